From an optimization exercise on the open Yosys and OpenROAD flow, aimed at small area; shortcuts taken in it are not production practice. Where RTL was checked, it was by simulation tests only, not by an equivalence proof against the original. The runs stand in the order in which they began. Some may have run side by side, so a run need not build on the results above it, and the first need not be the original design. The series may have gaps, and a smaller design here may also do less where the tests do not look. Only the layout flow was run in runs 2 and 3; the RTL was not checked for function there.

==> flow/run.sh <==
#!/bin/bash
# synth_recipe.tcl (not shown) runs the flow's synth.tcl, then flattens the netlist and writes it again
# the make line also repeats each setting of config.mk as NAME=value (left out here)
make -C /OpenROAD-flow-scripts/flow DESIGN_CONFIG=/design/flow/config.mk WORK_HOME=/design/flow/orfs CLKGATE_MAP_FILE= SYNTH_SCRIPT=/design/flow/synth_recipe.tcl finish
==> flow/config.mk <==
export PLATFORM = sky130hd
export DESIGN_NAME = simpleos_core
export DESIGN_NICKNAME = simpleos_core
export VERILOG_FILES = /design/flow/design.v
export SDC_FILE = /design/flow/constraint.sdc
export NUM_CORES = 4
export LEC_CHECK = 0
export CAP_MARGIN = 20
export CORE_MARGIN = 2
export CORE_UTILIZATION = 40
export PLACE_DENSITY = 0.6
export SLEW_MARGIN = 20
==> flow/constraint.sdc <==
create_clock -name core_clock -period 7.0 [get_ports {clk}]
set_input_delay 1.4000 -clock core_clock [delete_from_list [all_inputs] [get_ports {clk}]]
set_output_delay 1.4000 -clock core_clock [all_outputs]
set_load 0.01 [all_outputs]
==> flow/design.v <==
module simpleos_core (
    input  wire        clk,
    input  wire        rst,           
    output wire        mem_req,
    output wire        mem_we,
    output wire [10:0] mem_addr,
    output wire [31:0] mem_wdata,
    input  wire        mem_ack,
    input  wire [31:0] mem_rdata,
    input  wire [6:0]  rnd_value,
    output wire        rnd_take,
    output wire        out_valid,
    output wire [1:0]  out_port,
    output wire [31:0] out_data,
    output wire        anom_valid,
    output wire [31:0] anom_pc,
    output wire [31:0] anom_op,
    output wire        halted,
    output wire [1:0]  halt_code,     
    output wire [31:0] halt_addr,
    output wire [31:0] reg_ac,
    output wire [31:0] reg_x,
    output wire [31:0] reg_y,
    output wire [31:0] reg_sp,
    output wire [31:0] reg_pc,
    output wire [31:0] reg_ir,
    output wire        reg_mode       
);
    localparam [31:0] USER_LIMIT    = 32'd1000;
    localparam [31:0] TOTAL_SIZE    = 32'd2000;
    localparam [31:0] INT_HANDLER   = 32'd1500;
    localparam [31:0] SYS_STACK_TOP = 32'd2000;
    localparam [31:0] OP_LOAD_VAL   = 32'd1,  OP_LOAD_ADDR  = 32'd2,  OP_LOAD_IND   = 32'd3,
                      OP_LOAD_IDXX  = 32'd4,  OP_LOAD_IDXY  = 32'd5,  OP_LOAD_SPX   = 32'd6,
                      OP_STORE      = 32'd7,  OP_GET        = 32'd8,  OP_PUT        = 32'd9,
                      OP_ADDX       = 32'd10, OP_ADDY       = 32'd11, OP_SUBX       = 32'd12,
                      OP_SUBY       = 32'd13, OP_TOX        = 32'd14, OP_FROMX      = 32'd15,
                      OP_TOY        = 32'd16, OP_FROMY      = 32'd17, OP_TOSP       = 32'd18,
                      OP_FROMSP     = 32'd19, OP_JUMP       = 32'd20, OP_JEQ        = 32'd21,
                      OP_JNE        = 32'd22, OP_CALL       = 32'd23, OP_RET        = 32'd24,
                      OP_INCX       = 32'd25, OP_DECX       = 32'd26, OP_PUSH       = 32'd27,
                      OP_POP        = 32'd28, OP_INT        = 32'd29, OP_IRET       = 32'd30,
                      OP_END        = 32'd50;
    localparam [2:0] S_FETCH   = 3'd0,
                     S_DECODE  = 3'd1,
                     S_OPERAND = 3'd2,
                     S_EXEC    = 3'd3,
                     S_MEM     = 3'd4,
                     S_HALT    = 3'd5;
    localparam [1:0] H_CLEAN = 2'd0, H_PRIV = 2'd1, H_PROTO = 2'd2;
    reg  [2:0]  state;
    reg  [31:0] pc, sp, ir, ac, x, y;
    reg         mode;
    reg  [31:0] opr;         
    reg  [31:0] mar;         
    reg  [31:0] mdr;         
    reg         mwe;         
    reg         phase;       
    reg  [1:0]  hcode;
    reg  [31:0] haddr;
    reg has_operand, is_valid;
    always @(*) begin
        has_operand = 1'b0;
        is_valid    = 1'b1;
        case (ir)
            OP_LOAD_VAL, OP_LOAD_ADDR, OP_LOAD_IND, OP_LOAD_IDXX, OP_LOAD_IDXY,
            OP_STORE, OP_PUT, OP_JUMP, OP_JEQ, OP_JNE, OP_CALL:
                has_operand = 1'b1;
            OP_LOAD_SPX, OP_GET, OP_ADDX, OP_ADDY, OP_SUBX, OP_SUBY, OP_TOX, OP_FROMX,
            OP_TOY, OP_FROMY, OP_TOSP, OP_FROMSP, OP_RET, OP_INCX, OP_DECX, OP_PUSH,
            OP_POP, OP_INT, OP_IRET, OP_END:
                has_operand = 1'b0;
            default:
                is_valid = 1'b0;
        endcase
    end
    wire        acc_on_pc  = (state == S_FETCH) || (state == S_OPERAND);
    wire        acc_active = acc_on_pc || (state == S_MEM);
    wire [31:0] acc_addr   = acc_on_pc ? pc : mar;
    wire        priv_fault  = !mode && ($signed(acc_addr) >= $signed(USER_LIMIT));
    wire        range_fault = ($signed(acc_addr) < 0) || ($signed(acc_addr) >= $signed(TOTAL_SIZE));
    wire        acc_fault   = priv_fault || range_fault;
    assign mem_req   = acc_active && !acc_fault;
    assign mem_we    = (state == S_MEM) && mwe;
    assign mem_addr  = acc_addr[10:0];
    assign mem_wdata = mdr;
    assign rnd_take   = (state == S_EXEC) && (ir == OP_GET);
    assign out_valid  = (state == S_EXEC) && (ir == OP_PUT) && (opr == 32'd1 || opr == 32'd2);
    assign out_port   = opr[1:0];
    assign out_data   = ac;
    assign anom_valid = (state == S_DECODE) && !is_valid;
    assign anom_pc    = pc - 32'd1;
    assign anom_op    = ir;
    assign halted    = (state == S_HALT);
    assign halt_code = hcode;
    assign halt_addr = haddr;
    assign reg_ac    = ac;
    assign reg_x     = x;
    assign reg_y     = y;
    assign reg_sp    = sp;
    assign reg_pc    = pc;
    assign reg_ir    = ir;
    assign reg_mode  = mode;
    always @(posedge clk) begin
        if (rst) begin
            state <= S_FETCH;
            pc    <= 32'd0;
            sp    <= USER_LIMIT;
            ir    <= 32'hFFFF_FFFF;
            ac    <= 32'd0;
            x     <= 32'd0;
            y     <= 32'd0;
            mode  <= 1'b0;
            hcode <= H_CLEAN;
            haddr <= 32'd0;
        end else begin
            if (acc_active && acc_fault) begin
                state <= S_HALT;
                hcode <= priv_fault ? H_PRIV : H_PROTO;
                haddr <= acc_addr;
            end else begin
                case (state)
                    S_FETCH: if (mem_ack) begin
                        ir    <= mem_rdata;
                        pc    <= pc + 32'd1;
                        state <= S_DECODE;
                    end
                    S_DECODE: begin
                        if (ir == OP_END) begin
                            state <= S_HALT;
                            hcode <= H_CLEAN;
                            haddr <= 32'd0;
                        end else if (!is_valid)
                            state <= S_FETCH;           
                        else if (has_operand)
                            state <= S_OPERAND;
                        else
                            state <= S_EXEC;
                    end
                    S_OPERAND: if (mem_ack) begin
                        opr   <= mem_rdata;
                        pc    <= pc + 32'd1;
                        state <= S_EXEC;
                    end
                    S_EXEC: begin
                        state <= S_FETCH;
                        phase <= 1'b0;
                        mwe   <= 1'b0;
                        case (ir)
                            OP_LOAD_VAL:  ac <= opr;
                            OP_LOAD_ADDR,
                            OP_LOAD_IND:  begin mar <= opr;      state <= S_MEM; end
                            OP_LOAD_IDXX: begin mar <= opr + x;  state <= S_MEM; end
                            OP_LOAD_IDXY: begin mar <= opr + y;  state <= S_MEM; end
                            OP_LOAD_SPX:  begin mar <= sp + x;   state <= S_MEM; end
                            OP_STORE:     begin mar <= opr; mdr <= ac; mwe <= 1'b1; state <= S_MEM; end
                            OP_GET:       ac <= {25'd0, rnd_value};
                            OP_PUT:       ;                      
                            OP_ADDX:      ac <= ac + x;
                            OP_ADDY:      ac <= ac + y;
                            OP_SUBX:      ac <= ac - x;
                            OP_SUBY:      ac <= ac - y;
                            OP_TOX:       x  <= ac;
                            OP_FROMX:     ac <= x;
                            OP_TOY:       y  <= ac;
                            OP_FROMY:     ac <= y;
                            OP_TOSP:      sp <= ac;
                            OP_FROMSP:    ac <= sp;
                            OP_JUMP:      pc <= opr;
                            OP_JEQ:       if (ac == 32'd0) pc <= opr;
                            OP_JNE:       if (ac != 32'd0) pc <= opr;
                            OP_CALL: begin
                                sp  <= sp - 32'd1;
                                mar <= sp - 32'd1;
                                mdr <= pc;
                                mwe <= 1'b1;
                                state <= S_MEM;
                            end
                            OP_RET:       begin mar <= sp; state <= S_MEM; end
                            OP_INCX:      x <= x + 32'd1;
                            OP_DECX:      x <= x - 32'd1;
                            OP_PUSH: begin
                                sp  <= sp - 32'd1;
                                mar <= sp - 32'd1;
                                mdr <= ac;
                                mwe <= 1'b1;
                                state <= S_MEM;
                            end
                            OP_POP:       begin mar <= sp; state <= S_MEM; end
                            OP_INT: if (!mode) begin
                                mode <= 1'b1;
                                sp   <= SYS_STACK_TOP - 32'd1;
                                mar  <= SYS_STACK_TOP - 32'd1;
                                mdr  <= sp;
                                mwe  <= 1'b1;
                                state <= S_MEM;
                            end
                            OP_IRET: if (mode) begin
                                mar <= sp;
                                state <= S_MEM;
                            end
                            default: ;
                        endcase
                    end
                    S_MEM: if (mem_ack) begin
                        state <= S_FETCH;
                        case (ir)
                            OP_LOAD_IND: if (!phase) begin
                                mar   <= mem_rdata;
                                phase <= 1'b1;
                                state <= S_MEM;
                            end else
                                ac <= mem_rdata;
                            OP_LOAD_ADDR, OP_LOAD_IDXX, OP_LOAD_IDXY, OP_LOAD_SPX:
                                ac <= mem_rdata;
                            OP_CALL:
                                pc <= opr;
                            OP_RET: begin
                                pc <= mem_rdata;
                                sp <= sp + 32'd1;
                            end
                            OP_POP: begin
                                ac <= mem_rdata;
                                sp <= sp + 32'd1;
                            end
                            OP_INT: if (!phase) begin
                                sp    <= SYS_STACK_TOP - 32'd2;
                                mar   <= SYS_STACK_TOP - 32'd2;
                                mdr   <= pc;
                                phase <= 1'b1;
                                state <= S_MEM;
                            end else
                                pc <= INT_HANDLER;
                            OP_IRET: if (!phase) begin
                                pc    <= mem_rdata;
                                sp    <= sp + 32'd1;
                                mar   <= sp + 32'd1;
                                phase <= 1'b1;
                                state <= S_MEM;
                            end else begin
                                sp   <= mem_rdata;
                                mode <= 1'b0;
                            end
                            default: ;    
                        endcase
                    end
                    default: ;    
                endcase
            end
        end
    end
endmodule
==> results.txt, run 1 <==
* Seq/Total Area, Yosys at a little over a quarter
* Root buf cell: clkbuf_16
* Register clock-pin slew on the reported worst setup and hold paths at approximately 60 ps
* Number of cells on the critical path at 22
* First-pass GRT wire length at around 200000 µm
* FMAX at between 0.15 and 0.2 GHz
* Final ANT Viol Nets at 0
* Synth async-reset ratio at 0%
* CTS Hold Bufs at 0
* Final net count at roughly 4200
* Total global-route track usage at around a third
* CTS tree: done
* Die Wd at 272 µm
* Cell Chain, Critical Path: nor4_1 > nand3_1 > buf_4 > or4_1 > buf_4 > o21ai_2 > buf_4 > nor3_1 > o21ai_0 > o31ai_1 > nor3_1 > ha_1 > a21o_1 > a221oi_1 > o21ai_0 > a21oi_1 > o21ai_0 > a31oi_1 > o21ai_0 > a2111oi_0 > nor3_1 > a21oi_1
* Count of boundary I/O pins at 416
* Clk_skew at between 30 and 40 ps
* GP Congestion at 0.994
* Ys Warns at 1
* WL/cell at ~27 µm
* Tmin final at roughly 6400 ps
* Remaining DRCs at 0
* Count of input and output buffers at 415
* EDFF count, synth at 98
* Critical Path Max Stage Delay at just over 700 ps
* Syn nets at approximately 4000
* Top-area cell type share of the netlist area at approximately 16%
* Slew margin rel. at between 20% and 30%
* Status: no timing/DRC/antenna violations
* Drt pass-1 iters at 8
* Cell Area, Synth at around 29000 µm²
* Initial Utilization at between 40% and 50%
* Leading cell type in the layout, fill and taps excluded: nand2_1
* Worst Tran Pin Value at approximately 1200 ps
* Crit path max-delay family: compound AO/OA/AOI/OAI gates
* Initial antenna violation count at 3
* Hold Vio Cnt, Final at 0
* Final Max Tran Viols at 0
* H-tree depth at 2
* Setup repair after global routing missed its margin: false
* Grt ovf at 0
* Top FF cell, synth: dfxtp_1
* Hold depth at 2
* Starting DRT DRC Count at around 4000
* Clk sinks at 330
* Required time of the critical path at between 7000 and 8000 ps
* Clock Tree Buf Depth at 3
* Period utilisation layout at between 90% and 100%
* Worst EP arrival at around 7000 ps
* Post-CTS setup buffers at 0
* Critical Path Sink Type: register
* Cell count of the worst reg-to-reg path at 22
* Share of cells above drive strength 1 at roughly 6.4%
* Die H at between 200 and 300 µm
* Vias/cell at roughly 6.4
* Synth top area cells: dfxtp_1 16%, edfxtp_1 10%, nand2_1 6.3%
* Core Area at approximately 71000 µm²
* Full die area at between 70000 and 80000 µm²
* Most frequent cells in the layout: 481 x nand2_1, 414 x clkdlybuf4s50_1, 338 x nor2_1
* Crit path max fanout at 32
* WL final at ~140000 µm
* Avg Cell Area, Syn at about 7.5 µm²
* Area Growth Syn to Fin at 21.3%
* Worst hold slack at around 500 ps
* Filler cells at about 7100
* Setup TNS at 0 ps
* #FFs+latches synth at 330
* Largest net degree at the start of global routing at 71
* Critical path class: reg2reg
* Crit start category: register
* CTS buffer count at 42
* Number of global-route vias before repair at 29200
* Finish-stage setup viols at 0
* Slowest CP cell: nor4_1
* Number of core rows at 98
* Maxcap violations at 0
* Yosys cell types at between 80 and 90
* Post-CTS sizing at 0
* Crit path top cell by count: o21ai_0
* Leading area contributor after synthesis: dfxtp_1
* Worst min-delay path class: reg2reg
* WP buf/inv at 3
* Vias at between 30000 and 40000
* Later-pin clock latency in the skew report at roughly 610 ps
* HPWL after detailed placement at ~100000 µm
* Post-Synthesis Cells at roughly 3800
[worst min-delay path: stages (launching register included)]
cell and delay, ps:
dfxtp_1 330, a31oi_1 70, nor2_1 70
[area by class of cell]
class	instances	area [µm²]	share of cell area, %
inverters	47	178	0.510
repair buffers	512	4880	14.0
flip-flops and latches	330	7590	21.8
multi-input cells	3085	19400	55.8
clock buffers	58	1240	3.57
clock inverters	20	324	0.930
well taps	950	1190	3.41
diodes	1	2.50	0.00718
[final timing paths]
kind / slack [ps] / endpoint / start
min: 500 / haddr[21]$_SDFFE_PP0P_ / haddr[21]$_SDFFE_PP0P_
max reg2reg: 610 / ac[28]$_SDFFE_PP0P_ / ir[21]$_SDFFE_PP1P_
min reg2reg: 500 / haddr[21]$_SDFFE_PP0P_ / haddr[21]$_SDFFE_PP0P_
max: 610 / ac[28]$_SDFFE_PP0P_ / ir[21]$_SDFFE_PP1P_
[through the flow]
stage / worst slack, ps / cell area (µm²) / util (%) / std cells
6_report: 606 / 34800 / 48.9 / 5003
5_1_grt: 398 / 34800 / 48.9 / 5002
4_1_cts: 748 / 34800 / 48.9 / 5002
3_5_place_dp: 787 / 33300 / 46.7 / 4924
3_3_place_gp: 875 / 33300 / 46.7 / 4924
2_1_floorplan: 1400 / 28700 / - / 3830
[routing by layer]
metal	GRT usage [%]	routed length [µm]
met5	0	22
met4	14.5	6270
met3	5.74	13800
met2	53.7	58500
met1	48.6	56700
[cells by family (layout without fill, tap and decap cells)]
logic type	count (synthesis)	count (layout)	synth area share (%)
simple gates	1411	1411	23.3
compound gates	1273	1273	29.4
buf+inv	415	637	6.37
flops	330	330	26.4
xor+xnor	192	192	5.86
fa+ha+maj	133	133	5.90
mux	76	76	2.76
other cells	0	1	0
[Yosys cell counts (all sizes together), types with 50 or more instances]
library cell  count
xnor2           107
a31oi            67
a21o             65
nand3            97
nor3            135
a211oi           84
nor4             72
edfxtp           98
ha              129
clkbuf          273
buf              95
o211ai           55
dfxtp           232
nor2            342
nand2           482
a221oi           81
a22oi            86
xor2             85
o21ai           257
mux2i            50
a21oi           326
Power of run 1 is not shown: the default activity estimate is doubtful for this run.
==> inputs of run 2 (changes only) <==
==> flow/design.v (replaced) <==
module simpleos_core (
    input  wire        clk,
    input  wire        rst,           
    output wire        mem_req,
    output wire        mem_we,
    output wire [10:0] mem_addr,
    output wire [31:0] mem_wdata,
    input  wire        mem_ack,
    input  wire [31:0] mem_rdata,
    input  wire [6:0]  rnd_value,
    output wire        rnd_take,
    output wire        out_valid,
    output wire [1:0]  out_port,
    output wire [31:0] out_data,
    output wire        anom_valid,
    output wire [31:0] anom_pc,
    output wire [31:0] anom_op,
    output wire        halted,
    output wire [1:0]  halt_code,     
    output wire [31:0] halt_addr,
    output wire [31:0] reg_ac,
    output wire [31:0] reg_x,
    output wire [31:0] reg_y,
    output wire [31:0] reg_sp,
    output wire [31:0] reg_pc,
    output wire [31:0] reg_ir,
    output wire        reg_mode       
);
    localparam [4:0] S_INIT0 = 5'd0,    
                     S_INIT1 = 5'd1,    
                     S_F0    = 5'd2,    
                     S_F1    = 5'd3,    
                     S_F2    = 5'd4,    
                     S_O0    = 5'd5,    
                     S_O1    = 5'd6,    
                     S_O2    = 5'd7,    
                     S_E0    = 5'd8,
                     S_E1    = 5'd9,
                     S_E2    = 5'd10,
                     S_E3    = 5'd11,
                     S_E4    = 5'd12,
                     S_HFIX  = 5'd13,   
                     S_HALT  = 5'd14,
                     S_HEND  = 5'd15,   
                     S_C1    = 5'd16,   
                     S_C2    = 5'd17,   
                     S_C3    = 5'd18,   
                     S_C4    = 5'd19;   
    localparam [2:0] B_K  = 3'd0, B_AC = 3'd1, B_SP = 3'd2, B_PC = 3'd3,
                     B_IR = 3'd4, B_T  = 3'd5;
    localparam [2:0] K_0 = 3'd0, K_M1 = 3'd1, K_1000 = 3'd2, K_1500 = 3'd3,
                     K_1998 = 3'd4, K_1999 = 3'd5, K_RND = 3'd6, K_23 = 3'd7;
    reg  [4:0]  st;
    reg  [31:0] ac, x, y, sp, pc, ir, t;
    reg         mode;
    reg  [1:0]  hcode;
    reg        ax, ay, inva, cin, zr;
    reg  [2:0] bsel, ksel;
    reg        we_ac, we_x, we_y, we_sp, we_pc, we_ir, we_t;
    reg        acc, wr;
    reg  [4:0] nst;
    reg        set_kern, set_user;
    wire [4:0] op   = ir[4:0];
    wire       hi0  = (ir[31:6] == 26'd0);
    wire       lo31 = (ir[5] == 1'b0) && (ir[4:0] != 5'd0) && (ir[4:0] != 5'd31);
    wire       is_end   = hi0 && (ir[5:0] == 6'd50);
    wire       is_valid = hi0 && lo31;
    wire       has_opr  = (op <= 5'd5 && op != 5'd0 && op != 5'd6) || op == 5'd7 || op == 5'd9 ||
                          op == 5'd20 || op == 5'd21 || op == 5'd22 || op == 5'd23;
    wire       ac_zero  = (ac == 32'd0);
    wire       t_hi     = t[31] || (t[30:11] != 20'd0);
    wire       priv_f   = !mode && !t[31] && ((t[30:11] != 20'd0) || t[10:0] >= 11'd1000);
    wire       fault    = t_hi || t[10:0] >= 11'd2000 || priv_f;
    always @(*) begin
        ax = 1'b0; ay = 1'b0; inva = 1'b0; cin = 1'b0; zr = 1'b0;
        bsel = B_K; ksel = K_0;
        we_ac = 1'b0; we_x = 1'b0; we_y = 1'b0; we_sp = 1'b0;
        we_pc = 1'b0; we_ir = 1'b0; we_t = 1'b0;
        acc = 1'b0; wr = 1'b0;
        set_kern = 1'b0; set_user = 1'b0;
        nst = st;
        case (st)
            S_INIT0: begin
                we_ac = 1'b1; we_x = 1'b1; we_y = 1'b1; we_pc = 1'b1;
                nst = S_INIT1;
            end
            S_INIT1: begin
                ksel = K_1000; we_sp = 1'b1;
                nst = S_F0;
            end
            S_F0: begin
                bsel = B_PC; we_t = 1'b1;
                nst = S_F1;
            end
            S_F1: begin
                acc = 1'b1; zr = 1'b1; we_ir = mem_ack;
                if (mem_ack) nst = S_F2;
            end
            S_F2: begin
                bsel = B_PC; cin = 1'b1; we_pc = 1'b1;
                if (is_end)
                    nst = S_HEND;
                else if (!is_valid)
                    nst = S_F0;
                else if (has_opr)
                    nst = S_O0;
                else
                    nst = S_E0;
            end
            S_O0: begin
                bsel = B_PC; we_t = 1'b1;
                nst = S_O1;
            end
            S_O1: begin
                acc = 1'b1; zr = 1'b1; we_t = mem_ack;
                if (mem_ack) nst = S_O2;
            end
            S_O2: begin
                bsel = B_PC; cin = 1'b1; we_pc = 1'b1;
                nst = S_E0;
            end
            S_E0: begin
                nst = S_F0;
                case (op)
                    5'd1: begin bsel = B_T; we_ac = 1'b1; end
                    5'd2: begin acc = 1'b1; zr = 1'b1; we_ac = mem_ack; if (!mem_ack) nst = S_E0; end
                    5'd3: begin acc = 1'b1; zr = 1'b1; we_t = mem_ack; nst = mem_ack ? S_E1 : S_E0; end
                    5'd4: begin bsel = B_T; ax = 1'b1; we_t = 1'b1; nst = S_E1; end
                    5'd5: begin bsel = B_T; ay = 1'b1; we_t = 1'b1; nst = S_E1; end
                    5'd6: begin bsel = B_SP; ax = 1'b1; we_t = 1'b1; nst = S_E1; end
                    5'd7: begin acc = 1'b1; wr = 1'b1; bsel = B_AC; if (!mem_ack) nst = S_E0; end
                    5'd8: begin ksel = K_RND; we_ac = 1'b1; end
                    5'd9: ;
                    5'd10: begin bsel = B_AC; ax = 1'b1; we_ac = 1'b1; end
                    5'd11: begin bsel = B_AC; ay = 1'b1; we_ac = 1'b1; end
                    5'd12: begin bsel = B_AC; ax = 1'b1; inva = 1'b1; cin = 1'b1; we_ac = 1'b1; end
                    5'd13: begin bsel = B_AC; ay = 1'b1; inva = 1'b1; cin = 1'b1; we_ac = 1'b1; end
                    5'd14: begin bsel = B_AC; we_x = 1'b1; end
                    5'd15: begin ax = 1'b1; we_ac = 1'b1; end
                    5'd16: begin bsel = B_AC; we_y = 1'b1; end
                    5'd17: begin ay = 1'b1; we_ac = 1'b1; end
                    5'd18: begin bsel = B_AC; we_sp = 1'b1; end
                    5'd19: begin bsel = B_SP; we_ac = 1'b1; end
                    5'd20: begin bsel = B_T; we_pc = 1'b1; end
                    5'd21: begin bsel = B_T; we_pc = ac_zero; end
                    5'd22: begin bsel = B_T; we_pc = !ac_zero; end
                    5'd23: begin bsel = B_T; we_ir = 1'b1; nst = S_C1; end
                    5'd24, 5'd28: begin bsel = B_SP; we_t = 1'b1; nst = S_E1; end
                    5'd25: begin ax = 1'b1; cin = 1'b1; we_x = 1'b1; end
                    5'd26: begin ax = 1'b1; ksel = K_M1; we_x = 1'b1; end
                    5'd27: begin bsel = B_SP; inva = 1'b1; we_sp = 1'b1; we_t = 1'b1; nst = S_E1; end
                    5'd29: if (!mode) begin
                        ksel = K_1999; we_t = 1'b1; set_kern = 1'b1; nst = S_E1;
                    end
                    5'd30: if (mode) begin
                        bsel = B_SP; we_t = 1'b1; nst = S_E1;
                    end
                    default: ;
                endcase
            end
            S_E1: begin
                nst = S_F0;
                case (op)
                    5'd24, 5'd30: begin
                        acc = 1'b1; zr = 1'b1; we_pc = mem_ack; nst = mem_ack ? S_E2 : S_E1;
                    end
                    5'd27: begin acc = 1'b1; wr = 1'b1; bsel = B_AC; if (!mem_ack) nst = S_E1; end
                    5'd28: begin
                        acc = 1'b1; zr = 1'b1; we_ac = mem_ack; nst = mem_ack ? S_E2 : S_E1;
                    end
                    5'd29: begin acc = 1'b1; wr = 1'b1; bsel = B_SP; nst = mem_ack ? S_E2 : S_E1; end
                    default: begin    
                        acc = 1'b1; zr = 1'b1; we_ac = mem_ack; if (!mem_ack) nst = S_E1;
                    end
                endcase
            end
            S_E2: begin
                nst = S_F0;
                case (op)
                    5'd29: begin ksel = K_1998; we_sp = 1'b1; we_t = 1'b1; nst = S_E3; end
                    5'd30: begin bsel = B_SP; cin = 1'b1; we_sp = 1'b1; we_t = 1'b1; nst = S_E3; end
                    default: begin bsel = B_SP; cin = 1'b1; we_sp = 1'b1; end    
                endcase
            end
            S_E3: begin
                nst = S_F0;
                case (op)
                    5'd29: begin acc = 1'b1; wr = 1'b1; bsel = B_PC; nst = mem_ack ? S_E4 : S_E3; end
                    default: begin    
                        acc = 1'b1; zr = 1'b1; we_sp = mem_ack; set_user = mem_ack;
                        if (!mem_ack) nst = S_E3;
                    end
                endcase
            end
            S_E4: begin    
                ksel = K_1500; we_pc = 1'b1;
                nst = S_F0;
            end
            S_C1: begin
                bsel = B_SP; inva = 1'b1; we_sp = 1'b1; we_t = 1'b1;
                nst = S_C2;
            end
            S_C2: begin
                acc = 1'b1; wr = 1'b1; bsel = B_PC;
                if (mem_ack) nst = S_C3;
            end
            S_C3: begin
                bsel = B_IR; we_pc = 1'b1;
                nst = S_C4;
            end
            S_C4: begin
                ksel = K_23; we_ir = 1'b1;
                nst = S_F0;
            end
            S_HEND: begin
                we_t = 1'b1;
                nst = S_HALT;
            end
            S_HFIX: begin
                ksel = K_23; we_ir = 1'b1;
                nst = S_HALT;
            end
            default: ;    
        endcase
        if (acc && fault) begin
            we_ac = 1'b0; we_x = 1'b0; we_y = 1'b0; we_sp = 1'b0;
            we_pc = 1'b0; we_ir = 1'b0; we_t = 1'b0;
            set_user = 1'b0;
            nst = (st == S_C2) ? S_HFIX : S_HALT;
        end
    end
    reg [31:0] kval;
    always @(*) begin
        case (ksel)
            K_0:    kval = 32'd0;
            K_M1:   kval = 32'hFFFF_FFFF;
            K_1000: kval = 32'd1000;
            K_1500: kval = 32'd1500;
            K_1998: kval = 32'd1998;
            K_1999: kval = 32'd1999;
            K_RND:  kval = {25'd0, rnd_value};
            default: kval = 32'd23;
        endcase
    end
    reg [31:0] bval;
    always @(*) begin
        case (bsel)
            B_AC:    bval = ac;
            B_SP:    bval = sp;
            B_PC:    bval = pc;
            B_IR:    bval = ir;
            B_T:     bval = t;
            default: bval = kval;
        endcase
    end
    wire [31:0] aval = ({32{ax}} & x) | ({32{ay}} & y);
    wire [31:0] sum  = (aval ^ {32{inva}}) + bval + {31'd0, cin};
    wire [31:0] z    = zr ? mem_rdata : sum;
    always @(posedge clk) begin
        if (we_ac) ac <= z;
        if (we_x)  x  <= z;
        if (we_y)  y  <= z;
        if (we_sp) sp <= z;
        if (we_pc) pc <= z;
        if (we_ir) ir <= z;
        if (we_t)  t  <= z;
    end
    always @(posedge clk) begin
        if (rst) begin
            st    <= S_INIT0;
            mode  <= 1'b0;
        end else begin
            st <= nst;
            if (set_kern) mode <= 1'b1;
            if (set_user) mode <= 1'b0;
            if (acc && fault) hcode <= priv_f ? 2'd1 : 2'd2;
            if (st == S_HEND) hcode <= 2'd0;
        end
    end
    assign mem_req   = acc && !fault;
    assign mem_we    = wr;
    assign mem_addr  = t[10:0];
    assign mem_wdata = bval;
    assign rnd_take   = (st == S_E0) && (op == 5'd8);
    assign out_valid  = (st == S_E0) && (op == 5'd9) && (t == 32'd1 || t == 32'd2);
    assign out_port   = t[1:0];
    assign out_data   = ac;
    assign anom_valid = (st == S_F2) && !is_valid && !is_end;
    assign anom_pc    = t;
    assign anom_op    = ir;
    assign halted    = (st == S_HALT);
    assign halt_code = hcode;
    assign halt_addr = t;
    assign reg_ac    = ac;
    assign reg_x     = x;
    assign reg_y     = y;
    assign reg_sp    = sp;
    assign reg_pc    = pc;
    assign reg_ir    = ir;
    assign reg_mode  = mode;
endmodule
==> run 2 against run 1 <==
Compared with the run above:
- still clean on timing, DRC and antenna
- via count down 62%
- fmax down 0.58%
- critical path depth down 4
- cell count down 60%
- global-route usage down 2.6 points
- synthesized cell count down 68%
- setup slack worse by 37 ps
- area after synthesis down 54%
- flip-flop and latch count down 98
- die area down 53%
- first-iteration DRC count down 68%
- largest cell class is now sequential cells
==> results.txt, run 2 <==
* CTS Hold Bufs at 0
* Drt pass-1 iters at 8
* Tmin final at ~6400 ps
* ANT cells at 0
* WL/cell at ~29 µm
* Die Wd at 186 µm
* Crit start category: register
* Post-CTS sizing at 0
* Initial Utilization at between 40% and 50%
* Count of input and output buffers at around 420
* Seq/Total Area, Yosys at 51.9%
* Finish-stage setup viols at 0
* Crit path max fanout at 15
* Clock Tree Buf Depth at 3
* Count of boundary I/O pins at ~420
* Reg2Reg Setup Slack at between 500 and 600 ps
* Clk_skew at 11.1 ps
* WL final at between 50000 and 60000 µm
* Root buf cell: clkbuf_16
* Ys Warns at 1
* Cell Area, Synth at roughly 13000 µm²
* Filler cells at roughly 2800
* EDFF count, synth at 226
* Setup repair after global routing missed its margin: false
* Setup WS pre-CTS at approximately 660 ps
* Worst min-delay path class: reg2reg
* Hold Vio Cnt, Final at 0
* Synth top area cells: edfxtp_1 51%, buf_4 6.1%, nand2_1 3.5%
* Critical Path Sink Type: register
* CTS buffer count at 25
* Period utilisation layout at approximately nine tenths
* Yosys cell types at slightly above 80
* Number of core rows at between 60 and 70
* Share of cells above drive strength 1 at under 10%
* Final ANT Viol Nets at 0
* Worst setup endpoint: sp[30]$_DFFE_PP_
* Vias at 12100
* Post-Synthesis Cells at ~1200
* Full die area at between 30000 and 40000 µm²
* Worst setup startpoint: st[2]$_SDFFE_PP0P_
* Reg2reg end: sp[30]$_DFFE_PP_
* FMAX at between 0.15 and 0.2 GHz
* Remaining DRCs at 0
* Final Max Tran Viols at 0
* Setup TNS at 0 ps
* Final net count at about 1600
* Worst r2r src: st[2]$_SDFFE_PP0P_
* Avg Cell Area, Syn at around 11 µm²
* Top-area cell type share of the netlist area at about half
* Post-CTS setup buffers at 0
* Slew margin rel. at 28.9%
* Vias/cell at roughly 6
* Area occupied by multi-input gates at between 5000 and 6000 µm²
* CTS tree: done
* HPWL after detailed placement at between 40000 and 50000 µm
* Worst EP arrival at about 6700 ps
* Grt ovf at 0
* Cell count of the worst reg-to-reg path at 18
* Most common cell in the netlist: edfxtp_1
* Worst Tran Pin Value at between 1000 and 1500 ps
* GP Congestion at ~0.93
* Register clock-pin slew on the reported worst setup and hold paths at roughly 60 ps
* Initial antenna violation count at 0
* Area Growth Syn to Fin at 36.7%
* Top FF cell, synth: edfxtp_1
* H-tree depth at 1
* Total global-route track usage at around 32%
* Clk sinks at 232
* Reg area at between 6000 and 7000 µm²
* Largest net degree at the start of global routing at 38
* Most frequent cells in the layout: 415 x clkdlybuf4s50_1, 226 x edfxtp_1, 122 x nand2_1
* Syn nets at between 1000 and 1500
* Number of global-route vias before repair at 12000
* Required time of the critical path at between 7000 and 8000 ps
* Leading area contributor after synthesis: edfxtp_1
* Synth async-reset ratio at 0%
* Core Area at about 33000 µm²
* Maxcap violations at 0
* Leading cell type in the layout, fill and taps excluded: clkdlybuf4s50_1
* First-pass GRT wire length at roughly 84000 µm
* #FFs+latches synth at approximately 230
* Status: no timing/DRC/antenna violations
* Critical path class: reg2reg
* Die H at roughly 190 µm
* Top cells by count, synth: 226 x edfxtp_1, 124 x nand2_1, 109 x buf_4
* Starting DRT DRC Count at 1286
* Later-pin clock latency in the skew report at between 500 and 600 ps
* Final worst slack at 568 ps
run 2: changes by cell type in the layout (fill, tap and decap cells not counted), sizes merged, moves of 72 or more:
cell / delta
ha: -99
nor3: -117
a221oi: -72
nor2: -275
o21ai: -188
a211oi: -72
nand2: -358
edfxtp: +128
dfxtp: -226
a21oi: -264
xor2: -73
run 2: cell families (layout without fill, tap and decap cells):
kind of cell,count (synthesis),in the layout,synth area share (%)
simple gates,361,361,13.4
xor+xnor,57,57,3.75
flops,232,232,51.9
mux,5,5,0.385
fa+ha+maj,32,32,3.12
buf+inv,201,533,8.89
compound gates,345,345,18.5
run 2: layout make-up:
| cell class | instances | share of cell area [%] |
|---|---|---|
| Timing Repair Buffer | 466 | 24.9 |
| Multi-Input combinational cell | 800 | 29.4 |
| Clock inverter | 14 | 0.647 |
| Clock buffer | 30 | 3.54 |
| Tap cell | 442 | 3.04 |
| Inverter | 23 | 0.475 |
| Sequential cell | 232 | 38.0 |
run 2: per-layer routing:
layer  vias up  global-route usage [%]  part of all wire [%]
li1       5247                       -                     -
met1      5966                    43.6                    41
met2       750                    52.9                    47
met3       104                    5.79                   8.9
met4         0                    11.0                   3.6
met5         -                       0                     0
run 2: how the worst min path moves through the flow:
stage                            start                 end  slack, ps  depth (start not counted)
detailed placement  st[4]$_SDFFE_PP0P_  st[4]$_SDFFE_PP0P_        590                          2
finish              st[4]$_SDFFE_PP0P_  st[4]$_SDFFE_PP0P_        600                          2
CTS                 st[4]$_SDFFE_PP0P_  st[4]$_SDFFE_PP0P_        600                          2
floorplan            mode$_SDFFE_PP0P_   mode$_SDFFE_PP0P_        580                          2
global placement    st[4]$_SDFFE_PP0P_  st[4]$_SDFFE_PP0P_        580                          2
global route        st[4]$_SDFFE_PP0P_  st[4]$_SDFFE_PP0P_        630                          2
run 2: worst max-delay path, cell delays in order, from the launching register on:
cell and delay (ps):
dfxtp_1 450, or3b_1 600, nor3_4 450, nand3_1 270, o221ai_1 540, mux2i_1 490, nand3_1 190, ha_1 410
and3_1 210, a221oi_1 390, a2111oi_0 180, buf_4 170, o311a_1 350, o21ai_1 300, a31oi_1 160, buf_4 160
o41ai_1 340, mux2i_1 250, nand3_1 210
run 2: stage by stage:
step | std cells | util (%) | hold WS, ps | instance area, µm²
global placement | 1963 | 53.4 | 583 | 17400
CTS | 2007 | 55.8 | 595 | 18200
global route | 2007 | 55.8 | 629 | 18200
floorplan | 1233 | - | 582 | 13300
finish | 2007 | 55.8 | 595 | 18200
detailed placement | 1963 | 53.4 | 585 | 17400
Power of run 2 is not shown: the default activity estimate is doubtful for this run.
==> inputs of run 3 (changes only) <==
==> flow/flow/run.sh (new file) <==
#!/bin/bash
# The standard ORFS layout, with the smallest buffer on every port instead of
# the delay-cell buffers buffer_ports picks by default.
set -euo pipefail
export BUFFER_PORTS_ARGS="-buffer_cell sky130_fd_sc_hd__buf_1"
bash standard.sh > standard.log 2>&1
==> flow/standard.sh (new file) <==
#!/bin/bash
# synth_recipe.tcl (not shown) runs the flow's synth.tcl, then flattens the netlist and writes it again
# the make line also repeats each setting of config.mk as NAME=value (left out here)
make -C /OpenROAD-flow-scripts/flow DESIGN_CONFIG=/design/flow/config.mk WORK_HOME=/design/flow/orfs CLKGATE_MAP_FILE= SYNTH_SCRIPT=/design/flow/synth_recipe.tcl "${@:-finish}"
--- a/flow/config.mk
+++ b/flow/config.mk
@@ -9,4 +9,5 @@
 export CORE_MARGIN = 2
 export CORE_UTILIZATION = 40
+export CTS_BUF_LIST = sky130_fd_sc_hd__clkbuf_4
 export PLACE_DENSITY = 0.6
 export SLEW_MARGIN = 20
removed: flow/run.sh
==> run 3 against run 2 <==
Compared with the run above:
- flip-flop and latch count stayed put
- die area stayed put
- synthesized cell count stayed put
- area after synthesis stayed put
- final area is 14% lower
- sequential share of layout area is 6.4 points higher
- global-route usage is 1.5 points lower
- still clean
- first-iteration DRC count is 38% higher
- critical path depth stayed put
- count of clock-buffer cells in the layout is 49 higher
- fmax is 1.3% lower
- clock skew is 37 ps higher
==> results.txt, run 3 <==
* Worst min-delay path class: reg2reg
* Leading cell type in the layout, fill and taps excluded: buf_1
* Largest net degree at the start of global routing at 38
* Worst EP arrival at 6890 ps
* Core Area at roughly 33000 µm²
* Slowest CP cell: or3b_1
* WL/cell at between 20 and 30 µm
* Vias at ~12000
* Final Max Tran Viols at 0
* Crit path top cell by count: nand3_1
* WP buf/inv at 2
* Status: no timing/DRC/antenna violations
* Maxcap violations at 0
* Cell Chain, Critical Path: or3b_1 > nor3_4 > nand3_1 > o221ai_1 > mux2i_1 > nand3_1 > ha_1 > and3_1 > a221oi_1 > a2111oi_0 > buf_4 > o311a_1 > o21ai_1 > a31oi_1 > buf_4 > o41ai_1 > mux2i_1 > nand3_1
* Register clock-pin slew on the reported worst setup and hold paths at 70 ps
* Cell count of the worst reg-to-reg path at 18
* Final ANT Viol Nets at 0
* Seq/Total Area, Yosys at 51.9%
* Number of global-route vias before repair at between 10000 and 15000
* Number of core rows at 66
* Tmin final at roughly 6500 ps
* Clk_skew at roughly 48 ps
* Hold Vio Cnt, Final at 0
* FMAX at between 0.15 and 0.2 GHz
* Setup TNS at 0 ps
* First-pass GRT wire length at roughly 79000 µm
* Slew margin rel. at a little over a fifth
* Remaining DRCs at 0
* Top-area cell type share of the netlist area at between 50 and 60%
* Vias/cell at between 5 and 6
* Avg Cell Area, Syn at about 11 µm²
* Reg2reg end: ir[30]$_DFFE_PP_
* H-tree depth at 2
* Critical path class: reg2reg
* Count of input and output buffers at 415
* Area Growth Syn to Fin at 16.9%
* Synth top area cells: edfxtp_1 51%, buf_4 6.1%, nand2_1 3.5%
* Worst setup endpoint: ir[30]$_DFFE_PP_
* CTS tree: done
* CTS Hold Bufs at 0
* Full die area at ~35000 µm²
* WL final at around 56000 µm
* Post-Synthesis Cells at between 1000 and 1500
* Crit path max fanout at 11
* Finish-stage setup viols at 0
* Die Wd at around 190 µm
* Ys Warns at 1
* Initial antenna violation count at 1
* Reg2Reg Setup Slack at slightly below 500 ps
* Final net count at 1653
* Top cells by count, synth: 226 x edfxtp_1, 124 x nand2_1, 109 x buf_4
* CTS buffer count at between 60 and 70
* Clock Tree Buf Depth at 3
* Share of cells above drive strength 1 at between 10% and 20%
* Grt ovf at 0
* Total global-route track usage at between 30% and 40%
* Initial Utilization at 40.8%
* Worst Tran Pin Value at roughly 1200 ps
* Post-CTS sizing at 0
* HPWL after detailed placement at 41300 µm
* Period utilisation layout at 93.1%
* Reg area at around 6900 µm²
* Clk sinks at about 230
* Critical Path Sink Type: register
* Most frequent cells in the layout: 415 x buf_1, 226 x edfxtp_1, 122 x nand2_1
* Leading area contributor after synthesis: edfxtp_1
* Post-CTS setup buffers at 0
* Crit path max-delay family: compound AO/OA/AOI/OAI gates
* Synth async-reset ratio at 0%
* Filler cells at approximately 3100
* Worst r2r src: st[2]$_SDFFE_PP0P_
* Syn nets at ~1300
* Required time of the critical path at ~7400 ps
* Later-pin clock latency in the skew report at between 700 and 800 ps
* Yosys cell types at a little over 80
* Root buf cell: clkbuf_4
* Worst setup startpoint: st[2]$_SDFFE_PP0P_
* Drt pass-1 iters at 9
* Area occupied by multi-input gates at about 5300 µm²
* Die H at between 150 and 200 µm
* Setup repair after global routing missed its margin: false
* Most common cell in the netlist: edfxtp_1
* #FFs+latches synth at around 230
* GP Congestion at roughly 0.95
* Starting DRT DRC Count at 1771
* EDFF count, synth at ~230
* Count of boundary I/O pins at about 420
* Crit start category: register
* Number of cells on the critical path at 18
* Cell Area, Synth at between 10000 and 15000 µm²
* Critical Path Max Stage Delay at a little under 600 ps
* Top FF cell, synth: edfxtp_1
-- run 3: layout make-up --
| type | instances | area share, % |
|---|---|---|
| multi-input cells | 800 | 34.3 |
| repair buffers | 461 | 12.2 |
| diodes | 1 | 0.0161 |
| flip-flops and latches | 232 | 44.4 |
| clock inverters | 33 | 1.09 |
| clock buffers | 79 | 3.81 |
| inverters | 23 | 0.555 |
| well taps | 442 | 3.56 |
-- run 3: metal layers --
metal	up-vias	wire length, µm	GRT usage, %	part of all wire, %
met3	136	5570	5.42	10
met5	-	0	0	0
met4	0	2380	13.5	4.3
met1	6014	22000	41.6	40
met2	891	25700	49.0	46
li1	5374	-	-	-
-- run 3: worst register-to-register path: cells and delay by family, from the launching register on --
family / cells / cell delay (ps)
AO/OA/AOI/OAI: 7 / 2430
AND/OR/NAND/NOR: 6 / 1870
multiplexers: 2 / 730
flip-flops: 1 / 420
adder cells (fa/ha/maj): 1 / 400
buffers and inverters: 2 / 350
-- run 3: stage by stage --
step	setup WS (ps)	util [%]	instance area, µm²	instances	hold slack [ps]
after CTS	455	47.7	15600	2070	679
final	480	47.7	15600	2071	692
after global placement	734	45.3	14800	1958	657
after detailed placement	504	45.3	14800	1958	659
after floorplan	1560	-	13300	1233	582
after global routing	60.5	47.7	15600	2071	728
-- run 3: worst min path at each step --
stage                      startpoint                end  slack (ps)  cells after the start
finish              mode$_SDFFE_PP0P_  mode$_SDFFE_PP0P_         690                      2
global route        mode$_SDFFE_PP0P_  mode$_SDFFE_PP0P_         730                      2
CTS                 mode$_SDFFE_PP0P_  mode$_SDFFE_PP0P_         680                      2
detailed placement  mode$_SDFFE_PP0P_  mode$_SDFFE_PP0P_         660                      2
global placement    mode$_SDFFE_PP0P_  mode$_SDFFE_PP0P_         660                      2
floorplan           mode$_SDFFE_PP0P_  mode$_SDFFE_PP0P_         580                      2
-- run 3: cells by family after synthesis --
kind of cell	synth area share [%]
buffers and inverters	8.89
DFF	51.9
and+or+nand+nor	13.4
AOI/OAI and AO/OA	18.5
adders and majority gates	3.12
xor gates and xnor gates	3.75
muxes	0.385
Power of run 3 is not shown: the default activity estimate is doubtful for this run.
==> inputs of run 4 (changes only) <==
==> flow/design.v (replaced) <==
module simpleos_core (
    input  wire        clk,
    input  wire        rst,           
    output wire        mem_req,
    output wire        mem_we,
    output wire [10:0] mem_addr,
    output wire [31:0] mem_wdata,
    input  wire        mem_ack,
    input  wire [31:0] mem_rdata,
    input  wire [6:0]  rnd_value,
    output wire        rnd_take,
    output wire        out_valid,
    output wire [1:0]  out_port,
    output wire [31:0] out_data,
    output wire        anom_valid,
    output wire [31:0] anom_pc,
    output wire [31:0] anom_op,
    output wire        halted,
    output wire [1:0]  halt_code,     
    output wire [31:0] halt_addr,
    output wire [31:0] reg_ac,
    output wire [31:0] reg_x,
    output wire [31:0] reg_y,
    output wire [31:0] reg_sp,
    output wire [31:0] reg_pc,
    output wire [31:0] reg_ir,
    output wire        reg_mode       
);
    localparam [4:0] S_INIT0 = 5'd0,    
                     S_INIT1 = 5'd1,    
                     S_F0    = 5'd2,    
                     S_F1    = 5'd3,    
                     S_F2    = 5'd4,    
                     S_O1    = 5'd5,    
                     S_O2    = 5'd6,    
                     S_E0    = 5'd7,
                     S_E1    = 5'd8,
                     S_E2    = 5'd9,
                     S_E3    = 5'd10,
                     S_E4    = 5'd11,
                     S_C0    = 5'd12,   
                     S_C1    = 5'd13,   
                     S_C2    = 5'd14,   
                     S_C3    = 5'd15,   
                     S_C4    = 5'd16,   
                     S_HEND  = 5'd17,   
                     S_HALT0 = 5'd28,
                     S_HALT1 = 5'd29,
                     S_HALT2 = 5'd30;
    localparam B_AC = 0, B_SP = 1, B_PC = 2, B_IR = 3, B_T = 4, B_RD = 5, B_K = 6;
    reg  [4:0]  st;
    reg  [1:0]  sg;           
    reg  [31:0] ac, x, y, sp, pc, ir, t;
    reg         mode;
    reg         c1, c2;       
    wire [4:0] op       = ir[4:0];
    wire       hi0      = (ir[31:6] == 26'd0);
    wire       is_end   = hi0 && (ir[5:0] == 6'd50);
    wire       is_valid = hi0 && !ir[5] && (op != 5'd0) && (op != 5'd31);
    wire       has_opr  = (op >= 5'd1 && op <= 5'd5) || op == 5'd7 || op == 5'd9 ||
                          (op >= 5'd20 && op <= 5'd23);
    wire       ac_zero  = (ac == 32'd0);
    wire       t_big    = (t[30:11] != 20'd0);
    wire       priv_f   = !mode && !t[31] && (t_big || t[10:0] >= 11'd1000);
    wire       fault    = t[31] || t_big || t[10:0] >= 11'd2000 || priv_f;
    reg  [6:0] bs;
    reg  [2:0] ks;            
    reg        ax, ay, inva, cin, cp, add;
    reg        we_ac, we_x, we_y, we_sp, we_pc, we_ir, we_t;
    reg        acc, wr;
    reg  [4:0] nst;
    reg        set_kern, set_user;
    always @(*) begin
        bs = 7'd0; ks = 3'd0;
        ax = 1'b0; ay = 1'b0; inva = 1'b0; cin = 1'b0; cp = 1'b0; add = 1'b0;
        we_ac = 1'b0; we_x = 1'b0; we_y = 1'b0; we_sp = 1'b0;
        we_pc = 1'b0; we_ir = 1'b0; we_t = 1'b0;
        acc = 1'b0; wr = 1'b0;
        set_kern = 1'b0; set_user = 1'b0;
        nst = st;
        case (st)
            S_INIT0: begin
                bs[B_K] = 1'b1; cp = 1'b1;
                we_ac = 1'b1; we_x = 1'b1; we_y = 1'b1; we_pc = 1'b1;
                nst = S_INIT1;
            end
            S_INIT1: begin
                bs[B_K] = 1'b1; ks = 3'd1; cp = 1'b1; we_sp = 1'b1;
                nst = S_F0;
            end
            S_F0: begin
                bs[B_PC] = 1'b1; cp = 1'b1; we_t = 1'b1;
                nst = S_F1;
            end
            S_F1: begin
                acc = 1'b1; bs[B_RD] = 1'b1; cp = 1'b1; we_ir = mem_ack;
                if (mem_ack) nst = S_F2;
            end
            S_F2: begin
                bs[B_PC] = 1'b1; cin = 1'b1; add = 1'b1; we_pc = 1'b1; we_t = 1'b1;
                if (is_end)
                    nst = S_HEND;
                else if (!is_valid)
                    nst = S_F0;
                else if (has_opr)
                    nst = S_O1;
                else
                    nst = S_E0;
            end
            S_O1: begin
                acc = 1'b1; bs[B_RD] = 1'b1; cp = 1'b1;
                if (op == 5'd23) begin
                    we_ir = mem_ack;
                    if (mem_ack) nst = S_C0;
                end else begin
                    we_t = mem_ack;
                    if (mem_ack) nst = S_O2;
                end
            end
            S_O2: begin
                bs[B_PC] = 1'b1; cin = 1'b1; add = 1'b1; we_pc = 1'b1;
                nst = S_E0;
            end
            S_E0: begin
                nst = S_F0;
                case (op)
                    5'd1: begin bs[B_T] = 1'b1; cp = 1'b1; we_ac = 1'b1; end
                    5'd2: begin
                        acc = 1'b1; bs[B_RD] = 1'b1; cp = 1'b1; we_ac = mem_ack;
                        if (!mem_ack) nst = S_E0;
                    end
                    5'd3: begin
                        acc = 1'b1; bs[B_RD] = 1'b1; cp = 1'b1; we_t = mem_ack;
                        nst = mem_ack ? S_E1 : S_E0;
                    end
                    5'd4: begin bs[B_T] = 1'b1; ax = 1'b1; add = 1'b1; we_t = 1'b1; nst = S_E1; end
                    5'd5: begin bs[B_T] = 1'b1; ay = 1'b1; add = 1'b1; we_t = 1'b1; nst = S_E1; end
                    5'd6: begin bs[B_SP] = 1'b1; ax = 1'b1; add = 1'b1; we_t = 1'b1; nst = S_E1; end
                    5'd7: begin
                        acc = 1'b1; wr = 1'b1; bs[B_AC] = 1'b1;
                        if (!mem_ack) nst = S_E0;
                    end
                    5'd8: begin bs[B_K] = 1'b1; ks = 3'd5; cp = 1'b1; we_ac = 1'b1; end
                    5'd10: begin bs[B_AC] = 1'b1; ax = 1'b1; add = 1'b1; we_ac = 1'b1; end
                    5'd11: begin bs[B_AC] = 1'b1; ay = 1'b1; add = 1'b1; we_ac = 1'b1; end
                    5'd12: begin bs[B_AC] = 1'b1; ax = 1'b1; inva = 1'b1; cin = 1'b1; add = 1'b1; we_ac = 1'b1; end
                    5'd13: begin bs[B_AC] = 1'b1; ay = 1'b1; inva = 1'b1; cin = 1'b1; add = 1'b1; we_ac = 1'b1; end
                    5'd14: begin bs[B_AC] = 1'b1; cp = 1'b1; we_x = 1'b1; end
                    5'd15: begin bs[B_K] = 1'b1; ax = 1'b1; cp = 1'b1; we_ac = 1'b1; end
                    5'd16: begin bs[B_AC] = 1'b1; cp = 1'b1; we_y = 1'b1; end
                    5'd17: begin bs[B_K] = 1'b1; ay = 1'b1; cp = 1'b1; we_ac = 1'b1; end
                    5'd18: begin bs[B_AC] = 1'b1; cp = 1'b1; we_sp = 1'b1; end
                    5'd19: begin bs[B_SP] = 1'b1; cp = 1'b1; we_ac = 1'b1; end
                    5'd20: begin bs[B_T] = 1'b1; cp = 1'b1; we_pc = 1'b1; end
                    5'd21: begin bs[B_T] = 1'b1; cp = 1'b1; we_pc = ac_zero; end
                    5'd22: begin bs[B_T] = 1'b1; cp = 1'b1; we_pc = !ac_zero; end
                    5'd24, 5'd28: begin bs[B_SP] = 1'b1; cp = 1'b1; we_t = 1'b1; nst = S_E1; end
                    5'd25: begin bs[B_K] = 1'b1; ax = 1'b1; cin = 1'b1; add = 1'b1; we_x = 1'b1; end
                    5'd26: begin bs[B_K] = 1'b1; ax = 1'b1; inva = 1'b1; cin = 1'b1; add = 1'b1; we_x = 1'b1; nst = S_E1; end
                    5'd27: begin bs[B_SP] = 1'b1; inva = 1'b1; add = 1'b1; we_sp = 1'b1; we_t = 1'b1; nst = S_E1; end
                    5'd29: if (!mode) begin
                        bs[B_K] = 1'b1; ks = 3'd4; cp = 1'b1; we_t = 1'b1; set_kern = 1'b1; nst = S_E1;
                    end
                    5'd30: if (mode) begin
                        bs[B_SP] = 1'b1; cp = 1'b1; we_t = 1'b1; nst = S_E1;
                    end
                    default: ;    
                endcase
            end
            S_E1: begin
                nst = S_F0;
                case (op)
                    5'd24, 5'd30: begin
                        acc = 1'b1; bs[B_RD] = 1'b1; cp = 1'b1; we_pc = mem_ack;
                        nst = mem_ack ? S_E2 : S_E1;
                    end
                    5'd26: begin bs[B_K] = 1'b1; ax = 1'b1; inva = 1'b1; cp = 1'b1; we_x = 1'b1; end
                    5'd27: begin
                        acc = 1'b1; wr = 1'b1; bs[B_AC] = 1'b1;
                        if (!mem_ack) nst = S_E1;
                    end
                    5'd28: begin
                        acc = 1'b1; bs[B_RD] = 1'b1; cp = 1'b1; we_ac = mem_ack;
                        nst = mem_ack ? S_E2 : S_E1;
                    end
                    5'd29: begin
                        acc = 1'b1; wr = 1'b1; bs[B_SP] = 1'b1;
                        nst = mem_ack ? S_E2 : S_E1;
                    end
                    default: begin    
                        acc = 1'b1; bs[B_RD] = 1'b1; cp = 1'b1; we_ac = mem_ack;
                        if (!mem_ack) nst = S_E1;
                    end
                endcase
            end
            S_E2: begin
                nst = S_F0;
                case (op)
                    5'd29: begin bs[B_K] = 1'b1; ks = 3'd3; cp = 1'b1; we_sp = 1'b1; we_t = 1'b1; nst = S_E3; end
                    5'd30: begin bs[B_SP] = 1'b1; cin = 1'b1; add = 1'b1; we_sp = 1'b1; we_t = 1'b1; nst = S_E3; end
                    default: begin bs[B_SP] = 1'b1; cin = 1'b1; add = 1'b1; we_sp = 1'b1; end    
                endcase
            end
            S_E3: begin
                nst = S_F0;
                if (op == 5'd29) begin
                    acc = 1'b1; wr = 1'b1; bs[B_PC] = 1'b1;
                    nst = mem_ack ? S_E4 : S_E3;
                end else begin    
                    acc = 1'b1; bs[B_RD] = 1'b1; cp = 1'b1; we_sp = mem_ack; set_user = mem_ack;
                    if (!mem_ack) nst = S_E3;
                end
            end
            S_E4: begin    
                bs[B_K] = 1'b1; ks = 3'd2; cp = 1'b1; we_pc = 1'b1;
                nst = S_F0;
            end
            S_C0: begin
                bs[B_PC] = 1'b1; cin = 1'b1; add = 1'b1; we_pc = 1'b1;
                nst = S_C1;
            end
            S_C1: begin
                bs[B_SP] = 1'b1; inva = 1'b1; add = 1'b1; we_sp = 1'b1; we_t = 1'b1;
                nst = S_C2;
            end
            S_C2: begin
                acc = 1'b1; wr = 1'b1; bs[B_PC] = 1'b1;
                if (mem_ack) nst = S_C3;
            end
            S_C3: begin
                bs[B_IR] = 1'b1; cp = 1'b1; we_pc = 1'b1;
                nst = S_C4;
            end
            S_C4: begin
                bs[B_K] = 1'b1; ks = 3'd6; cp = 1'b1; we_ir = 1'b1;
                nst = S_F0;
            end
            S_HEND: begin
                bs[B_K] = 1'b1; cp = 1'b1; we_t = 1'b1;
                nst = S_HALT0;
            end
            default: ;    
        endcase
        if (acc && fault) begin
            we_ac = 1'b0; we_x = 1'b0; we_y = 1'b0; we_sp = 1'b0;
            we_pc = 1'b0; we_t = 1'b0; set_user = 1'b0;
            we_ir = 1'b0;
            if (st == S_C2) begin
                bs = 7'd0; bs[B_K] = 1'b1; ks = 3'd6; cp = 1'b1; we_ir = 1'b1;
            end
            nst = priv_f ? S_HALT1 : S_HALT2;
        end
        if (add && sg != 2'd2) nst = st;
    end
    reg [10:0] kval;
    always @(*) begin
        case (ks)
            3'd1:    kval = 11'd1000;
            3'd2:    kval = 11'd1500;
            3'd3:    kval = 11'd1998;
            3'd4:    kval = 11'd1999;
            3'd5:    kval = {4'd0, rnd_value};
            3'd6:    kval = 11'd23;
            default: kval = 11'd0;
        endcase
    end
    wire [31:0] bval = ({32{bs[B_AC]}} & ac) | ({32{bs[B_SP]}} & sp) | ({32{bs[B_PC]}} & pc) |
                       ({32{bs[B_IR]}} & ir) | ({32{bs[B_T]}} & t) | ({32{bs[B_RD]}} & mem_rdata) |
                       {21'd0, {11{bs[B_K]}} & kval};
    wire [31:0] aval = (({32{ax}} & x) | ({32{ay}} & y)) ^ {32{inva}};
    wire [32:0] cy;
    wire [31:0] sum;
    assign cy[0]  = cin;
    genvar i;
    generate
        for (i = 0; i < 32; i = i + 1) begin : g_add
            wire ci = (i == 11) ? (c1 & add) : (i == 22) ? (c2 & add) : cy[i];
            assign sum[i]  = aval[i] ^ bval[i] ^ ci;
            assign cy[i+1] = (aval[i] & bval[i]) | (ci & (aval[i] ^ bval[i]));
        end
    endgenerate
    wire [31:0] z = sum;
    wire s0 = !add || sg == 2'd0;
    wire s1 = !add || sg == 2'd1;
    wire s2 = !add || sg == 2'd2;
    always @(posedge clk) begin
        c1 <= cy[11];
        c2 <= cy[22];
        if (we_ac && s0) ac[10:0]  <= z[10:0];
        if (we_ac && s1) ac[21:11] <= z[21:11];
        if (we_ac && s2) ac[31:22] <= z[31:22];
        if (we_x  && s0) x[10:0]   <= z[10:0];
        if (we_x  && s1) x[21:11]  <= z[21:11];
        if (we_x  && s2) x[31:22]  <= z[31:22];
        if (we_y  && s0) y[10:0]   <= z[10:0];
        if (we_y  && s1) y[21:11]  <= z[21:11];
        if (we_y  && s2) y[31:22]  <= z[31:22];
        if (we_sp && s0) sp[10:0]  <= z[10:0];
        if (we_sp && s1) sp[21:11] <= z[21:11];
        if (we_sp && s2) sp[31:22] <= z[31:22];
        if (we_pc && s0) pc[10:0]  <= z[10:0];
        if (we_pc && s1) pc[21:11] <= z[21:11];
        if (we_pc && s2) pc[31:22] <= z[31:22];
        if (we_ir) ir <= z;
        if (we_t  && s0) t[10:0]   <= z[10:0];
        if (we_t  && s1) t[21:11]  <= z[21:11];
        if (we_t  && s2) t[31:22]  <= z[31:22];
    end
    always @(posedge clk) begin
        if (rst) begin
            st   <= S_INIT0;
            sg   <= 2'd0;
            mode <= 1'b0;
        end else begin
            st <= nst;
            sg <= (add && sg != 2'd2) ? sg + 2'd1 : 2'd0;
            if (set_kern) mode <= 1'b1;
            if (set_user) mode <= 1'b0;
        end
    end
    assign mem_req   = acc && !fault;
    assign mem_we    = wr;
    assign mem_addr  = t[10:0];
    assign mem_wdata = bval;
    assign rnd_take   = (st == S_E0) && (op == 5'd8);
    assign out_valid  = (st == S_E0) && (op == 5'd9) && (t == 32'd1 || t == 32'd2);
    assign out_port   = t[1:0];
    assign out_data   = ac;
    assign anom_valid = (st == S_F2) && (sg == 2'd0) && !is_valid && !is_end;
    assign anom_pc    = t;
    assign anom_op    = ir;
    assign halted    = (st[4:2] == 3'b111);
    assign halt_code = st[1:0];
    assign halt_addr = t;
    assign reg_ac    = ac;
    assign reg_x     = x;
    assign reg_y     = y;
    assign reg_sp    = sp;
    assign reg_pc    = pc;
    assign reg_ir    = ir;
    assign reg_mode  = mode;
endmodule
==> flow/flow/run.sh (replaced) <==
#!/bin/bash
# The standard ORFS layout with two changes that only pick smaller cells:
#  - every port gets the smallest buffer (buf_1) instead of the delay-cell
#    buffer buffer_ports picks by default;
#  - the clock tree uses clkbuf_8 in clusters of up to 14 sinks, without
#    dummy loads.
set -euo pipefail
export BUFFER_PORTS_ARGS="-buffer_cell sky130_fd_sc_hd__buf_1"
export CTS_ARGS="-sink_clustering_enable -repair_clock_nets -dont_use_dummy_load -buf_list sky130_fd_sc_hd__clkbuf_8 -sink_clustering_size 14 -sink_clustering_max_diameter 80"
bash standard.sh > standard.log 2>&1
--- a/flow/config.mk
+++ b/flow/config.mk
@@ -9,5 +9,4 @@
 export CORE_MARGIN = 2
 export CORE_UTILIZATION = 40
-export CTS_BUF_LIST = sky130_fd_sc_hd__clkbuf_4
 export PLACE_DENSITY = 0.6
 export SLEW_MARGIN = 20
==> run 4 against run 3 <==
Compared with the run above:
- setup slack lost 270 ps
- worst hold slack lost 220 ps
- critical path depth grew 2
- register-to-register slack lost 270 ps
- largest cell class unchanged
- highest routed layer is now met5
==> results.txt, run 4 <==
* Status: no timing/DRC/antenna violations
* Starting DRT DRC Count at roughly 1500
* Yosys cell types at between 70 and 80
* Filler cells at between 2000 and 3000
* Die H at around 180 µm
* Setup repair after global routing missed its margin: false
* Synth top area cells: edfxtp_1 54%, buf_4 6.7%, fa_1 5.0%
* Register clock-pin slew on the reported worst setup and hold paths at 90 ps
* Required time of the critical path at between 7000 and 8000 ps
* Largest net degree at the start of global routing at 27
* Drt pass-1 iters at 6
* #FFs+latches synth at between 200 and 250
* Post-Synthesis Cells at ~1000
* Slew margin rel. at a little over a quarter
* WP buf/inv at 3
* Syn nets at between 1000 and 1500
* Count of input and output buffers at ~420
* Clock Tree Buf Depth at 3
* CTS Hold Bufs at 0
* Most frequent cells in the layout: 415 x buf_1, 224 x edfxtp_1, 126 x buf_4
* Crit path max-delay family: adder cells
* Vias at roughly 11000
* Worst EP arrival at approximately 7000 ps
* Remaining DRCs at 0
* Root buf cell: clkbuf_8
* Reg area at about 6900 µm²
* Critical Path Sink Type: register
* Critical path class: reg2reg
* Leading cell type in the layout, fill and taps excluded: buf_1
* HPWL after detailed placement at 41000 µm
* Crit path top cell by count: fa_1
* Area occupied by multi-input gates at ~4500 µm²
* Maxcap violations at 0
* Top cells by count, synth: 224 x edfxtp_1, 111 x buf_4, 89 x nand2_1
* Number of global-route vias before repair at between 10000 and 15000
* GP Congestion at between 0.9 and 1
* EDFF count, synth at roughly 220
* Clk sinks at between 200 and 250
* Hold Vio Cnt, Final at 0
* Total global-route track usage at 31.9%
* WL final at 53700 µm
* Initial antenna violation count at 3
* Top-area cell type share of the netlist area at between 50% and 60%
* Period utilisation layout at 96.9%
* Synth async-reset ratio at 0%
* WL/cell at ~30 µm
* Share of cells above drive strength 1 at a little over an eighth
* Core Area at a little over 30000 µm²
* Most common cell in the netlist: edfxtp_1
* Worst Tran Pin Value at ~1100 ps
* Slowest CP cell: edfxtp_1
* Die Wd at ~180 µm
* H-tree depth at 1
* FMAX at between 0.1 and 0.15 GHz
* Tmin final at slightly below 7000 ps
* Avg Cell Area, Syn at 12.1 µm²
* Area Growth Syn to Fin at 19.6%
* Seq/Total Area, Yosys at between 50% and 60%
* Initial Utilization at between 40% and 50%
* Top FF cell, synth: edfxtp_1
* Grt ovf at 0
* Leading area contributor after synthesis: edfxtp_1
* Worst min-delay path class: reg2reg
* Vias/cell at 6.05
* CTS tree: done
* Full die area at roughly 33000 µm²
* Clk_skew at 74.7 ps
* Ys Warns at 1
* Crit start category: register
* First-pass GRT wire length at 76300 µm
* Number of core rows at 64
* Finish-stage setup viols at 0
* Crit path max fanout at 7
* Final Max Tran Viols at 0
* CTS buffer count at 21
* Count of boundary I/O pins at roughly 420
* Cell Chain, Critical Path: nor4_1 > nand3_1 > nor3_2 > and2_1 > o21a_2 > a221oi_1 > fa_1 > fa_1 > fa_1 > fa_1 > fa_1 > fa_1 > fa_1 > fa_1 > inv_1 > fa_1 > inv_1 > fa_1 > inv_1 > fa_2
* Final net count at 1506
* Final ANT Viol Nets at 0
* Critical Path Max Stage Delay at 490 ps
* Later-pin clock latency in the skew report at between 500 and 600 ps
* Cell Area, Synth at 12500 µm²
* Setup TNS at 0 ps
[run 4: worst paths after layout]
path	startpoint	to	slack (ps)	cells after the start
min reg2reg	sg[0]$_SDFF_PP0_	sg[0]$_SDFF_PP0_	470	1
min	sg[0]$_SDFF_PP0_	sg[0]$_SDFF_PP0_	470	1
max	t[27]$_DFFE_PP_	ac[21]$_DFFE_PP_	210	20
max reg2reg	t[27]$_DFFE_PP_	ac[21]$_DFFE_PP_	210	20
[run 4: layer usage]
layer  global-route usage (%)  vias up  wire length (µm)
met4                     10.2        2              1800
met1                     43.7     5556             21300
met2                     51.5      735             25000
li1                         -     4653                 -
met5                        0        -                13
met3                     5.95       89              5510
[run 4: logic make-up (layout without fill, tap and decap cells)]
kind of cell,after synthesis,in the layout,synth area share [%]
other cells,0,1,0
compound gates,240,240,15.4
mux,3,3,0.240
fa+ha+maj,34,34,5.26
simple gates,271,271,11.0
xor+xnor,39,39,2.73
buf+inv,216,607,10.1
flops,234,234,55.3
[run 4: layout make-up]
type	count	share of cell area, %
antenna	1	0.0167
clock buffer	21	1.93
inverter	40	1.00
multi-input combinational	587	30.2
sequential	234	46.3
tap	396	3.31
timing repair buffer	546	17.2
[run 4: metrics by stage]
step | utilization (%) | worst slack, ps | cells | hold slack, ps | instance area (µm²)
detailed placement | 47.1 | -157 | 1787 | 447 | 14500
CTS | 48.2 | 54.7 | 1812 | 464 | 14800
global placement | 47.0 | -149 | 1785 | 440 | 14500
global route | 48.7 | 24.1 | 1825 | 514 | 15000
finish | 48.7 | 214 | 1825 | 474 | 15000
floorplan | - | 268 | 1037 | 426 | 12500
[run 4: repair_timing]
item	4_1_cts	5_1_grt
setup buffers	4	12
gates resized for setup	4	15
setup endpoints to repair	21	21
pin swaps	0	2
Power of run 4 is not shown: the default activity estimate is doubtful for this run.
==> inputs of run 5 (changes only) <==
--- a/flow/design.v
+++ b/flow/design.v
@@ -45,4 +45,6 @@
                      S_C4    = 5'd16,   
                      S_HEND  = 5'd17,   
+                     S_CF1   = 5'd18,   
+                     S_CF2   = 5'd19,   
                      S_HALT0 = 5'd28,
                      S_HALT1 = 5'd29,
@@ -236,4 +238,8 @@
                 nst = S_F0;
             end
+            S_CF1, S_CF2: begin
+                bs[B_K] = 1'b1; ks = 3'd6; cp = 1'b1; we_ir = 1'b1;
+                nst = st[0] ? S_HALT2 : S_HALT1;
+            end
             S_HEND: begin
                 bs[B_K] = 1'b1; cp = 1'b1; we_t = 1'b1;
@@ -246,8 +252,8 @@
             we_pc = 1'b0; we_t = 1'b0; set_user = 1'b0;
             we_ir = 1'b0;
-            if (st == S_C2) begin
-                bs = 7'd0; bs[B_K] = 1'b1; ks = 3'd6; cp = 1'b1; we_ir = 1'b1;
-            end
-            nst = priv_f ? S_HALT1 : S_HALT2;
+            if (st == S_C2)
+                nst = priv_f ? S_CF1 : S_CF2;
+            else
+                nst = priv_f ? S_HALT1 : S_HALT2;
         end
         if (add && sg != 2'd2) nst = st;
==> run 5 against run 4 <==
Compared with the run above:
- still clean on timing, DRC and antenna
- fmax increased by 0.24%
- first-iteration DRC count fell by 16%
- clock skew up 28 ps
- die area is 0.24% lower
- count of clock-buffer cells in the layout down 1
- final area down 3.5%
- setup slack improved by 16 ps
- area after synthesis shrank 0.25%
- flip-flop and latch count is the same
- wire length decreased by 5.1%
==> results.txt, run 5 <==
* Syn nets at between 1000 and 1500
* Initial antenna violation count at 2
* Crit path max fanout at 8
* Final net count at about 1500
* Critical Path Max Stage Delay at roughly 500 ps
* Cell Area, Synth at approximately 12000 µm²
* Die Wd at 181 µm
* Worst Tran Pin Value at around 1100 ps
* EDFF count, synth at around 220
* Later-pin clock latency in the skew report at around 580 ps
* Crit path top cell by count: fa_1
* CTS buffer count at 20
* WL/cell at around 28 µm
* Vias/cell at 5.99
* Finish-stage setup viols at 0
* Share of cells above drive strength 1 at 10.1%
* Vias at about 11000
* Synth top area cells: edfxtp_1 54%, buf_4 6.9%, fa_1 5.0%
* Endpoint, Worst Hold: sg[0]$_SDFF_PP0_
* Total global-route track usage at between 20 and 30%
* Setup TNS at 0 ps
* Synth async-reset ratio at 0%
* Top-area cell type share of the netlist area at 53.8%
* Crit start category: register
* Reg2reg end: t[21]$_DFFE_PP_
* Top cells by count, synth: 224 x edfxtp_1, 114 x buf_4, 89 x nand2_1
* Starting DRT DRC Count at between 1000 and 1500
* Ys Warns at 1
* Worst setup startpoint: st[2]$_SDFFE_PP0P_
* Non-Filler Instances at between 1500 and 2000
* Worst r2r src: st[2]$_SDFFE_PP0P_
* Grt ovf at 0
* Clock Tree Buf Depth at 3
* Critical path class: reg2reg
* Count of input and output buffers at between 400 and 500
* Most common cell in the netlist: edfxtp_1
* Register clock-pin slew on the reported worst setup and hold paths at about 90 ps
* Clk_skew at approximately 100 ps
* H-tree depth at 1
* Cell count of the worst reg-to-reg path at 21
* #FFs+latches synth at about 230
* Placed cells at around 1800
* Initial Utilization at a little over 40%
* Full die area at roughly 33000 µm²
* Core Area at slightly above 30000 µm²
* Drt pass-1 iters at 8
* Filler cells at approximately 2900
* Area Growth Syn to Fin at 15.7%
* Most frequent cells in the layout: 415 x buf_1, 224 x edfxtp_1, 89 x nand2_1
* Hold depth at 1
* Critical Path Sink Type: register
* Reg2Reg Setup Slack at between 200 and 250 ps
* WL final at slightly above 50000 µm
* Final ANT Viol Nets at 0
* Final Max Tran Viols at 0
* Required time of the critical path at 7200 ps
* Worst EP arrival at approximately 7000 ps
* First-pass GRT wire length at just over 70000 µm
* Number of core rows at 64
* Tmin final at just under 7000 ps
* Status: no timing/DRC/antenna violations
* Worst min-delay path class: reg2reg
* Seq/Total Area, Yosys at a little under three fifths
* Count of boundary I/O pins at between 400 and 500
* Maxcap violations at 0
* Remaining DRCs at 0
* Slew margin rel. at 25.9%
* HP Start: sg[0]$_SDFF_PP0_
* FMAX at 0.148 GHz
* Largest net degree at the start of global routing at 22
* Yosys cell types at 85
* Die H at 181 µm
* Top FF cell, synth: edfxtp_1
* CTS tree: done
* GP Congestion at a little over 0.9
* Clk sinks at roughly 230
* Setup repair after global routing missed its margin: false
* Number of global-route vias before repair at around 10000
* Post-Synthesis Cells at 1042
* Hold Vio Cnt, Final at 0
* HPWL after detailed placement at roughly 39000 µm
* Root buf cell: clkbuf_8
* Leading area contributor after synthesis: edfxtp_1
* Avg Cell Area, Syn at about 12 µm²
* Slowest CP cell: fa_1
* Period utilisation layout at 96.7%
* Leading cell type in the layout, fill and taps excluded: buf_1
* Cell Chain, Critical Path: or3b_1 > nor2_4 > buf_4 > nand2_1 > nor2_4 > a22oi_1 > xor2_1 > fa_1 > fa_1 > fa_1 > fa_1 > fa_1 > fa_1 > fa_1 > fa_1 > inv_1 > fa_1 > inv_1 > fa_1 > inv_1 > fa_1
## run 5: cell count changes in the layout (fill, tap and decap cells not counted), moves of 7 or more
cell,previous run,this run
a221o_1,31,3
a221oi_1,18,4
a22oi_1,36,53
and4_1,2,12
buf_4,126,81
inv_1,40,47
nand3_1,15,28
nor2_1,45,37
nor3_1,13,22
o31ai_1,10,3
## run 5: worst max-delay path, delay by kind of cell (launching register included)
kind	cells	cell delay (ps)
adders and majority gates	11	4210
buffers and inverters	4	410
xor gates and xnor gates	1	180
and+or+nand+nor	4	1060
AOI/OAI and AO/OA	1	140
DFF	1	470
## run 5: logic make-up (layout without fill, tap and decap cells)
family,Yosys count,in the layout,share of synthesized area (%)
and+or+nand+nor,308,308,13.2
DFF,234,234,55.4
buffers and inverters,217,565,10.3
AOI/OAI and AO/OA,207,207,12.8
xor gates and xnor gates,38,38,2.66
adders and majority gates,35,35,5.37
muxes,3,3,0.240
other,0,1,0
## run 5: final cells by class
class | instances | area (µm²) | area share, %
antenna | 1 | 2.50 | 0.0173
timing repair buffer | 497 | 2190 | 15.1
multi-input combinational | 591 | 4390 | 30.4
tap | 396 | 495 | 3.43
clock buffer | 20 | 275 | 1.90
sequential | 234 | 6930 | 47.9
inverter | 48 | 180 | 1.25
## run 5: what timing repair did
item,CTS,global route
gates resized for setup,0,2
setup buffers,0,4
hold buffers,0,0
endpoints found under the setup margin,0,14
## run 5: per-layer routing
metal / part of all wire [%] / routed length (µm) / vias up / global-route usage (%)
met4: 2.5 / 1280 / 0 / 7.61
li1: - / - / 4493 / -
met2: 47 / 23800 / 701 / 47.3
met3: 8.9 / 4540 / 80 / 4.47
met5: 0 / 0 / - / 0
met1: 42 / 21300 / 5425 / 43.5
## run 5: how the worst max path moves through the flow
stage | end | slack (ps) | depth (start not counted)
final | t[21]$_DFFE_PP_ | 230 | 21
after global routing | ir[10]$_DFFE_PP_ | 7 | 22
after CTS | ac[21]$_DFFE_PP_ | 190 | 20
after detailed placement | y[31]$_DFFE_PP_ | 250 | 20
after global placement | sp[10]$_DFFE_PP_ | 340 | 21
after floorplan | ac[21]$_DFFE_PP_ | 570 | 22
## run 5: metrics by stage
step | setup WS (ps) | hold slack (ps) | cell area [µm²] | util (%)
after floorplan | 566 | 428 | 12500 | -
after CTS | 189 | 473 | 14400 | 47.0
after global routing | 7.46 | 502 | 14500 | 47.1
final | 230 | 475 | 14500 | 47.1
after global placement | 344 | 448 | 14100 | 46.1
after detailed placement | 245 | 465 | 14100 | 46.1
Power of run 5 is not shown: the default activity estimate is doubtful for this run.
==> inputs of run 6 (changes only) <==
--- a/flow/design.v
+++ b/flow/design.v
@@ -43,5 +43,5 @@
                      S_C2    = 5'd14,   
                      S_C3    = 5'd15,   
-                     S_C4    = 5'd16,   
+                     S_F1C   = 5'd16,   
                      S_HEND  = 5'd17,   
                      S_CF1   = 5'd18,   
@@ -55,5 +55,5 @@
     reg  [31:0] ac, x, y, sp, pc, ir, t;
     reg         mode;
-    reg         c1, c2;       
+    reg         c1, c2, c3;   
     wire [4:0] op       = ir[4:0];
     wire       hi0      = (ir[31:6] == 26'd0);
@@ -231,10 +231,10 @@
             end
             S_C3: begin
-                bs[B_IR] = 1'b1; cp = 1'b1; we_pc = 1'b1;
-                nst = S_C4;
+                bs[B_IR] = 1'b1; cp = 1'b1; we_pc = 1'b1; we_t = 1'b1;
+                nst = S_F1C;
             end
-            S_C4: begin
-                bs[B_K] = 1'b1; ks = 3'd6; cp = 1'b1; we_ir = 1'b1;
-                nst = S_F0;
+            S_F1C: begin
+                acc = 1'b1; bs[B_RD] = 1'b1; cp = 1'b1; we_ir = mem_ack;
+                if (mem_ack) nst = S_F2;
             end
             S_CF1, S_CF2: begin
@@ -252,10 +252,10 @@
             we_pc = 1'b0; we_t = 1'b0; set_user = 1'b0;
             we_ir = 1'b0;
-            if (st == S_C2)
+            if (st == S_C2 || st == S_F1C)
                 nst = priv_f ? S_CF1 : S_CF2;
             else
                 nst = priv_f ? S_HALT1 : S_HALT2;
         end
-        if (add && sg != 2'd2) nst = st;
+        if (add && sg != 2'd3) nst = st;
     end
     reg [10:0] kval;
@@ -281,5 +281,5 @@
     generate
         for (i = 0; i < 32; i = i + 1) begin : g_add
-            wire ci = (i == 11) ? (c1 & add) : (i == 22) ? (c2 & add) : cy[i];
+            wire ci = (i == 8) ? (c1 & add) : (i == 16) ? (c2 & add) : (i == 24) ? (c3 & add) : cy[i];
             assign sum[i]  = aval[i] ^ bval[i] ^ ci;
             assign cy[i+1] = (aval[i] & bval[i]) | (ci & (aval[i] ^ bval[i]));
@@ -290,26 +290,31 @@
     wire s1 = !add || sg == 2'd1;
     wire s2 = !add || sg == 2'd2;
+    wire s3 = !add || sg == 2'd3;
     always @(posedge clk) begin
-        c1 <= cy[11];
-        c2 <= cy[22];
-        if (we_ac && s0) ac[10:0]  <= z[10:0];
-        if (we_ac && s1) ac[21:11] <= z[21:11];
-        if (we_ac && s2) ac[31:22] <= z[31:22];
-        if (we_x  && s0) x[10:0]   <= z[10:0];
-        if (we_x  && s1) x[21:11]  <= z[21:11];
-        if (we_x  && s2) x[31:22]  <= z[31:22];
-        if (we_y  && s0) y[10:0]   <= z[10:0];
-        if (we_y  && s1) y[21:11]  <= z[21:11];
-        if (we_y  && s2) y[31:22]  <= z[31:22];
-        if (we_sp && s0) sp[10:0]  <= z[10:0];
-        if (we_sp && s1) sp[21:11] <= z[21:11];
-        if (we_sp && s2) sp[31:22] <= z[31:22];
-        if (we_pc && s0) pc[10:0]  <= z[10:0];
-        if (we_pc && s1) pc[21:11] <= z[21:11];
-        if (we_pc && s2) pc[31:22] <= z[31:22];
+        c1 <= cy[8];
+        c2 <= cy[16];
+        c3 <= cy[24];
+        if (we_ac && s0) ac[7:0] <= z[7:0];
+        if (we_ac && s1) ac[15:8] <= z[15:8];
+        if (we_ac && s2) ac[23:16] <= z[23:16];
+        if (we_ac && s3) ac[31:24] <= z[31:24];
+        if (we_x && s0) x[7:0] <= z[7:0];
+        if (we_x && s1) x[15:8] <= z[15:8];
+        if (we_x && s2) x[23:16] <= z[23:16];
+        if (we_x && s3) x[31:24] <= z[31:24];
+        if (we_y) y <= z;
+        if (we_sp && s0) sp[7:0] <= z[7:0];
+        if (we_sp && s1) sp[15:8] <= z[15:8];
+        if (we_sp && s2) sp[23:16] <= z[23:16];
+        if (we_sp && s3) sp[31:24] <= z[31:24];
+        if (we_pc && s0) pc[7:0] <= z[7:0];
+        if (we_pc && s1) pc[15:8] <= z[15:8];
+        if (we_pc && s2) pc[23:16] <= z[23:16];
+        if (we_pc && s3) pc[31:24] <= z[31:24];
         if (we_ir) ir <= z;
-        if (we_t  && s0) t[10:0]   <= z[10:0];
-        if (we_t  && s1) t[21:11]  <= z[21:11];
-        if (we_t  && s2) t[31:22]  <= z[31:22];
+        if (we_t && s0) t[7:0] <= z[7:0];
+        if (we_t && s1) t[15:8] <= z[15:8];
+        if (we_t && s2) t[23:16] <= z[23:16];
+        if (we_t && s3) t[31:24] <= z[31:24];
     end
     always @(posedge clk) begin
@@ -320,5 +325,5 @@
         end else begin
             st <= nst;
-            sg <= (add && sg != 2'd2) ? sg + 2'd1 : 2'd0;
+            sg <= add ? sg + 2'd1 : 2'd0;
             if (set_kern) mode <= 1'b1;
             if (set_user) mode <= 1'b0;
==> flow/flow/run.sh (replaced) <==
#!/bin/bash
# The standard ORFS layout with two changes that only pick smaller cells:
#  - every port gets the smallest buffer (buf_1) instead of the delay-cell
#    buffer buffer_ports picks by default;
#  - the clock tree uses clkbuf_8 in clusters of up to 18 sinks, without
#    dummy loads.
set -euo pipefail
export BUFFER_PORTS_ARGS="-buffer_cell sky130_fd_sc_hd__buf_1"
export CTS_ARGS="-sink_clustering_enable -repair_clock_nets -dont_use_dummy_load -buf_list sky130_fd_sc_hd__clkbuf_8 -sink_clustering_size 18 -sink_clustering_max_diameter 80"
bash standard.sh > standard.log 2>&1
--- a/flow/config.mk
+++ b/flow/config.mk
@@ -8,5 +8,5 @@
 export CAP_MARGIN = 20
 export CORE_MARGIN = 2
-export CORE_UTILIZATION = 40
-export PLACE_DENSITY = 0.6
+export CORE_UTILIZATION = 50
+export PLACE_DENSITY = 0.65
 export SLEW_MARGIN = 20
==> run 6 against run 5 <==
Compared with the run above:
- still clean on timing, DRC and antenna
- first-iteration DRC count up 18%
- fmax up 8.3%
- via count up 1.0%
- non-clock buffer count down 40
- wire length down 4.6%
- sequential share of layout area up 0.81 points
- flip-flop and latch count up 1
- core utilization up 9.5 points
- critical path depth down 3
- synthesized cell count up 3.7%
- worst hold slack better by 36 ps
- global-route usage up 4.9 points
- highest routed layer unchanged
==> results.txt, run 6 <==
* Status: no timing/DRC/antenna violations
* First-pass GRT wire length at around 67000 µm
* #FFs+latches synth at 235
* Post-CTS setup buffers at 0
* Filler cells at between 2000 and 2500
* Maxcap violations at 0
* GP Congestion at 0.961
* Reg2Reg Setup Slack at 750 ps
* Cell count of the worst reg-to-reg path at 18
* Worst min-delay path class: reg2reg
* Ys Warns at 1
* Endpoint, Worst Hold: sg[0]$_SDFF_PP0_
* Clk sinks at between 200 and 250
* Crit start category: register
* Core Area at ~25000 µm²
* Top FF cell, synth: edfxtp_1
* Seq/Total Area, Yosys at 54.2%
* Remaining DRCs at 0
* Post-Synthesis Cells at around 1100
* Most common cell in the netlist: edfxtp_1
* Number of global-route vias before repair at ~9700
* Share of cells above drive strength 1 at roughly 7.2%
* Worst EP arrival at between 6000 and 7000 ps
* Die Wd at approximately 160 µm
* Slew margin rel. at between 30% and 40%
* Count of boundary I/O pins at 416
* Drt pass-1 iters at 8
* Final ANT Viol Nets at 0
* Number of core rows at 58
* HP Start: sg[0]$_SDFF_PP0_
* Period utilisation layout at between 80% and 90%
* Clock Tree Buf Depth at 3
* EDFF count, synth at between 200 and 250
* Syn nets at 1159
* Final Util at 56.6%
* Leading area contributor after synthesis: edfxtp_1
* Register clock-pin slew on the reported worst setup and hold paths at 110 ps
* Vias at approximately 11000
* WL final at around 49000 µm
* Later-pin clock latency in the skew report at 550 ps
* Critical Path Sink Type: register
* Area Growth Syn to Fin at 11.2%
* Worst r2r src: ir[2]$_DFFE_PP_
* Starting DRT DRC Count at between 1500 and 2000
* Post-CTS sizing at 0
* Synth async-reset ratio at 0%
* Largest net degree at the start of global routing at 33
* Clk_skew at around 110 ps
* CTS tree: done
* Reg2reg end: ir[15]$_DFFE_PP_
* ANT cells at 0
* Setup repair after global routing missed its margin: false
* Cell Area, Synth at roughly 13000 µm²
* Placed cells at between 1500 and 2000
* Avg Cell Area, Syn at about 12 µm²
* Total global-route track usage at between 30% and 40%
* Crit path max fanout at 31
* CTS Hold Bufs at 0
* Most frequent cells in the layout: 415 x buf_1, 224 x edfxtp_1, 79 x nand2_1
* Root buf cell: clkbuf_8
* Top-area cell type share of the netlist area at approximately 52%
* FMAX at approximately 0.16 GHz
* Initial antenna violation count at 0
* Reg area at around 7000 µm²
* Final Max Tran Viols at 0
* Top cells by count, synth: 224 x edfxtp_1, 121 x buf_4, 79 x nand2_1
* HPWL after detailed placement at 36700 µm
* Full die area at around 27000 µm²
* Critical path class: reg2reg
* Final net count at about 1500
* Hold depth at 1
* Hold Vio Cnt, Final at 0
* H-tree depth at 1
* Yosys cell types at 84
* Leading cell type in the layout, fill and taps excluded: buf_1
* CTS buffer count at 17
* Grt ovf at 0
* Finish-stage setup viols at 0
* Count of input and output buffers at 415
* Vias/cell at roughly 6.3
* Setup TNS at 0 ps
* Required time of the critical path at ~7200 ps
* Area occupied by multi-input gates at approximately 4600 µm²
* WL/cell at between 20 and 30 µm
* Non-Filler Instances at 1712
* Die H at about 160 µm
* Tmin final at approximately 6200 ps
* Initial Utilization at between 50% and 60%
* Worst hold slack at around 500 ps
* Synth top area cells: edfxtp_1 52%, buf_4 7.1%, fa_1 4.8%
* Worst Tran Pin Value at approximately 1000 ps
[run 6: cell count changes after synthesis, sizes merged, moves of 6 or more]
cell    before  now
nand2b      12   21
a22oi       53   67
nand4        9   18
a222oi      29   17
nor2        44   56
clkbuf      20   12
nand2       89   80
a21oi       22   30
xor2        21   15
buf        149  161
[run 6: cell type report]
type                    instances  share of cell area (%)
clock buffers                  17                    1.64
inverters                      52                    1.37
multi-input cells             621                    32.2
flip-flops and latches        235                    48.7
well taps                     330                    2.90
repair buffers                457                    13.1
[run 6: logic make-up (layout without fill, tap and decap cells)]
group                    Yosys count  after routing  share of synthesized area, %
AND/OR/NAND/NOR                  321            321                          13.6
flip-flops                       235            235                          54.2
AO/OA/AOI/OAI                    225            225                          13.6
buffers and inverters            225            526                          10.7
XOR/XNOR                          37             37                          2.53
adder cells (fa/ha/maj)           36             36                          5.33
multiplexers                       2              2                         0.156
[run 6: worst max path at each step]
stage                       start               end  slack, ps  cells after the start
2_1_floorplan     ir[2]$_DFFE_PP_  ac[31]$_DFFE_PP_       1450                     20
3_3_place_gp   st[2]$_SDFFE_PP0P_  ir[23]$_DFFE_PP_        920                     17
3_5_place_dp      ir[1]$_DFFE_PP_  ac[31]$_DFFE_PP_        860                     17
4_1_cts           ir[1]$_DFFE_PP_  ac[31]$_DFFE_PP_        790                     17
5_1_grt           ir[1]$_DFFE_PP_  ac[31]$_DFFE_PP_        390                     19
6_report          ir[2]$_DFFE_PP_  ir[15]$_DFFE_PP_        750                     18
[run 6: worst max-delay path: stages, from the launching register on]
cell      delay [ps]
edfxtp_1         990
nand3b_1         290
nor2_1           340
nor2_1           140
nor4_4           280
buf_4            330
nand2_1          100
and4_1           220
fa_1             440
fa_1             400
fa_1             390
fa_1             390
fa_1             370
inv_1             80
fa_1             150
inv_1             50
fa_1             380
inv_1             80
fa_1             500
[run 6: layer usage]
| layer | wire length [µm] | vias up | track usage, % |
|---|---|---|---|
| li1 | - | 4535 | - |
| met1 | 19300 | 5373 | 51.7 |
| met2 | 22100 | 826 | 52.0 |
| met3 | 5770 | 77 | 7.68 |
| met4 | 1350 | 0 | 9.61 |
| met5 | 0 | - | 0 |
[run 6: through the flow]
step                worst slack (ps)  area, µm²
global placement                 922      14000
global route                     389      14300
CTS                              787      14300
finish                           751      14300
detailed placement               863      14000
floorplan                       1450      12800
Power of run 6 is not shown: the default activity estimate is doubtful for this run.
==> inputs of run 7 (changes only) <==
==> flow/flow/run.sh (replaced) <==
#!/bin/bash
# The standard ORFS layout with changes that only pick smaller cells:
#  - every port gets the smallest buffer (buf_1) instead of the delay-cell
#    buffer buffer_ports picks by default;
#  - the clock tree uses clkbuf_8 in clusters of up to 18 sinks, without
#    dummy loads;
#  - after global routing, ORFS's power recovery downsizes gates that have
#    slack to spare, and flow/post_grt.tcl then repairs any slew or
#    capacitance limit that broke.
# Each tool's output is in standard.log and under orfs/logs.
set -euo pipefail
export BUFFER_PORTS_ARGS="-buffer_cell sky130_fd_sc_hd__buf_1"
export CTS_ARGS="-sink_clustering_enable -repair_clock_nets -dont_use_dummy_load -buf_list sky130_fd_sc_hd__clkbuf_8 -sink_clustering_size 18 -sink_clustering_max_diameter 80"
# downsize gates that have slack to spare, then repair what that breaks
export RECOVER_POWER=100
export POST_GLOBAL_ROUTE_TCL="$PWD/flow/post_grt.tcl"
bash standard.sh > standard.log 2>&1
==> flow/flow/post_grt.tcl (new file) <==
# After ORFS's power recovery (which downsizes gates off the critical paths),
# repair any slew or capacitance limit the downsizing broke, then re-route
# the nets that changed.
global_route -start_incremental
repair_design_helper
detailed_placement
global_route -end_incremental
estimate_parasitics -global_routing
report_check_types -max_slew -max_capacitance -violators
report_worst_slack -max
==> run 7 against run 6 <==
Compared with the run above:
- critical path type unchanged
- global-route usage stayed put
- area after synthesis stayed put
- largest cell class unchanged
- core utilization is 0.25 points lower
- via count is 0.82% lower
- first-iteration DRC count is 0.20% lower
- cell count is 0.12% higher
- wire length is 0.27% lower
- flip-flop and latch count stayed put
==> results.txt, run 7 <==
* CTS buffer count at 17
* Die Wd at between 150 and 200 µm
* CTS tree: done
* Top cells by count, synth: 224 x edfxtp_1, 121 x buf_4, 79 x nand2_1
* Non-Filler Instances at 1714
* Clk_skew at 109 ps
* Post-CTS setup buffers at 0
* Leading cell type in the layout, fill and taps excluded: buf_1
* GP Congestion at 0.961
* Worst r2r src: ir[4]$_DFFE_PP_
* Total global-route track usage at a little over a third
* Ys Warns at 1
* Full die area at 26900 µm²
* Final ANT Viol Nets at 0
* Worst Tran Pin Value at between 1000 and 1500 ps
* Synth async-reset ratio at 0%
* Reg2reg end: x[7]$_DFFE_PP_
* Largest net degree at the start of global routing at 33
* Starting DRT DRC Count at roughly 1500
* Count of boundary I/O pins at about 420
* Syn nets at about 1200
* Critical Path Max Stage Delay at between 600 and 700 ps
* Slew margin rel. at a little under a third
* Reg2Reg Setup Slack at about 530 ps
* Top FF cell, synth: edfxtp_1
* Core Area at approximately 25000 µm²
* Most common cell in the netlist: edfxtp_1
* CTS Hold Bufs at 0
* Grt ovf at 0
* WL/cell at 28.3 µm
* Seq/Total Area, Yosys at a little over half
* #FFs+latches synth at about 240
* HP Start: sg[0]$_SDFF_PP0_
* Leading area contributor after synthesis: edfxtp_1
* Clk sinks at around 240
* Vias at approximately 11000
* FMAX at ~0.15 GHz
* HPWL after detailed placement at roughly 37000 µm
* Share of cells above drive strength 1 at 5.35%
* Filler cells at about 2200
* Status: no timing/DRC/antenna violations
* Post-CTS sizing at 0
* Endpoint, Worst Hold: sg[0]$_SDFF_PP0_
* Crit path top cell by count: fa_1
* Number of global-route vias before repair at 9708
* Crit start category: register
* Initial antenna violation count at 0
* Slowest CP cell: clkbuf_1
* Number of core rows at slightly below 60
* Root buf cell: clkbuf_8
* Final Max Tran Viols at 0
* Cell count of the worst reg-to-reg path at 18
* Cell Area, Synth at approximately 13000 µm²
* Tmin final at 6470 ps
* Vias/cell at ~6.3
* Remaining DRCs at 0
* Most frequent cells in the layout: 415 x buf_1, 224 x edfxtp_1, 80 x nand2_1
* H-tree depth at 1
* Yosys cell types at between 80 and 90
* Critical path class: reg2reg
* Worst min-delay path class: reg2reg
* Synth top area cells: edfxtp_1 52%, buf_4 7.1%, fa_1 4.8%
* Drt pass-1 iters at 6
* Maxcap violations at 0
* Avg Cell Area, Syn at around 12 µm²
* Register clock-pin slew on the reported worst setup and hold paths at 110 ps
* Final net count at approximately 1500
* Area Growth Syn to Fin at 10.7%
* EDFF count, synth at approximately 220
* Cell Chain, Critical Path: buf_4 > nor2_1 > nand2_1 > a2bb2oi_2 > o32ai_4 > clkbuf_1 > a221oi_1 > and2_0 > fa_1 > fa_1 > fa_1 > fa_1 > inv_1 > fa_1 > inv_1 > fa_1 > inv_1 > fa_1
* Count of input and output buffers at approximately 420
* Post-Synthesis Cells at about 1100
* Placed cells at about 1700
* Finish-stage setup viols at 0
* Period utilisation layout at about 90%
* Die H at approximately 160 µm
* ANT cells at 0
* Later-pin clock latency in the skew report at approximately 550 ps
* WL final at ~48000 µm
* Crit path max fanout at 15
* Top-area cell type share of the netlist area at approximately 52%
* Required time of the critical path at ~7300 ps
* Hold depth at 1
* Clock Tree Buf Depth at 3
* Initial Utilization at 50.9%
* Setup TNS at 0 ps
* Worst hold slack at 514 ps
* Worst EP arrival at between 6000 and 7000 ps
* Critical Path Sink Type: register
* First-pass GRT wire length at ~67000 µm
* Hold Vio Cnt, Final at 0
==> run 7: critical path, delay by kind of cell (launching register included) <==
| family | cells | cell delay, ps |
|---|---|---|
| compound gates | 3 | 820 |
| fa+ha+maj | 7 | 2600 |
| buf+inv | 5 | 1160 |
| flops | 1 | 600 |
| simple gates | 3 | 990 |
==> run 7: routing by layer <==
layer | part of all wire [%] | wire length, µm | vias to the layer above | GRT usage, %
met5 | 0 | 0 | - | 0
met4 | 3.0 | 1440 | 0 | 9.61
met1 | 40 | 19400 | 5292 | 51.7
li1 | - | - | 4535 | -
met3 | 12 | 5710 | 86 | 7.68
met2 | 45 | 21900 | 809 | 52.0
==> run 7: area by class of cell <==
class                      count  area, µm²  area share [%]
multi-input combinational    621       4530            31.9
inverter                      52        195            1.38
timing repair buffer         459       1870            13.2
tap                          330        413            2.91
clock buffer                  17        234            1.65
sequential                   235       6950            48.9
==> run 7: stage by stage <==
step	setup slack [ps]	utilization (%)	area [µm²]
finish	535	56.4	14200
CTS	787	56.6	14300
detailed placement	863	55.7	14000
global placement	922	55.7	14000
floorplan	1450	-	12800
==> run 7: cells by family (layout without fill, tap and decap cells) <==
group	count (synthesis)	count (layout)	share of synthesized area, %
flops	235	235	54.2
simple gates	321	321	13.6
buf+inv	225	528	10.7
mux	2	2	0.156
compound gates	225	225	13.6
xor+xnor	37	37	2.53
fa+ha+maj	36	36	5.33
==> run 7: how the worst max path moves through the flow <==
stage,end,cells past startpoint,slack [ps],from
after floorplan,ac[31]$_DFFE_PP_,20,1450,ir[2]$_DFFE_PP_
after global placement,ir[23]$_DFFE_PP_,17,920,st[2]$_SDFFE_PP0P_
after detailed placement,ac[31]$_DFFE_PP_,17,860,ir[1]$_DFFE_PP_
after CTS,ac[31]$_DFFE_PP_,17,790,ir[1]$_DFFE_PP_
final,x[7]$_DFFE_PP_,18,530,ir[4]$_DFFE_PP_
Power of run 7 is not shown: the default activity estimate is doubtful for this run.

[re-timing with driven ports]
How much do the figures lean on ideal ports? The routed layouts below were timed once more, with nothing changed but the port constraints. Step 1 assumes that a clkbuf_16 drives the clock port and a buf_2 every other input. Step 2, shift: input delay + t, output delay - t, t = (earliest + latest rising clock arrival at the registers) / 2. This alone moves slack from input paths to output paths. a / b / c = ideal / step 1 / step 2; a / b = the first two.
| run | t, ns | setup WS [ns] | worst setup path at the end | worst register clock-pin slew, ns | cell pins on the clock port's net |
|---|---|---|---|---|---|
| run 1 | 0.659 | 0.606 / 0.606 / 0.606 | register to register | 0.07 / 0.07 | 1 |
| run 2 | 0.593 | 0.568 / 0.568 / 0.568 | register to register | 0.07 / 0.07 | 1 |
| run 3 | 0.749 | 0.480 / 0.480 / 0.480 | register to register | 0.08 / 0.08 | 1 |
| run 4 | 0.579 | 0.214 / 0.214 / 0.214 | register to register | 0.10 / 0.10 | 1 |
| run 5 | 0.582 | 0.230 / 0.230 / 0.230 | register to register | 0.10 / 0.10 | 1 |
| run 6 | 0.541 | 0.751 / 0.751 / 0.751 | register to register | 0.12 / 0.12 | 1 |
| run 7 | 0.543 | 0.535 / 0.535 / 0.535 | register to register | 0.12 / 0.12 | 1 |
After both steps every run listed still meets setup and hold.
